Context: an optimization exercise on an open-source flow, tuned for small area, a short achievable clock period and few clock cycles. The choices shown serve that exercise and are no tape-out recipe. In this exercise RTL edits were held to simulation tests only and were not proved equivalent to the original. The runs stand in the order in which they began. Some may have run side by side, so a run need not build on the results above it, and the first need not be the original design. Some runs may be left out. An edit can pass the tests and still lose a function that they never use. Power is estimated from default activity; no workload was simulated.

## design/flow/run.sh

```bash
#!/bin/bash
# synth_recipe.tcl (not shown) runs the flow's synth.tcl, then flattens the netlist and writes it again
# the make line also repeats each setting of config.mk as NAME=value (left out here)
make -C /OpenROAD-flow-scripts/flow DESIGN_CONFIG=/design/flow/config.mk WORK_HOME=/design/flow/orfs CLKGATE_MAP_FILE= SYNTH_SCRIPT=/design/flow/synth_recipe.tcl finish
```

## design/flow/config.mk

```make
export PLATFORM = sky130hd
export DESIGN_NAME = shufflish_core
export DESIGN_NICKNAME = shufflish_core
export VERILOG_FILES = /design/flow/design.v
export SDC_FILE = /design/flow/constraint.sdc
export NUM_CORES = 4
export LEC_CHECK = 0
export CAP_MARGIN = 20
export CORE_MARGIN = 2
export CORE_UTILIZATION = 40
export SLEW_MARGIN = 20
```

## design/flow/constraint.sdc

```tcl
create_clock -name core_clock -period 12.0 [get_ports {clk}]
set_input_delay 2.4000 -clock core_clock [delete_from_list [all_inputs] [get_ports {clk}]]
set_output_delay 2.4000 -clock core_clock [all_outputs]
set_load 0.01 [all_outputs]
```

## design/flow/design.v

```verilog
module shuf_rem (
    input  wire        clk,
    input  wire        rst_n,
    input  wire        start,
    input  wire [63:0] x_in,
    input  wire [63:0] n_in,
    output wire [63:0] r,
    output reg         done
);
    reg [64:0] acc;
    reg [63:0] x;
    reg [63:0] n;
    reg [6:0]  cnt;
    reg        run;
    wire [64:0] sh   = {acc[63:0], x[63]};
    wire [65:0] diff = {1'b0, sh} - {2'b00, n};
    wire        ge   = ~diff[65];
    assign r = acc[63:0];
    always @(posedge clk or negedge rst_n) begin
        if (!rst_n) begin
            acc  <= 65'd0;
            x    <= 64'd0;
            n    <= 64'd0;
            cnt  <= 7'd0;
            run  <= 1'b0;
            done <= 1'b0;
        end else begin
            done <= 1'b0;
            if (start) begin
                acc <= 65'd0;
                x   <= x_in;
                n   <= n_in;
                cnt <= 7'd64;
                run <= 1'b1;
            end else if (run) begin
                acc <= ge ? diff[64:0] : sh;
                x   <= {x[62:0], 1'b0};
                cnt <= cnt - 7'd1;
                if (cnt == 7'd1) begin
                    run  <= 1'b0;
                    done <= 1'b1;
                end
            end
        end
    end
endmodule
module shuf_modmul (
    input  wire        clk,
    input  wire        rst_n,
    input  wire        start,
    input  wire [63:0] x_in,
    input  wire [63:0] b_in,
    input  wire [63:0] n_in,
    output wire [63:0] r,
    output reg         done
);
    reg [63:0] acc;
    reg [63:0] x;
    reg [63:0] b;
    reg [63:0] n;
    reg [6:0]  cnt;
    reg        run;
    wire [64:0] dbl   = {acc, 1'b0};
    wire [65:0] dbl_d = {1'b0, dbl} - {2'b00, n};
    wire [64:0] t     = dbl_d[65] ? dbl : dbl_d[64:0];
    wire [64:0] sum   = t + (b[63] ? {1'b0, x} : 65'd0);
    wire [65:0] sum_d = {1'b0, sum} - {2'b00, n};
    wire [64:0] u     = sum_d[65] ? sum : sum_d[64:0];
    assign r = acc;
    always @(posedge clk or negedge rst_n) begin
        if (!rst_n) begin
            acc  <= 64'd0;
            x    <= 64'd0;
            b    <= 64'd0;
            n    <= 64'd0;
            cnt  <= 7'd0;
            run  <= 1'b0;
            done <= 1'b0;
        end else begin
            done <= 1'b0;
            if (start) begin
                acc <= 64'd0;
                x   <= x_in;
                b   <= b_in;
                n   <= n_in;
                cnt <= 7'd64;
                run <= 1'b1;
            end else if (run) begin
                acc <= u[63:0];
                b   <= {b[62:0], 1'b0};
                cnt <= cnt - 7'd1;
                if (cnt == 7'd1) begin
                    run  <= 1'b0;
                    done <= 1'b1;
                end
            end
        end
    end
endmodule
module shuf_gcd (
    input  wire        clk,
    input  wire        rst_n,
    input  wire        start,
    input  wire [63:0] u_in,
    input  wire [63:0] v_in,
    output reg         coprime,
    output reg         done
);
    reg [63:0] u;
    reg [63:0] v;
    reg        run;
    always @(posedge clk or negedge rst_n) begin
        if (!rst_n) begin
            u       <= 64'd0;
            v       <= 64'd0;
            run     <= 1'b0;
            coprime <= 1'b0;
            done    <= 1'b0;
        end else begin
            done <= 1'b0;
            if (start) begin
                u   <= u_in;
                v   <= v_in;
                run <= 1'b1;
            end else if (run) begin
                if (u == 64'd0 || v == 64'd0) begin
                    coprime <= (u == 64'd1) || (v == 64'd1);
                    run     <= 1'b0;
                    done    <= 1'b1;
                end else if (!u[0] && !v[0]) begin
                    coprime <= 1'b0;
                    run     <= 1'b0;
                    done    <= 1'b1;
                end else if (!u[0]) begin
                    u <= {1'b0, u[63:1]};
                end else if (!v[0]) begin
                    v <= {1'b0, v[63:1]};
                end else if (u >= v) begin
                    u <= u - v;
                end else begin
                    v <= v - u;
                end
            end
        end
    end
endmodule
module shuf_scramble (
    input  wire [63:0] d,
    input  wire [63:0] i,
    input  wire [1:0]  mode,
    output reg  [63:0] y
);
    wire [63:0] h    = {1'b0, i[63:1]};
    wire [63:0] rev  = d - 64'd1 - i;
    wire [63:0] revh = d - 64'd1 - h;
    always @(*) begin
        case (mode)
            2'd0:    y = i;
            2'd1:    y = rev;
            2'd2:    y = i[0] ? h : revh;
            default: y = i[0] ? revh : h;
        endcase
    end
endmodule
module shufflish_core (
    input  wire        clk,
    input  wire        rst_n,
    input  wire        req_valid,
    output wire        req_ready,
    input  wire        req_write,
    input  wire [7:0]  req_addr,
    input  wire [63:0] req_wdata,
    output wire        rsp_valid,
    output wire        rsp_err,
    output wire [63:0] rsp_rdata
);
    localparam [63:0] ID_VALUE = 64'h5348_5546_0001_0000;
    localparam [3:0] E_OK      = 4'd0,
                     E_ILLEGAL = 4'd1,
                     E_DIV0    = 4'd2,
                     E_RANGE   = 4'd3,
                     E_DOMAIN  = 4'd4,
                     E_PRIME   = 4'd5,
                     E_NOCFG   = 4'd6;
    localparam [3:0] S_IDLE     = 4'd0,
                     S_DEC      = 4'd1,
                     S_MM_REM   = 4'd2,
                     S_MM_RUN   = 4'd3,
                     S_EV_REM   = 4'd4,
                     S_EV_MM    = 4'd5,
                     S_CON_GCD  = 4'd6,
                     S_CON_PRE  = 4'd7,
                     S_CON_POST = 4'd8;
    reg [63:0] opa, opb, opc, opd;
    reg [63:0] result;
    reg [3:0]  err;
    reg [3:0]  last_op;
    reg        overrun;
    reg        cfg_valid;
    reg [63:0] cfg_domain, cfg_prime, cfg_pre, cfg_post;
    reg [1:0]  cfg_mode;
    reg [3:0]  state;
    reg [5:0]  cw;         
    reg        cw_rsv;     
    reg [63:0] la, lb, lc, ld;
    reg [63:0] pre_tmp;
    wire busy = (state != S_IDLE);
    reg        rdy_q;
    reg        rsp_q;
    reg        rsp_err_q;
    reg        rsp_rd_q;
    reg [3:0]  rsp_idx_q;
    assign req_ready = rdy_q;
    wire   acc       = req_valid & rdy_q;
    wire   bad_addr  = (req_addr[2:0] != 3'd0) || (req_addr >= 8'h68);
    wire   acc_ok    = acc & ~bad_addr;
    wire [3:0] idx   = req_addr[6:3];
    wire wr_status = acc_ok & req_write & (idx == 4'd1);
    wire wr_cmd    = acc_ok & req_write & (idx == 4'd2);
    reg         rem_start;
    reg  [63:0] rem_x, rem_n;
    wire [63:0] rem_r;
    wire        rem_done;
    reg         mm_start;
    reg  [63:0] mm_x, mm_b, mm_n;
    wire [63:0] mm_r;
    wire        mm_done;
    reg         gcd_start;
    wire        gcd_coprime;
    wire        gcd_done;
    shuf_rem u_rem (
        .clk(clk), .rst_n(rst_n), .start(rem_start),
        .x_in(rem_x), .n_in(rem_n), .r(rem_r), .done(rem_done)
    );
    shuf_modmul u_mm (
        .clk(clk), .rst_n(rst_n), .start(mm_start),
        .x_in(mm_x), .b_in(mm_b), .n_in(mm_n), .r(mm_r), .done(mm_done)
    );
    shuf_gcd u_gcd (
        .clk(clk), .rst_n(rst_n), .start(gcd_start),
        .u_in(lb), .v_in(lc), .coprime(gcd_coprime), .done(gcd_done)
    );
    wire [63:0] scr_cmd_y;
    shuf_scramble u_scr_cmd (.d(lc), .i(la), .mode(cw[5:4]), .y(scr_cmd_y));
    wire [64:0] ev_s1_sum = {1'b0, rem_r} + {1'b0, cfg_pre};
    wire [64:0] ev_s1_dif = ev_s1_sum - {1'b0, cfg_domain};
    wire [63:0] ev_s1     = ev_s1_dif[64] ? ev_s1_sum[63:0] : ev_s1_dif[63:0];
    wire [63:0] ev_s2;
    shuf_scramble u_scr_ev (.d(cfg_domain), .i(ev_s1), .mode(cfg_mode), .y(ev_s2));
    wire [64:0] ev_s4_sum = {1'b0, mm_r} + {1'b0, cfg_post};
    wire [64:0] ev_s4_dif = ev_s4_sum - {1'b0, cfg_domain};
    wire [63:0] ev_s4     = ev_s4_dif[64] ? ev_s4_sum[63:0] : ev_s4_dif[63:0];
    wire [3:0] op   = cw[3:0];
    wire [1:0] mode = cw[5:4];
    wire illegal = cw_rsv
                 || !(op == 4'h1 || op == 4'h2 || op == 4'h3 || op == 4'h4)
                 || ((op == 4'h1 || op == 4'h3) && mode != 2'd0);
    reg        fin;         
    reg [3:0]  fin_err;
    reg [63:0] fin_res;
    reg        fin_cfg_fail;    
    reg        fin_cfg_ok;      
    reg [3:0]  nstate;
    always @(*) begin
        fin          = 1'b0;
        fin_err      = E_OK;
        fin_res      = 64'd0;
        fin_cfg_fail = 1'b0;
        fin_cfg_ok   = 1'b0;
        nstate       = state;
        rem_start    = 1'b0;
        rem_x        = la;
        rem_n        = lc;
        mm_start     = 1'b0;
        mm_x         = rem_r;
        mm_b         = lb;
        mm_n         = lc;
        gcd_start    = 1'b0;
        case (state)
            S_DEC: begin
                if (illegal) begin
                    fin = 1'b1; fin_err = E_ILLEGAL;
                end else begin
                    case (op)
                        4'h1: begin
                            if (lc == 64'd0) begin
                                fin = 1'b1; fin_err = E_DIV0;
                            end else begin
                                rem_start = 1'b1;
                                nstate    = S_MM_REM;
                            end
                        end
                        4'h2: begin
                            fin = 1'b1;
                            if (lc == 64'd0 || la >= lc) fin_err = E_RANGE;
                            else                          fin_res = scr_cmd_y;
                        end
                        4'h3: begin
                            if (!cfg_valid) begin
                                fin = 1'b1; fin_err = E_NOCFG;
                            end else begin
                                rem_start = 1'b1;
                                rem_n     = cfg_domain;
                                nstate    = S_EV_REM;
                            end
                        end
                        default: begin  
                            if (lc == 64'd0 || lc[63]) begin
                                fin = 1'b1; fin_err = E_DOMAIN; fin_cfg_fail = 1'b1;
                            end else if (lb == 64'd0 || lb >= lc) begin
                                fin = 1'b1; fin_err = E_PRIME; fin_cfg_fail = 1'b1;
                            end else begin
                                gcd_start = 1'b1;
                                nstate    = S_CON_GCD;
                            end
                        end
                    endcase
                end
            end
            S_MM_REM: begin
                if (rem_done) begin
                    mm_start = 1'b1;
                    nstate   = S_MM_RUN;
                end
            end
            S_MM_RUN: begin
                if (mm_done) begin
                    fin = 1'b1; fin_res = mm_r;
                end
            end
            S_EV_REM: begin
                if (rem_done) begin
                    mm_start = 1'b1;
                    mm_x     = ev_s2;
                    mm_b     = cfg_prime;
                    mm_n     = cfg_domain;
                    nstate   = S_EV_MM;
                end
            end
            S_EV_MM: begin
                if (mm_done) begin
                    fin = 1'b1; fin_res = ev_s4;
                end
            end
            S_CON_GCD: begin
                if (gcd_done) begin
                    if (!gcd_coprime) begin
                        fin = 1'b1; fin_err = E_PRIME; fin_cfg_fail = 1'b1;
                    end else begin
                        rem_start = 1'b1;
                        nstate    = S_CON_PRE;
                    end
                end
            end
            S_CON_PRE: begin
                if (rem_done) begin
                    rem_start = 1'b1;
                    rem_x     = ld;
                    nstate    = S_CON_POST;
                end
            end
            S_CON_POST: begin
                if (rem_done) begin
                    fin = 1'b1; fin_cfg_ok = 1'b1;
                end
            end
            default: ;
        endcase
        if (fin) nstate = S_IDLE;
    end
    wire eng_free = ~busy | fin;
    wire cmd_go   = wr_cmd & eng_free;
    always @(posedge clk or negedge rst_n) begin
        if (!rst_n) begin
            state      <= S_IDLE;
            cw         <= 6'd0;
            cw_rsv     <= 1'b0;
            la         <= 64'd0;
            lb         <= 64'd0;
            lc         <= 64'd0;
            ld         <= 64'd0;
            pre_tmp    <= 64'd0;
            result     <= 64'd0;
            err        <= 4'd0;
            last_op    <= 4'd0;
            cfg_valid  <= 1'b0;
            cfg_domain <= 64'd0;
            cfg_prime  <= 64'd0;
            cfg_pre    <= 64'd0;
            cfg_post   <= 64'd0;
            cfg_mode   <= 2'd0;
        end else begin
            state <= nstate;
            if (state == S_CON_PRE && rem_done)
                pre_tmp <= rem_r;
            if (fin) begin
                err     <= fin_err;
                result  <= fin_res;
                last_op <= op;
                if (fin_cfg_fail)
                    cfg_valid <= 1'b0;
                if (fin_cfg_ok) begin
                    cfg_valid  <= 1'b1;
                    cfg_domain <= lc;
                    cfg_prime  <= lb;
                    cfg_pre    <= pre_tmp;
                    cfg_post   <= rem_r;
                    cfg_mode   <= mode;
                end
            end
            if (cmd_go) begin
                state  <= S_DEC;
                cw     <= req_wdata[5:0];
                cw_rsv <= (req_wdata[63:6] != 58'd0);
                la     <= opa;
                lb     <= opb;
                lc     <= opc;
                ld     <= opd;
            end
        end
    end
    always @(posedge clk or negedge rst_n) begin
        if (!rst_n) begin
            opa     <= 64'd0;
            opb     <= 64'd0;
            opc     <= 64'd0;
            opd     <= 64'd0;
            overrun <= 1'b0;
        end else begin
            if (acc_ok && req_write) begin
                case (idx)
                    4'd3: opa <= req_wdata;
                    4'd4: opb <= req_wdata;
                    4'd5: opc <= req_wdata;
                    4'd6: opd <= req_wdata;
                    default: ;
                endcase
            end
            if (wr_status && req_wdata[3])
                overrun <= 1'b0;
            if (wr_cmd && !eng_free)
                overrun <= 1'b1;
        end
    end
    always @(posedge clk or negedge rst_n) begin
        if (!rst_n) begin
            rdy_q     <= 1'b0;
            rsp_q     <= 1'b0;
            rsp_err_q <= 1'b0;
            rsp_rd_q  <= 1'b0;
            rsp_idx_q <= 4'd0;
        end else begin
            rdy_q     <= ~acc;
            rsp_q     <= acc;
            rsp_err_q <= acc & bad_addr;
            rsp_rd_q  <= acc & ~bad_addr & ~req_write;
            if (acc)
                rsp_idx_q <= idx;
        end
    end
    reg [63:0] rd_mux;
    always @(*) begin
        case (rsp_idx_q)
            4'd0:    rd_mux = ID_VALUE;
            4'd1:    rd_mux = {44'd0, last_op, 4'd0, err, 4'd0, overrun, 1'b0, cfg_valid, busy};
            4'd3:    rd_mux = opa;
            4'd4:    rd_mux = opb;
            4'd5:    rd_mux = opc;
            4'd6:    rd_mux = opd;
            4'd7:    rd_mux = result;
            4'd8:    rd_mux = cfg_domain;
            4'd9:    rd_mux = cfg_prime;
            4'd10:   rd_mux = cfg_pre;
            4'd11:   rd_mux = cfg_post;
            4'd12:   rd_mux = {62'd0, cfg_mode};
            default: rd_mux = 64'd0;    
        endcase
    end
    assign rsp_valid = rsp_q;
    assign rsp_err   = rsp_err_q;
    assign rsp_rdata = rsp_rd_q ? rd_mux : 64'd0;
endmodule
```

==> results of run 1 <==
worst register-to-register path: cells and delay by family (launching register included):
kind	cells	cell delay [ns]
compound gates	25	6.15
buf+inv	2	0.44
fa+ha+maj	3	1.07
flops	1	0.40
mux	1	0.42
simple gates	12	2.37
xor+xnor	2	0.65
worst max path at each step:
stage	from	endpoint	slack [ns]	depth (start not counted)
final	cfg_pre[3]	u_mm.x[61]	0.38	45
after global routing	u_rem.acc[23]	u_mm.x[56]	0.01	47
after CTS	u_rem.acc[38]	u_mm.x[56]	0.17	45
after detailed placement	cfg_pre[3]	u_mm.x[56]	-0.44	45
after global placement	cfg_pre[3]	u_mm.x[61]	-0.53	44
after floorplan	u_rem.acc[37]	u_mm.x[60]	1.24	52
metrics by stage:
| stage | setup TNS, ns | hold WS [ns] | cell area [um2] |
|---|---|---|---|
| floorplan | 0 | 0.441 | 130000 |
| global placement | -3.82 | 0.453 | 138000 |
| detailed placement | -3.16 | 0.459 | 138000 |
| CTS | 0 | 0.455 | 144000 |
| global route | 0 | 0.491 | 144000 |
| finish | 0 | 0.469 | 144000 |
repair_timing:
action / in CTS / in global routing
pin swaps: 0 / 3
resized for setup: 2 / 25
hold endpoints to repair: 0 / 0
setup buffers: 0 / 2
setup endpoints to repair: 20 / 95
metal layers:
layer,part of all wire,vias up,GRT usage
li1,-,57300,-
met5,0.00018,-,0
met3,0.088,1779,0.0728
met2,0.42,6940,0.572
met4,0.10,18,0.322
met1,0.38,63200,0.466
cell usage in the layout, fill, tap and decap left out, drive strengths merged, types with 484 or more instances in the layout:
cell,instances
a21oi,1199
ha,946
mux2,621
nand2,1697
dfrtp,1523
nor2,932
xnor2,768
a21o,537
buf,484
o21ai,1557
inv,737
cell type report:
cell class              count  area [um2]  share of cell area
flip-flops and latches   1523       38100               0.264
clock buffers             254        5420              0.0375
inverters                 738        2770              0.0192
clock inverters            88        1140             0.00790
repair buffers            625        5450              0.0377
well taps                4325        5410              0.0375
multi-input cells       12500       86100               0.596
diodes                     22        55.1            0.000381
logic make-up (layout without fill, tap and decap cells):
logic type	count (synthesis)	after routing
buffers and inverters	1607	1705
AOI/OAI and AO/OA	5306	5306
xor gates and xnor gates	1035	1035
other	0	22
adders and majority gates	1011	1011
DFF	1523	1523
and+or+nand+nor	4342	4342
muxes	845	845
power groups by stage:
stage,combinational [uW],sequential (uW),clock [uW]
5_1_grt,7700,5310,6480
6_report,7310,5310,6260
2_1_floorplan,4700,5320,0
3_5_place_dp,6980,5400,0
4_1_cts,7020,5310,6290
3_3_place_gp,7020,5400,0
==> run summary, run 1 <==
Power
Of the total power, the share spent switching nets is 0.401. The total power per unit cell area is between 100 and 150 nW/um2. The completed layout was analyzed and its total power is 18900 uW. The share of total power dissipated in combinational logic is 0.387. Across the VDD grid, the largest voltage drop is 0.146 mV. Of the total power, the clock network draws 0.332. The reported leakage power is 0.0673 uW. Of the total power, registers draw 0.281. The cell internal power dissipation is 11300 uW. In this run the power spent charging and discharging nets is 7580 uW.

Yosys
The net count after synthesis is approximately 17k. The cell type with the largest total area after synthesis is sky130_fd_sc_hd__dfrtp_1. The leading register cell type out of synthesis is sky130_fd_sc_hd__dfrtp_1.

The count of flip-flops with a built-in enable after synthesis is 0. Counting flops and latches in the post-synthesis netlist gives about 1.5k. The portion of synthesized area spent on multiplexers is 0.0723. Of the post-synthesis cell area, the dominant cell type holds 0.294. Of the total synthesized cell area, the portion taken by full adders, half adders and majority gates is 0.0972. The count of synthesis-stage warnings from yosys is 5.

The synthesized netlist occupies a cell area of 130000 um2. Of the total synthesized cell area, the portion taken by AND, OR, NAND and NOR gates is 0.156. The most common cell in the synthesized netlist is sky130_fd_sc_hd__nand2_1. The XOR/XNOR share of the synthesized area is 0.0704.

The fraction of synthesis flops using an asynchronous set or reset pin is 1.00. The share of the yosys chip area belonging to registers is 0.294. After synthesis, the cell types taking the most area are sky130_fd_sc_hd__dfrtp_1 29%, sky130_fd_sc_hd__ha_1 9.1%, sky130_fd_sc_hd__o21ai_0 5.9%, sky130_fd_sc_hd__mux2_2 5.3%, sky130_fd_sc_hd__xnor2_1 5.1%. The commonest cells after synthesis are 1696 x sky130_fd_sc_hd__nand2_1, 1526 x sky130_fd_sc_hd__o21ai_0, 1523 x sky130_fd_sc_hd__dfrtp_1. The compound-cell area share of the yosys netlist came to 0.263. The average instance in the mapped netlist occupies 8.28 um2. The largest family of logic cells by synthesized area is compound AO/OA/AOI/OAI gates. Synthesis instantiated 129 different standard cells from the library. Synthesis produced a netlist whose cell count is approximately 16k.

Outcome
The flow ran to the end and the layout has no timing, DRC or antenna violations.

Run
The max-capacitance violation count is 0.

Hold path
The worst hold path endpoint is u_mm.x[25]. In this run the most critical hold path is launched from u_mm.x[25]. The type of the most critical hold path is reg -> reg. The worst hold path passes through 2 cells.

Critical path
Data on the critical path is required at its endpoint by 12.73 ns. The worst register-to-register path has a depth of 45. The data arrival time of the worst path is 12.35 ns.

The setup slack of the most critical reg-to-reg path is between 0.3 and 0.4 ns. The biggest fanout along the worst timing path is 8. The classification of the worst setup path is reg -> reg.

The worst setup path is captured at a flip-flop. The peak per-stage delay on the critical path is about 0.62 ns. The startpoint of the lowest-slack register-to-register path is cfg_pre[3]. The startpoint type of the worst setup path is a flip-flop.

The worst-path cell with the longest stage delay is sky130_fd_sc_hd__a211oi_2. The combined buffer and inverter count along the critical path is 2. The top cell family by delay on the critical path is compound AO/OA/AOI/OAI gates. The end of the worst register-to-register path is u_mm.x[61].

Place
Before CTS, the worst setup slack after placement is -0.435 ns. The half-perimeter wire length after detailed placement is 507 mm. In this run the tool buffered the top-level ports with ~140 buffer cells. The number of placed instances, taps included, is 19.7k. Routability-driven placement finished with a final weighted congestion of roughly 1.0.

Floorplanning
The effective utilization at floorplan is 0.401. During I/O placement, the number of pins put on the boundary was 143. The standard cell core area is 323000 um2. The number of rows in the core area is 209.

The die covers around 330000 um2. In this run the horizontal extent of the chip is 574 um. From bottom edge to top edge, the die measures 574 um.

Route
The routed wire length is 648 mm. The routed layout has approximately 130k vias. After detailed routing, the average wire length per cell comes to 32.2 um. The first-pass iteration count of the detailed router is 9. The number of remaining DRC errors is 0. In the routed layout, each cell is associated on average with a via count of 6.43. In this run the remaining antenna-violating nets after routing total 0. For this block, the initial DRC count from the detailed router was 16.7k.

Finish
The finished layout holds 20.1k standard cells, fillers aside. The share of the core filled with cells in the final layout is 0.447. From synthesis to final layout, the design area changed by 11.3%. The count of filler cells inserted in the layout is ~32k. Of the cells placed in the final design, the portion with a size suffix greater than 1 is 0.106. In the final design database the tool counted ~17k nets.

CTS
The later pin in the worst-skew pair is clocked with a latency of 0.94 ns. The root buffer cell chosen for the clock tree is sky130_fd_sc_hd__clkbuf_16. The clock tree from TritonCTS is done. Clock tree synthesis found a total of 1523 sinks.

The H-tree was split into 4 levels. The largest buffer count on any clock path is 4. The number of hold-repair buffers added at the cts stage is 0.

The clock transition time at the flip-flop clock pins of the worst setup and hold paths is 0.06 ns. The number of clock buffers added by TritonCTS is 189.

Timing
Once routing completed, OpenROAD measured the worst setup slack at 0.384 ns. The number of endpoints with negative hold slack in the final report is 0. The max-slew headroom at the worst pin is 0.199.

The count of pins over their slew limit is 0. The maximum operating frequency is about 0.086 GHz. The time the final worst path needs with I/O delays and setup is 11.62 ns. Setup repair after global routing left no endpoint under its margin. The clock arrives with about 0.096 ns of skew.

At the pin with the least slew margin, the transition time is 1.20 ns. In the finished design, the share of the clock period the worst path needs comes to 0.968. Setup violations remaining at the end of the flow were counted as 0.

Global route
The maximum number of pins on one net before global-route repair is roughly 150. In the global route stage, overall resource usage came out at 0.379. The first global-routing pass estimated 911 mm of wire. The via count of the first global-routing pass came to 120k. Summed over all layers, the global routing overflow is 0. The initial antenna violation count came to 39.
Testbench counts, summed over its fixed seeds: cycles 592,360.
==> run 2: changes to the inputs <==
==> design/flow/design.v (replaced) <==
module shufflish_core (
    input  wire        clk,
    input  wire        rst_n,
    input  wire        req_valid,
    output wire        req_ready,
    input  wire        req_write,
    input  wire [7:0]  req_addr,
    input  wire [63:0] req_wdata,
    output wire        rsp_valid,
    output wire        rsp_err,
    output wire [63:0] rsp_rdata
);
    localparam [63:0] ID_VALUE = 64'h5348_5546_0001_0000;
    localparam [3:0] E_OK      = 4'd0,
                     E_ILLEGAL = 4'd1,
                     E_DIV0    = 4'd2,
                     E_RANGE   = 4'd3,
                     E_DOMAIN  = 4'd4,
                     E_PRIME   = 4'd5,
                     E_NOCFG   = 4'd6;
    localparam [4:0] S_IDLE = 5'd0,
                     S_DEC  = 5'd1,
                     S_NORM = 5'd2,    
                     S_MOD  = 5'd3,    
                     S_PRE  = 5'd4,    
                     S_XFER = 5'd5,    
                     S_SCR  = 5'd6,    
                     S_MM   = 5'd7,    
                     S_GCHK = 5'd8,    
                     S_GCD  = 5'd9,    
                     S_CWT  = 5'd10,   
                     S_PH1  = 5'd11,   
                     S_K1   = 5'd12,   
                     S_K2   = 5'd13,   
                     S_K3   = 5'd14,   
                     S_FINC = 5'd15,   
                     S_FAST = 5'd16,   
                     S_RES  = 5'd17;   
    reg [63:0] opa, opb, opc, opd;
    reg [63:0] result;
    reg [3:0]  err;
    reg [3:0]  last_op;
    reg        overrun;
    reg        cfg_valid;
    reg [63:0] cfg_domain, cfg_prime, cfg_pre, cfg_post;
    reg [1:0]  cfg_mode;
    reg        res_ever;    
    reg        cfg_ever;    
    reg [63:0] cfg_dn;      
    reg [63:0] cfg_k;       
    reg [5:0]  cfg_z;       
    reg [4:0]  state;
    reg [5:0]  cw;
    reg        cw_rsv;
    reg        ph;          
    reg [63:0] B, C, Dd, S;
    reg [63:0] Q1;          
    reg [5:0]  jc;          
    reg        neg_q;       
    reg        sv_ok;       
    reg        opa_last;    
    reg        opa_next;    
    wire busy = (state != S_IDLE);
    reg        rdy_q;
    reg        rsp_q;
    reg        rsp_err_q;
    reg [11:0] rsel_q;      
    assign req_ready = rdy_q;
    wire   acc       = req_valid & rdy_q;
    wire   bad_addr  = (req_addr[2:0] != 3'd0) || (req_addr >= 8'h68);
    wire   acc_ok    = acc & ~bad_addr;
    wire [3:0] idx   = req_addr[6:3];
    wire wr_status = acc_ok & req_write & (idx == 4'd1);
    wire wr_cmd    = acc_ok & req_write & (idx == 4'd2);
    wire wr_opa    = acc_ok & req_write & (idx == 4'd3);
    wire [3:0] op   = cw[3:0];
    wire [1:0] mode = cw[5:4];
    wire op_mm  = (op == 4'h1);
    wire op_scr = (op == 4'h2);
    wire op_ev  = (op == 4'h3);
    wire illegal = cw_rsv
                 || !(op == 4'h1 || op == 4'h2 || op == 4'h3 || op == 4'h4)
                 || ((op == 4'h1 || op == 4'h3) && mode != 2'd0);
    reg        xs_mm, xs_s, xs_t, xs_b, xs_k;   
    reg        x_inv, d_inv, z_pos;             
    reg        p_dd, p_v, p_q;                  
    reg        h_sel;                           
    wire [63:0] xsrc = ({64{xs_s | (xs_mm & B[0])}} & S)
                     | ({64{xs_t}} & cfg_pre)
                     | ({64{xs_b}} & B)
                     | ({64{xs_k}} & cfg_k);
    wire [65:0] x66  = {66{x_inv}} ^ {2'b00, xsrc};
    wire [65:0] d66  = {66{d_inv}} ^ {2'b00, Dd};
    wire [63:0] s_h  = {1'b0, S[63:1]};
    wire [63:0] zy   = h_sel ? s_h : C;
    wire [65:0] z66  = {66{~z_pos}} ^ {2'b00, zy};
    wire        cin  = x_inv | d_inv;
    wire [65:0] add_a  = d66 + x66 + {65'd0, cin};
    wire [65:0] csa_s  = d66 ^ x66 ^ z66;
    wire [65:0] csa_c  = {(d66[64:0] & x66[64:0]) | (d66[64:0] & z66[64:0]) |
                          (x66[64:0] & z66[64:0]), cin};
    wire [65:0] add_ac = csa_s + csa_c + {65'd0, ~z_pos};
    wire        a_neg  = add_a[65];
    wire        ac_neg = add_ac[65];
    wire [63:0] acc_n  = ac_neg ? add_a[63:0] : add_ac[63:0];    
    wire [63:0] sub_n  = a_neg ? add_ac[63:0] : add_a[63:0];     
    wire [63:0] sv     = mode[1] ? {1'b0, Dd[63:1]} : Dd;
    wire        s_rev  = (mode == 2'd1) | ((mode == 2'd2) & ~Dd[0]) |
                         ((mode == 2'd3) & Dd[0]);
    wire [64:0] p65 = p_dd ? {1'b0, Dd} : p_v ? {1'b0, sv} : p_q ? {1'b0, Q1} : {S, 1'b0};
    wire [65:0] add_d = {1'b0, p65} + {2'b11, ~zy} + 66'd1;
    wire        d_neg = add_d[65];
    wire [63:0] s_dbl = d_neg ? p65[63:0] : add_d[63:0];
    wire [63:0] scr_y = s_rev ? ~add_d[63:0] : sv;     
    wire        mm_last = (B[63:1] == 63'd0);
    wire        c_zero  = (C == 64'd0);
    wire        b_zero  = (B == 64'd0);
    wire        dd_zero = (Dd == 64'd0);
    wire        s_one   = (S == 64'd1);
    wire        j0       = (jc == 6'd0);
    wire        mod_done = (jc[5:1] == 5'd0);
    wire [63:0] mod_n    = (!ac_neg && !j0) ? add_ac[63:0]
                         : !a_neg           ? add_a[63:0]
                         : (!d_neg && !j0)  ? add_d[63:0]
                         :                    Dd;
    wire        q_wrap = &add_d;                  
    wire [63:0] q_inc  = Q1 + 64'd1;
    wire        ev_m2  = cfg_mode[1];
    wire        h_inc  = ~ev_m2 | Q1[0];          
    function neg_of(input [1:0] m, input s1_odd);
        neg_of = (m == 2'd1) | ((m == 2'd2) & ~s1_odd) | ((m == 2'd3) & s1_odd);
    endfunction
    reg        fin;
    reg [3:0]  fin_err;
    reg [63:0] fin_res;
    reg        fin_cfg_fail;
    reg        fin_cfg_ok;
    reg [4:0]  nstate;
    always @(*) begin
        fin          = 1'b0;
        fin_err      = E_OK;
        fin_res      = 64'd0;
        fin_cfg_fail = 1'b0;
        fin_cfg_ok   = 1'b0;
        nstate       = state;
        case (state)
            S_DEC: begin
                if (illegal) begin
                    fin = 1'b1; fin_err = E_ILLEGAL;
                end else begin
                    case (op)
                        4'h1: begin
                            if (c_zero) begin
                                fin = 1'b1; fin_err = E_DIV0;
                            end else begin
                                nstate = S_NORM;
                            end
                        end
                        4'h2: begin
                            if (!d_neg) begin
                                fin = 1'b1; fin_err = E_RANGE;
                            end else begin
                                nstate = S_SCR;
                            end
                        end
                        4'h3: begin
                            if (!cfg_valid) begin
                                fin = 1'b1; fin_err = E_NOCFG;
                            end else if (d_neg) begin
                                nstate = S_SCR;
                            end else begin
                                nstate = S_MOD;
                            end
                        end
                        default: begin  
                            if (c_zero || C[63]) begin
                                fin = 1'b1; fin_err = E_DOMAIN; fin_cfg_fail = 1'b1;
                            end else if (b_zero) begin
                                fin = 1'b1; fin_err = E_PRIME; fin_cfg_fail = 1'b1;
                            end else begin
                                nstate = S_GCHK;
                            end
                        end
                    endcase
                end
            end
            S_NORM: begin
                if (S[63]) nstate = S_MOD;
            end
            S_MOD: begin
                if (mod_done) begin
                    if (op_ev)      nstate = S_PRE;
                    else if (op_mm) nstate = S_XFER;
                    else if (!ph)   nstate = S_PH1;
                    else            nstate = S_K1;
                end
            end
            S_PRE:  nstate = S_SCR;
            S_XFER: nstate = S_MM;
            S_SCR: begin
                if (op_scr) begin
                    fin = 1'b1; fin_res = scr_y;
                end else begin
                    nstate = S_MM;
                end
            end
            S_MM: begin
                if (mm_last) begin
                    if (op_ev && neg_q) begin
                        nstate = S_RES;
                    end else begin
                        fin = 1'b1; fin_res = acc_n;
                    end
                end
            end
            S_GCHK: begin
                if (!a_neg) begin
                    fin = 1'b1; fin_err = E_PRIME; fin_cfg_fail = 1'b1;
                end else begin
                    nstate = S_GCD;
                end
            end
            S_GCD: begin
                if (dd_zero) begin
                    if (s_one) begin
                        nstate = S_CWT;
                    end else begin
                        fin = 1'b1; fin_err = E_PRIME; fin_cfg_fail = 1'b1;
                    end
                end else if (!Dd[0] && !S[0]) begin
                    fin = 1'b1; fin_err = E_PRIME; fin_cfg_fail = 1'b1;
                end
            end
            S_CWT: begin
                if (cfg_dn[63]) nstate = S_MOD;
            end
            S_PH1:  nstate = S_MOD;
            S_K1:   nstate = S_K2;
            S_K2:   nstate = S_K3;
            S_K3:   nstate = S_FINC;
            S_FINC: begin
                fin = 1'b1; fin_cfg_ok = 1'b1;
            end
            S_FAST: nstate = S_RES;
            S_RES: begin
                fin = 1'b1; fin_res = neg_q ? sub_n : Dd;
            end
            default: ;
        endcase
        if (fin) nstate = S_IDLE;
    end
    wire eng_free = ~busy | fin;
    wire cmd_go   = wr_cmd & eng_free;
    wire go_ev    = (req_wdata[3:0] == 4'h3);
    wire go_evok  = (req_wdata == 64'h3);
    wire fast_go  = go_evok & sv_ok & opa_next;
    wire [4:0] nxt = cmd_go ? (fast_go ? S_FAST : S_DEC) : nstate;
    always @(posedge clk or negedge rst_n) begin
        if (!rst_n) begin
            state      <= S_IDLE;
            xs_mm      <= 1'b0;
            xs_s       <= 1'b0;
            xs_t       <= 1'b0;
            xs_b       <= 1'b0;
            xs_k       <= 1'b0;
            x_inv      <= 1'b0;
            d_inv      <= 1'b0;
            z_pos      <= 1'b0;
            p_dd       <= 1'b0;
            p_v        <= 1'b0;
            p_q        <= 1'b0;
            h_sel      <= 1'b0;
            cw         <= 6'd0;
            cw_rsv     <= 1'b0;
            ph         <= 1'b0;
            sv_ok      <= 1'b0;
            opa_last   <= 1'b0;
            opa_next   <= 1'b0;
            res_ever   <= 1'b0;
            cfg_ever   <= 1'b0;
            err        <= 4'd0;
            last_op    <= 4'd0;
            cfg_valid  <= 1'b0;
            cfg_mode   <= 2'd0;
        end else begin
            state <= nxt;
            xs_mm <= (nxt == S_MM);
            xs_s  <= (nxt == S_MOD) | (nxt == S_GCHK) | (nxt == S_GCD);
            xs_t  <= (nxt == S_DEC) | (nxt == S_PRE);
            xs_b  <= (nxt == S_FAST) | (nxt == S_K3);
            xs_k  <= (nxt == S_RES);
            x_inv <= (nxt == S_MOD) | (nxt == S_GCHK) | (nxt == S_GCD) | (nxt == S_K3);
            h_sel <= (nxt == S_MOD);
            d_inv <= (nxt == S_RES);
            z_pos <= (nxt == S_RES) | (nxt == S_K3);
            p_dd  <= (nxt == S_DEC) | (nxt == S_MOD);
            p_v   <= (nxt == S_SCR);
            p_q   <= (nxt == S_FAST);
            if (state == S_PH1) ph <= 1'b1;
            if (fin) begin
                err      <= fin_err;
                res_ever <= 1'b1;
                last_op  <= op;
                if (fin_cfg_fail)
                    cfg_valid <= 1'b0;
                if (fin_cfg_ok) begin
                    cfg_valid <= 1'b1;
                    cfg_ever  <= 1'b1;
                    cfg_mode  <= mode;
                end
            end
            if (state == S_RES || (state == S_MM && op_ev && fin)) sv_ok <= 1'b1;
            if (cmd_go) begin
                cw     <= req_wdata[5:0];
                cw_rsv <= (req_wdata[63:6] != 58'd0);
                ph     <= 1'b0;
                sv_ok  <= 1'b0;
                if (go_evok) begin
                    opa_last <= 1'b1;
                    opa_next <= 1'b0;
                end
            end
            if (wr_opa) begin
                opa_last <= 1'b0;
                opa_next <= opa_last & ({1'b0, req_wdata} == {1'b0, opa} + 65'd1);
            end
        end
    end
    wire st_dec  = (state == S_DEC) & ~illegal;
    wire gcd_ini = st_dec & (op == 4'h4);
    always @(posedge clk) begin
        if (cmd_go) begin
            B  <= go_ev ? cfg_prime  : opb;
            C  <= go_ev ? cfg_domain : opc;
            if (!fast_go) Dd <= opa;
            S  <= cfg_dn;
            jc <= cfg_z;
        end else begin
            case (state)
                S_DEC: begin
                    if (op_ev && d_neg) Dd <= acc_n;            
                    if (op_mm) begin
                        S  <= C;
                        jc <= 6'd0;
                    end
                    if (op == 4'h4) begin                        
                        Dd <= B;
                        S  <= C;
                        Q1 <= opa;
                    end
                end
                S_NORM: begin
                    if (!S[63]) begin
                        S  <= {S[62:0], 1'b0};
                        jc <= jc + 6'd1;
                    end
                end
                S_MOD: begin
                    Dd <= mod_n;
                    S  <= {2'b00, S[63:2]};
                    jc <= jc - 6'd2;
                end
                S_PRE: Dd <= acc_n;
                S_XFER: begin
                    S  <= Dd;
                    Dd <= 64'd0;
                end
                S_SCR: begin                                     
                    Q1    <= Dd;
                    S     <= cfg_mode[1] ? {1'b0, Dd[63:1]} : Dd;
                    Dd    <= cfg_post;
                    neg_q <= neg_of(cfg_mode, Dd[0]);
                end
                S_MM: begin
                    Dd <= acc_n;
                    S  <= s_dbl;
                    B  <= {1'b0, B[63:1]};
                end
                S_GCD: begin
                    if (!Dd[0])     Dd <= {1'b0, Dd[63:1]};
                    else if (!S[0]) S  <= {1'b0, S[63:1]};
                    else if (!a_neg) Dd <= add_a[1] ? {1'b0, add_a[63:1]}
                                                    : {2'b00, add_a[63:2]};
                    else begin
                        Dd <= S;
                        S  <= Dd;
                    end
                end
                S_CWT: begin
                    Dd <= Q1;
                    S  <= cfg_dn;
                    jc <= cfg_z;
                end
                S_PH1: begin
                    Q1 <= Dd;
                    Dd <= cfg_k;
                    S  <= cfg_dn;
                    jc <= cfg_z;
                end
                S_K1: S  <= Dd;
                S_K2: Dd <= s_dbl;
                S_K3: Dd <= sub_n;
                S_FAST: begin
                    Q1    <= q_wrap ? 64'd0 : q_inc;
                    neg_q <= neg_of(cfg_mode, ~q_wrap & ~Q1[0]);
                    if (q_wrap)     Dd <= cfg_post;
                    else if (h_inc) Dd <= acc_n;
                end
                default: ;
            endcase
        end
    end
    always @(posedge clk) begin
        if (fin)
            result <= fin_res;
        if (fin && fin_cfg_ok) begin
            cfg_domain <= C;
            cfg_prime  <= B;
            cfg_pre    <= Q1;
            cfg_post   <= S;
        end
    end
    always @(posedge clk) begin
        if (gcd_ini) begin
            cfg_dn <= C;
            cfg_z  <= 6'd0;
        end else if ((state == S_GCHK || state == S_GCD || state == S_CWT) && !cfg_dn[63]) begin
            if (cfg_dn[63:60] == 4'd0) begin
                cfg_dn <= {cfg_dn[59:0], 4'd0};
                cfg_z  <= cfg_z + 6'd4;
            end else begin
                cfg_dn <= {cfg_dn[62:0], 1'b0};
                cfg_z  <= cfg_z + 6'd1;
            end
        end
        if (gcd_ini)
            cfg_k <= opd;
        if (state == S_FINC)
            cfg_k <= Dd;
    end
    always @(posedge clk or negedge rst_n) begin
        if (!rst_n) begin
            opa     <= 64'd0;
            opb     <= 64'd0;
            opc     <= 64'd0;
            opd     <= 64'd0;
            overrun <= 1'b0;
        end else begin
            if (acc_ok && req_write) begin
                case (idx)
                    4'd3: opa <= req_wdata;
                    4'd4: opb <= req_wdata;
                    4'd5: opc <= req_wdata;
                    4'd6: opd <= req_wdata;
                    default: ;
                endcase
            end
            if (wr_status && req_wdata[3])
                overrun <= 1'b0;
            if (wr_cmd && !eng_free)
                overrun <= 1'b1;
        end
    end
    wire rd_ok = acc_ok & ~req_write;
    always @(posedge clk or negedge rst_n) begin
        if (!rst_n) begin
            rdy_q     <= 1'b0;
            rsp_q     <= 1'b0;
            rsp_err_q <= 1'b0;
            rsel_q    <= 12'd0;
        end else begin
            rdy_q     <= ~acc;
            rsp_q     <= acc;
            rsp_err_q <= acc & bad_addr;
            rsel_q[0]  <= rd_ok & (idx == 4'd0);
            rsel_q[1]  <= rd_ok & (idx == 4'd1);
            rsel_q[2]  <= rd_ok & (idx == 4'd3);
            rsel_q[3]  <= rd_ok & (idx == 4'd4);
            rsel_q[4]  <= rd_ok & (idx == 4'd5);
            rsel_q[5]  <= rd_ok & (idx == 4'd6);
            rsel_q[6]  <= rd_ok & (idx == 4'd7);
            rsel_q[7]  <= rd_ok & (idx == 4'd8);
            rsel_q[8]  <= rd_ok & (idx == 4'd9);
            rsel_q[9]  <= rd_ok & (idx == 4'd10);
            rsel_q[10] <= rd_ok & (idx == 4'd11);
            rsel_q[11] <= rd_ok & (idx == 4'd12);
        end
    end
    wire [63:0] status = {44'd0, last_op, 4'd0, err, 4'd0, overrun, 1'b0, cfg_valid, busy};
    assign rsp_valid = rsp_q;
    assign rsp_err   = rsp_err_q;
    assign rsp_rdata = ({64{rsel_q[0]}}  & ID_VALUE)
                     | ({64{rsel_q[1]}}  & status)
                     | ({64{rsel_q[2]}}  & opa)
                     | ({64{rsel_q[3]}}  & opb)
                     | ({64{rsel_q[4]}}  & opc)
                     | ({64{rsel_q[5]}}  & opd)
                     | ({64{rsel_q[6] & res_ever}}  & result)
                     | ({64{rsel_q[7] & cfg_ever}}  & cfg_domain)
                     | ({64{rsel_q[8] & cfg_ever}}  & cfg_prime)
                     | ({64{rsel_q[9] & cfg_ever}}  & cfg_pre)
                     | ({64{rsel_q[10] & cfg_ever}} & cfg_post)
                     | ({64{rsel_q[11]}} & {62'd0, cfg_mode});
endmodule
--- a/design/flow/config.mk
+++ b/design/flow/config.mk
@@ -7,5 +7,9 @@
 export LEC_CHECK = 0
 export CAP_MARGIN = 20
+export CELL_PAD_IN_SITES_DETAIL_PLACEMENT = 1
+export CELL_PAD_IN_SITES_GLOBAL_PLACEMENT = 2
 export CORE_MARGIN = 2
-export CORE_UTILIZATION = 40
+export CORE_UTILIZATION = 30
+export CTS_BUF_LIST = sky130_fd_sc_hd__clkbuf_8
+export SETUP_SLACK_MARGIN = 5
 export SLEW_MARGIN = 20
==> run 2 against run 1 <==
Compared with the run above:
- register-to-register slack better by 4.4 ns
- sequential cell count decreased by 431
- critical path type unchanged
- non-clock buffer count up 153
- clock skew is 0.067 ns higher
==> run summary, run 2 <==
Outcome
The flow ran to the end and the layout has no timing, DRC or antenna violations.

Route
The detail-routed net length per standard cell is 45.1 um. Wires add up to about 630 mm. The DRC violation total after the first TritonRoute iteration is 16.5k. For this run, design rule violations remaining after detail routing come to 0. After detailed routing, the number of vias per cell comes to 6.76. Summing over every cut layer, the via total after detailed routing is 94.6k. The first TritonRoute pass finished after 13 iterations. Once detail routing completed, the nets flagged for antenna violations numbered 0.

Global route
The via count of the first global-routing pass is between 80k and 90k. The initial antenna violation count is 37. For this run the aggregate overflow at the end of global routing stands at 0.

Entering global routing, the biggest net connects ~130 pins. The first global-routing pass estimated 823 mm of wire. In the global route stage, overall resource usage came out at 0.409.

Timing
Setup total negative slack on the finished layout was measured at 0 ns. Setup repair after global routing could not meet its margin everywhere. The count of pins over their slew limit came to 0. The max-slew headroom at the worst pin is 0.0771.

For the pin with the worst max-slew slack, the measured transition is roughly 1.4 ns. Static timing analysis puts the maximum clock frequency at about 0.14 GHz. The routed design could run at a clock period as short as roughly 7.2 ns. The total setup violations reported at the end of the flow is 0. Between clock sinks in the finished design, the worst skew comes to 0.163 ns. The share of the cycle needed by the critical path after routing is 0.600. The number of endpoints with negative hold slack in the final report is 0.

Finish
For this run, the share of the core covered by cells in the final layout is 0.359. The area growth from synthesis to final layout is 18.9%. In the layout the commonest cells are 1266 x sky130_fd_sc_hd__nand2_1, 775 x sky130_fd_sc_hd__edfxtp_1, 688 x sky130_fd_sc_hd__nor2_1.

The number of nets at the end of the flow is 10.3k. The library cell used most frequently in the layout, excluding fill and tap cells, is sky130_fd_sc_hd__nand2_1. Of the cells placed in the final design, the portion with a size suffix greater than 1 is 0.192.

Critical path
The critical path goes through buf_12, a222oi_1, a21boi_4, xnor2_2, ha_2, a21oi_1, o21ai_0, a21oi_2, buf_4, o211ai_1, buf_4, buf_4, o211a_1, nor3_2, buf_4, nor2_4, buf_12, a221oi_1, o21ai_0, a22o_1, o41ai_2. Of all nets on the critical path, the largest fanout is 73. The peak per-stage delay on the critical path is 0.95 ns. The combined buffer and inverter count along the critical path is 6.

By startpoint and endpoint, the worst setup path is classified as reg -> reg. The top cell family by delay on the critical path is compound AO/OA/AOI/OAI gates. The worst setup path is captured at a flip-flop.

On the critical path, the stage with the largest delay is an instance of sky130_fd_sc_hd__a222oi_1. The library cell appearing most often on the critical path is sky130_fd_sc_hd__buf_4. The startpoint type of the worst setup path is a flip-flop. For the worst setup path, the data arrival time is 8.04 ns. At the worst endpoint, the required time is 12.84 ns.

Yosys
The count of flip-flops with a built-in enable after synthesis is 775. The post-synthesis register bit count is between 1k and 1.5k. The most used flip-flop cell after synthesis is sky130_fd_sc_hd__edfxtp_1. In this run the mean area of a mapped cell was slightly below 9 um2.

The cell type with the largest total area after synthesis is sky130_fd_sc_hd__edfxtp_1. The net count after synthesis is 10.2k. The synthesized instance count is 9847.

After synthesis, the cell types taking the most area are sky130_fd_sc_hd__edfxtp_1 27%, sky130_fd_sc_hd__dfrtp_1 9.0%, sky130_fd_sc_hd__nand2_1 5.5%, sky130_fd_sc_hd__mux2_2 5.5%, sky130_fd_sc_hd__mux2i_1 4.5%. By count the netlist is led by 1284 x sky130_fd_sc_hd__nand2_1, 775 x sky130_fd_sc_hd__edfxtp_1, 717 x sky130_fd_sc_hd__nor2_1. For this run, the number of Yosys warnings is 1.

The area share of the largest cell type after synthesis is 0.268. After synthesis the cells add up to between 80000 and 90000 um2. The share of the yosys chip area belonging to registers is 0.359.

sky130_fd_sc_hd__nand2_1 is the most common cell in the netlist. The distinct cell type count of the synthesized netlist is 104. The fraction of synthesis flops using an asynchronous set or reset pin is 0.285.

Floorplanning
The standard cell core area is 288000 um2. In this run the horizontal extent of the chip is around 540 um. The overall die height is 542 um. During I/O placement, the number of pins put on the boundary was 143. The effective utilization at floorplan is 0.302. The floorplan step defined a die boundary enclosing 294000 um2.

The number of rows in the core area is 197.

Place
Detailed placement ended at an HPWL of about 480 mm. Input and output buffers added on the ports amount to ~140. The routability congestion estimate from global placement is just over 1.

CTS
The number of levels the H-tree was split into is 4. The number of buffers created by CTS is between 200 and 250. The root buffer selected by CTS is sky130_fd_sc_hd__clkbuf_8. The longest clock path from root to sink contains 4 buffers. The clock latency on the worst-skew pair is 1.09 ns. The number of clock sinks is 1092. Clock-pin slew was measured on the worst setup and hold paths at 0.07 ns. Buffers inserted to repair hold after CTS numbered 0. TritonCTS built the clock tree.

Hold path
The type of the most critical hold path is reg -> reg.

Run
The max-capacitance violation count is 0.
run 2: cell count changes after synthesis, moves of 412 or more:
cell	change
sky130_fd_sc_hd__edfxtp_1	+775
sky130_fd_sc_hd__a21o_1	-473
sky130_fd_sc_hd__xnor2_1	-452
sky130_fd_sc_hd__dfrtp_1	-1212
sky130_fd_sc_hd__ha_1	-744
sky130_fd_sc_hd__a21oi_1	-594
sky130_fd_sc_hd__o21ai_0	-1007
sky130_fd_sc_hd__nand2_1	-412
run 2: cells by family (layout without fill, tap and decap cells):
group,Yosys count,in the layout,synth area share
AOI/OAI and AO/OA,2908,2910,0.232
DFF,1092,1092,0.359
adders and majority gates,272,272,0.0452
muxes,819,819,0.100
buffers and inverters,1207,1526,0.0528
other,0,37,0
xor gates and xnor gates,515,515,0.0519
and+or+nand+nor,3034,3038,0.159
run 2: metal layers:
| metal | global-route usage | wire length [um] | vias up |
|---|---|---|---|
| li1 | - | - | 37500 |
| met1 | 0.580 | 271000 | 49000 |
| met2 | 0.519 | 232000 | 7074 |
| met3 | 0.210 | 101000 | 967 |
| met4 | 0.129 | 25900 | 26 |
| met5 | 0.0107 | 379 | - |
run 2: cell type report:
class / count / area (um2)
clock inverter: 149 / 935
tap: 3781 / 4730
antenna: 37 / 92.6
sequential: 1092 / 31200
clock buffer: 252 / 3470
timing repair buffer: 778 / 7100
inverter: 347 / 1330
multi-input combinational: 7554 / 54500
fill: 32800 / 185000
run 2: worst paths after layout:
check	startpoint	end	slack, ns	cells past startpoint
worst min-delay path	B[23]	cfg_prime[23]	0.38	0
worst min register to register	B[23]	cfg_prime[23]	0.38	0
max in group asynchronous	rst_n	xs_t	8.31	3
min in group asynchronous	rst_n	opa[56]	1.34	1
worst max-delay path	xs_b	xs_t	4.80	21
worst max register to register	xs_b	xs_t	4.80	21
run 2: metrics by stage:
stage	cells	hold slack, ns	instance area, um2	setup slack [ns]
global placement	13400	0.432	94000	1.74
finish	14000	0.379	103000	4.80
floorplan	9847	0.424	87200	4.92
global route	14000	0.411	103000	4.86
CTS	13900	0.389	101000	4.89
detailed placement	13400	0.443	94300	1.82
run 2: timing repair:
item,4_1_cts,5_1_grt
cloned,11,8
gates resized for setup,365,324
hold endpoints to repair,0,0
endpoints found under the setup margin,753,489
setup buffers,85,51
pin swaps,62,74
Testbench counts for the RTL of run 2, summed over its fixed seeds: cycles 103,550.
Power of run 2 is not shown: the default activity estimate is doubtful for this run.
==> run 3: changes to the inputs <==
--- a/design/flow/design.v
+++ b/design/flow/design.v
@@ -35,5 +35,4 @@
                      S_K3   = 5'd14,   
                      S_FINC = 5'd15,   
-                     S_FAST = 5'd16,   
                      S_RES  = 5'd17;   
     reg [63:0] opa, opb, opc, opd;
@@ -58,7 +57,4 @@
     reg [5:0]  jc;          
     reg        neg_q;       
-    reg        sv_ok;       
-    reg        opa_last;    
-    reg        opa_next;    
     wire busy = (state != S_IDLE);
     reg        rdy_q;
@@ -73,5 +69,4 @@
     wire wr_status = acc_ok & req_write & (idx == 4'd1);
     wire wr_cmd    = acc_ok & req_write & (idx == 4'd2);
-    wire wr_opa    = acc_ok & req_write & (idx == 4'd3);
     wire [3:0] op   = cw[3:0];
     wire [1:0] mode = cw[5:4];
@@ -84,5 +79,5 @@
     reg        xs_mm, xs_s, xs_t, xs_b, xs_k;   
     reg        x_inv, d_inv, z_pos;             
-    reg        p_dd, p_v, p_q;                  
+    reg        p_dd, p_v;                       
     reg        h_sel;                           
     wire [63:0] xsrc = ({64{xs_s | (xs_mm & B[0])}} & S)
@@ -108,5 +103,5 @@
     wire        s_rev  = (mode == 2'd1) | ((mode == 2'd2) & ~Dd[0]) |
                          ((mode == 2'd3) & Dd[0]);
-    wire [64:0] p65 = p_dd ? {1'b0, Dd} : p_v ? {1'b0, sv} : p_q ? {1'b0, Q1} : {S, 1'b0};
+    wire [64:0] p65 = p_dd ? {1'b0, Dd} : p_v ? {1'b0, sv} : {S, 1'b0};
     wire [65:0] add_d = {1'b0, p65} + {2'b11, ~zy} + 66'd1;
     wire        d_neg = add_d[65];
@@ -124,8 +119,4 @@
                          : (!d_neg && !j0)  ? add_d[63:0]
                          :                    Dd;
-    wire        q_wrap = &add_d;                  
-    wire [63:0] q_inc  = Q1 + 64'd1;
-    wire        ev_m2  = cfg_mode[1];
-    wire        h_inc  = ~ev_m2 | Q1[0];          
     function neg_of(input [1:0] m, input s1_odd);
         neg_of = (m == 2'd1) | ((m == 2'd2) & ~s1_odd) | ((m == 2'd3) & s1_odd);
@@ -242,5 +233,4 @@
                 fin = 1'b1; fin_cfg_ok = 1'b1;
             end
-            S_FAST: nstate = S_RES;
             S_RES: begin
                 fin = 1'b1; fin_res = neg_q ? sub_n : Dd;
@@ -253,7 +243,5 @@
     wire cmd_go   = wr_cmd & eng_free;
     wire go_ev    = (req_wdata[3:0] == 4'h3);
-    wire go_evok  = (req_wdata == 64'h3);
-    wire fast_go  = go_evok & sv_ok & opa_next;
-    wire [4:0] nxt = cmd_go ? (fast_go ? S_FAST : S_DEC) : nstate;
+    wire [4:0] nxt = cmd_go ? S_DEC : nstate;
     always @(posedge clk or negedge rst_n) begin
         if (!rst_n) begin
@@ -269,12 +257,8 @@
             p_dd       <= 1'b0;
             p_v        <= 1'b0;
-            p_q        <= 1'b0;
             h_sel      <= 1'b0;
             cw         <= 6'd0;
             cw_rsv     <= 1'b0;
             ph         <= 1'b0;
-            sv_ok      <= 1'b0;
-            opa_last   <= 1'b0;
-            opa_next   <= 1'b0;
             res_ever   <= 1'b0;
             cfg_ever   <= 1'b0;
@@ -288,5 +272,5 @@
             xs_s  <= (nxt == S_MOD) | (nxt == S_GCHK) | (nxt == S_GCD);
             xs_t  <= (nxt == S_DEC) | (nxt == S_PRE);
-            xs_b  <= (nxt == S_FAST) | (nxt == S_K3);
+            xs_b  <= (nxt == S_K3);
             xs_k  <= (nxt == S_RES);
             x_inv <= (nxt == S_MOD) | (nxt == S_GCHK) | (nxt == S_GCD) | (nxt == S_K3);
@@ -296,5 +280,4 @@
             p_dd  <= (nxt == S_DEC) | (nxt == S_MOD);
             p_v   <= (nxt == S_SCR);
-            p_q   <= (nxt == S_FAST);
             if (state == S_PH1) ph <= 1'b1;
             if (fin) begin
@@ -310,18 +293,8 @@
                 end
             end
-            if (state == S_RES || (state == S_MM && op_ev && fin)) sv_ok <= 1'b1;
             if (cmd_go) begin
                 cw     <= req_wdata[5:0];
                 cw_rsv <= (req_wdata[63:6] != 58'd0);
                 ph     <= 1'b0;
-                sv_ok  <= 1'b0;
-                if (go_evok) begin
-                    opa_last <= 1'b1;
-                    opa_next <= 1'b0;
-                end
-            end
-            if (wr_opa) begin
-                opa_last <= 1'b0;
-                opa_next <= opa_last & ({1'b0, req_wdata} == {1'b0, opa} + 65'd1);
             end
         end
@@ -333,5 +306,5 @@
             B  <= go_ev ? cfg_prime  : opb;
             C  <= go_ev ? cfg_domain : opc;
-            if (!fast_go) Dd <= opa;
+            Dd <= opa;
             S  <= cfg_dn;
             jc <= cfg_z;
@@ -367,5 +340,4 @@
                 end
                 S_SCR: begin                                     
-                    Q1    <= Dd;
                     S     <= cfg_mode[1] ? {1'b0, Dd[63:1]} : Dd;
                     Dd    <= cfg_post;
@@ -401,10 +373,4 @@
                 S_K2: Dd <= s_dbl;
                 S_K3: Dd <= sub_n;
-                S_FAST: begin
-                    Q1    <= q_wrap ? 64'd0 : q_inc;
-                    neg_q <= neg_of(cfg_mode, ~q_wrap & ~Q1[0]);
-                    if (q_wrap)     Dd <= cfg_post;
-                    else if (h_inc) Dd <= acc_n;
-                end
                 default: ;
             endcase
==> run 3 against run 2 <==
Compared with the run above:
- still clean on timing, DRC and antenna
- die area down 6.1%
- critical path depth down 2
- sequential share of layout area up 3.0 points
==> run summary, run 3 <==
Global route
The via count of the first global-routing pass came to 79.6k. The first global-routing pass estimated 723 mm of wire. The total global routing overflow is 0. The initial antenna violation count is 45. Entering global routing, the biggest net connects 140 pins. For this run, the total global-route usage over all layers was measured as 0.377.

Route
Once detail routing completed, the nets flagged for antenna violations numbered 0. The detail-routed via count per cell is ~6.7. The routed design has 546 mm of wire. After detailed routing, the average wire length per cell comes to 43.3 um.

The first detailed-routing pass took 8 iterations. The DRC violation total after the first TritonRoute iteration is 14.1k. The number of remaining DRC errors is 0. The count of vias placed by the detailed router is 84.1k.

Yosys
After synthesis, the cell types taking the most area are sky130_fd_sc_hd__edfxtp_1 29%, sky130_fd_sc_hd__dfrtp_1 9.4%, sky130_fd_sc_hd__mux2_2 6.3%, sky130_fd_sc_hd__nand2_1 4.8%, sky130_fd_sc_hd__mux2i_1 4.7%. The count of synthesis-stage warnings from yosys is 1. Synthesis handed over a netlist of 8833 instances.

The synthesized area per cell is between 9 and 10 um2. The cell type with the largest total area after synthesis is sky130_fd_sc_hd__edfxtp_1. The distinct cell type count of the synthesized netlist is ~100. The share of the yosys chip area belonging to registers is 0.381.

The area share of the largest cell type after synthesis is 0.285. The cell area after technology mapping is between 80000 and 90000 um2. The leading register cell type out of synthesis is sky130_fd_sc_hd__edfxtp_1. Counting every net in the synthesized netlist gives 9179.

The post-synthesis register bit count is between 1k and 1.5k. The commonest cells after synthesis are 1046 x sky130_fd_sc_hd__nand2_1, 775 x sky130_fd_sc_hd__edfxtp_1, 704 x sky130_fd_sc_hd__nor2_1. The fraction of synthesis flops using an asynchronous set or reset pin is 0.282.

Counting flops with a built-in enable in the synthesized netlist gives roughly 780. The most common cell in the synthesized netlist is sky130_fd_sc_hd__nand2_1.

Finish
The most common library cell in the layout ignoring fill and taps is sky130_fd_sc_hd__nand2_1. The area growth from synthesis to final layout is 15.0%. Excluding fillers, the count of instances in the completed layout stands at 12.6k. In the final layout, the share of cells above drive strength 1 is 0.163.

In the final design database the tool counted ~9.2k nets. For this run, the share of the core covered by cells in the final layout is 0.347. The top cell types in the final layout, fill and taps aside, are 1034 x sky130_fd_sc_hd__nand2_1, 775 x sky130_fd_sc_hd__edfxtp_1, 687 x sky130_fd_sc_hd__nor2_1.

Place
The routability congestion estimate from global placement is 0.999. The count of input and output buffers is 142. After detailed placement, the design holds a cell count of 12.2k. Detailed placement ended at an HPWL of 403 mm.

Critical path
The worst setup path is launched from a flip-flop. The startpoint of the lowest-slack register-to-register path is B[13]. For the worst setup path, the data required time is 12.75 ns. In this run the worst setup path terminates at Dd[52]. The worst register-to-register path has a setup slack of 4.94 ns.

The capturing element type of the critical path is a flip-flop. Measured in cells, the most critical reg-to-reg path has a length of 19. The biggest fanout along the worst timing path is 12. The data arrival time of the worst path is approximately 7.8 ns. The classification of the worst setup path is reg -> reg.

The timing startpoint of the critical path is B[13]. The endpoint identified for the worst register-to-register timing path is Dd[52].

Timing
The share of the cycle needed by the critical path after routing is 0.588. Setup repair after global routing could not meet its margin everywhere. Setup violations remaining at the end of the flow were counted as 0. In the final timing run, aggregate negative setup slack is 0 ns. Derived from the worst setup path, the maximum achievable clock frequency is between 0.1 and 0.15 GHz. The number of endpoints with negative hold slack in the final report is 0. The slew at the pin closest to its max-slew limit is roughly 1.3 ns. The worst clock skew on the final layout is 0.0848 ns. Headroom to the max-slew limit came out at 0.157. The routed design could run at a clock period as short as 7.06 ns. The count of pins over their slew limit is 0.

Floorplanning
In this run the standard cell core region covers around 270000 um2. The number of top-level pins is 143. The number of rows in the core area is 191.

The die is 526 um tall. In this run the horizontal extent of the chip is about 530 um. The floorplan step defined a die boundary enclosing 276000 um2. The initial utilization of the core area, before any placement, comes to 0.301.

Run
The max-capacitance violation count is 0.

CTS
TritonCTS created ~200 clock buffers. The number of levels the H-tree was split into is 4. Clock latency on the worst-skew pair, taken at its later pin, is 1.02 ns. In this run the deepest clock path goes through 4 buffers.

The number of clock sinks is 1088. In this run the clock root is driven by a sky130_fd_sc_hd__clkbuf_8. TritonCTS built the clock tree. The clock transition time at the flip-flop clock pins of the worst setup and hold paths is 0.07 ns. In this run, post-CTS hold repair placed 0 buffers.

Outcome
The run finished with no timing, DRC or antenna violations.

Hold path
The startpoint identified for the worst hold timing path is Q1[49]. The path class of the tightest hold or removal check is reg -> reg.
## run 3: changes by cell type after synthesis, moves of 45 or more
cell,previous run,this run
sky130_fd_sc_hd__o22ai_1,67,17
sky130_fd_sc_hd__clkbuf_1,716,621
sky130_fd_sc_hd__o22a_1,2,121
sky130_fd_sc_hd__a221oi_1,168,213
sky130_fd_sc_hd__a21oi_1,601,473
sky130_fd_sc_hd__a22oi_1,177,108
sky130_fd_sc_hd__xor2_1,206,133
sky130_fd_sc_hd__xnor2_1,309,227
sky130_fd_sc_hd__nand3_1,205,152
sky130_fd_sc_hd__nand2_1,1284,1046
sky130_fd_sc_hd__nand4_1,195,141
sky130_fd_sc_hd__o21ai_0,519,419
## run 3: worst min path at each step
stage	to	slack [ns]	cells after the start
2_1_floorplan	cfg_pre[0]	0.42	0
3_3_place_gp	cfg_pre[17]	0.43	0
3_5_place_dp	cfg_pre[14]	0.43	0
4_1_cts	cfg_pre[49]	0.42	0
5_1_grt	cfg_pre[49]	0.41	0
6_report	cfg_pre[49]	0.42	0
## run 3: cell type report
cell class | count | area (um2)
clock inverter | 134 | 611
timing repair buffer | 599 | 5400
sequential | 1088 | 31100
inverter | 345 | 1330
tap | 3570 | 4470
clock buffer | 238 | 3280
multi-input combinational | 6621 | 47600
antenna | 24 | 60.1
fill | 30700 | 177000
## run 3: repair_timing
action,CTS,global route
pin swaps,26,29
endpoints found under the hold margin,0,0
resized for setup,155,111
setup buffers,28,17
cloned,5,4
setup endpoints to repair,673,384
## run 3: critical path, cell delays in order (launching register included)
cell and delay, ns:
sky130_fd_sc_hd__edfxtp_1 0.69, sky130_fd_sc_hd__a222oi_1 0.84, sky130_fd_sc_hd__a21boi_1 0.47, sky130_fd_sc_hd__xnor2_1 0.35, sky130_fd_sc_hd__inv_1 0.13, sky130_fd_sc_hd__fa_1 0.51, sky130_fd_sc_hd__inv_1 0.04, sky130_fd_sc_hd__ha_1 0.26
sky130_fd_sc_hd__a21oi_1 0.23, sky130_fd_sc_hd__o21ai_1 0.18, sky130_fd_sc_hd__a22oi_1 0.25, sky130_fd_sc_hd__o211ai_2 0.28, sky130_fd_sc_hd__o211ai_4 0.43, sky130_fd_sc_hd__a211oi_4 0.13, sky130_fd_sc_hd__buf_4 0.22, sky130_fd_sc_hd__a211o_2 0.59
sky130_fd_sc_hd__a21oi_4 0.34, sky130_fd_sc_hd__o21ai_0 0.30, sky130_fd_sc_hd__o2bb2ai_1 0.22, sky130_fd_sc_hd__o32a_1 0.35
## run 3: per-stage QoR
step           area [um2]  worst slack [ns]  hold slack, ns
3_3_place_gp        87900              3.13           0.427
4_1_cts             93000              4.93           0.423
3_5_place_dp        88000              3.34           0.431
6_report            93900              4.94           0.424
5_1_grt             93800              4.92           0.411
2_1_floorplan       81700              5.01           0.422
## run 3: cell families (layout without fill, tap and decap cells)
| group | after synthesis | after routing | share of synthesized area |
|---|---|---|---|
| AOI/OAI and AO/OA | 2618 | 2621 | 0.231 |
| and+or+nand+nor | 2528 | 2528 | 0.138 |
| buffers and inverters | 1127 | 1316 | 0.0529 |
| DFF | 1088 | 1088 | 0.381 |
| muxes | 842 | 842 | 0.110 |
| xor gates and xnor gates | 360 | 360 | 0.0386 |
| adders and majority gates | 270 | 270 | 0.0478 |
| other | 0 | 24 | 0 |
## run 3: routing by layer
layer	wire length, um	vias to the layer above	track usage
met5	108	-	0
met4	19100	14	0.113
met3	87400	717	0.183
met2	202000	6010	0.479
met1	238000	43800	0.547
li1	-	33500	-
Testbench counts for the RTL of run 3, summed over its fixed seeds: cycles 205,634.
Power of run 3 is not shown: the default activity estimate is doubtful for this run.
==> run 4: changes to the inputs <==
==> design/flow/design.v: back to that of run 2 <==
--- a/design/flow/config.mk
+++ b/design/flow/config.mk
@@ -7,8 +7,8 @@
 export LEC_CHECK = 0
 export CAP_MARGIN = 20
-export CELL_PAD_IN_SITES_DETAIL_PLACEMENT = 1
+export CELL_PAD_IN_SITES_DETAIL_PLACEMENT = 2
 export CELL_PAD_IN_SITES_GLOBAL_PLACEMENT = 2
 export CORE_MARGIN = 2
-export CORE_UTILIZATION = 30
+export CORE_UTILIZATION = 25
 export CTS_BUF_LIST = sky130_fd_sc_hd__clkbuf_8
 export SETUP_SLACK_MARGIN = 5
==> run 4 against run 3 <==
Compared with the run above:
- non-clock buffer count increased by 73
- routed wire length increased by 11%
- register-to-register slack got worse by 0.20 ns
- sequential cell count increased by 4
- synthesized cell count increased by 11%
- critical endpoint is now Dd[62]
- area after synthesis increased by 6.5%
- sequential share of layout area decreased by 2.8 points
- largest cell class unchanged
==> run summary, run 4 <==
Yosys
A synthesized cell averages 8.83 um2. Synthesis produced between 9k and 10k cells. The cell area after technology mapping is 86900 um2. The most numerous cell in the Yosys netlist is sky130_fd_sc_hd__nand2_1. The share of the yosys chip area belonging to registers is 0.359. The net count after synthesis is 10.2k. The leading register cell type out of synthesis is sky130_fd_sc_hd__edfxtp_1. In the synthesized netlist the async set-or-reset flop fraction comes to 0.285. The synthesized design contains between 700 and 800 enable-type register cells. For this run, the number of Yosys warnings is 1. Summed over all instances, the cell type with the most area after synthesis is sky130_fd_sc_hd__edfxtp_1. The distinct cell type count of the synthesized netlist is 104.

By area the synthesized netlist is led by sky130_fd_sc_hd__edfxtp_1 27%, sky130_fd_sc_hd__dfrtp_1 9.0%, sky130_fd_sc_hd__nand2_1 5.5%, sky130_fd_sc_hd__mux2_2 5.5%, sky130_fd_sc_hd__mux2i_1 4.5%. The commonest cells after synthesis are 1284 x sky130_fd_sc_hd__nand2_1, 775 x sky130_fd_sc_hd__edfxtp_1, 717 x sky130_fd_sc_hd__nor2_1. The share of synthesized area in the top cell type comes to 0.268. The post-synthesis register bit count is 1092.

Global route
Across every metal layer, demand over resource in global routing totals 0.328. The first-pass GRT wire length is 811 mm. The via count of the first global-routing pass came to 92.4k. The initial antenna violation count is 41.

The total global routing overflow is 0. The maximum number of pins on one net before global-route repair is 170.

Finish
The number of nets at the end of the flow is 10.2k. In the layout the commonest cells are 1264 x sky130_fd_sc_hd__nand2_1, 775 x sky130_fd_sc_hd__edfxtp_1, 689 x sky130_fd_sc_hd__nor2_1. In the final layout, the share of cells above drive strength 1 is 0.174. The number of non-filler instances in the completed layout is 14.7k. The most common library cell in the layout ignoring fill and taps is sky130_fd_sc_hd__nand2_1. The count of filler cells inserted in the layout is 38.5k. Compared with the post-synthesis result, the final layout area differs by 18.2%.

Critical path
The capturing element type of the critical path is a flip-flop. The end of the worst register-to-register path is Dd[62]. For the worst setup path, the data arrival time is between 7 and 8 ns. STA puts the critical path data required time at 12.72 ns. The setup slack of the most critical reg-to-reg path is 4.74 ns. The length in cells of the worst reg-to-reg path is 22. In this run the critical register-to-register path is launched from d_inv. The classification of the worst setup path is reg -> reg. The startpoint type of the worst setup path is a flip-flop. The biggest fanout along the worst timing path is 6.

Hold path
The start point of the worst hold path is C[63]. The worst hold path passes through 0 cells. The type of the most critical hold path is reg -> reg.

For hold timing, the worst endpoint is cfg_domain[63].

Floorplanning
The initial utilization of the core area, before any placement, comes to 0.251. Measured along the y axis, the die boundary spans between 500 and 600 um. The number of rows in the core area is between 200 and 250. The overall die area is around 350000 um2. The standard cell core area is 346000 um2. The number of top-level pins is 143. The horizontal extent of the die is 594 um.

Timing
The max-slew headroom at the worst pin is 0.0688. The number of endpoints with negative hold slack in the final report is 0. The maximum operating frequency is 0.138 GHz. The slew at the pin closest to its max-slew limit is 1.39 ns. Setup repair after global routing could not meet its margin everywhere. The count of pins over their slew limit is 0. In the finished design, the share of the clock period the worst path needs comes to 0.605. Between clock sinks in the finished design, the worst skew comes to 0.162 ns. The aggregate negative setup slack is 0 ns. The time the final worst path needs with I/O delays and setup is around 7.3 ns.

Setup violations remaining at the end of the flow were counted as 0.

CTS
The clock reaches the later pin of the worst-skew pair after 1.09 ns. CTS built an H-tree with a depth of 4. The number of buffers created by CTS is 214. The clock transition time at the flip-flop clock pins of the worst setup and hold paths is about 0.070 ns.

Counting every sink on the clock net gives about 1.1k. TritonCTS built the clock tree. The root buffer selected by CTS is sky130_fd_sc_hd__clkbuf_8.

The largest buffer count on any clock path is 4.

Outcome
The run finished with no timing, DRC or antenna violations.

Route
After detailed routing, the number of vias per cell comes to ~6.4. The detail-routed net length per standard cell is slightly above 40 um. The pre-antenna-repair detailed-routing pass consisted of 10 iterations. The routed layout has 93.3k vias.

The count of nets left with antenna violations once routing finished came out at 0. The routed design has 607 mm of wire. In the routed design, unresolved DRC markers number 0. After the first detailed-routing iteration, the DRC count stood at 14.3k.

Place
The number of placed cells counting well taps is 14.1k. Routability-driven placement finished with a final weighted congestion of 0.994. The half-perimeter wire length after detailed placement is 467 mm.

The count of buffers added on input and output ports is approximately 140.

Run
The max-capacitance violation count is 0.
run 4: routing by layer:
layer | share of wire | wire (um) | track usage | up-vias
li1 | - | - | - | 37200
met1 | 0.43 | 258000 | 0.455 | 49100
met2 | 0.40 | 241000 | 0.456 | 6089
met3 | 0.13 | 80600 | 0.123 | 857
met4 | 0.045 | 27000 | 0.124 | 10
met5 | 0.00010 | 62 | 0 | -
run 4: timing repair:
action,4_1_cts,5_1_grt
endpoints found under the hold margin,0,0
pin swaps,45,58
endpoints found under the setup margin,750,407
gates resized for setup,308,283
cloned,3,3
setup buffers,61,52
hold buffers,0,0
run 4: cells by family after synthesis:
logic type,synth area share
compound gates,0.232
xor+xnor,0.0519
fa+ha+maj,0.0452
buf+inv,0.0528
flops,0.359
mux,0.100
simple gates,0.159
run 4: per-stage QoR:
| step | hold slack, ns | util | setup WS, ns | cell area, um2 |
|---|---|---|---|---|
| after floorplan | 0.424 | - | 4.92 | 87200 |
| after global placement | 0.444 | 0.273 | 2.55 | 94700 |
| after detailed placement | 0.451 | 0.274 | 2.52 | 94700 |
| after CTS | 0.476 | 0.291 | 4.82 | 101000 |
| after global routing | 0.514 | 0.297 | 4.68 | 103000 |
| final | 0.498 | 0.297 | 4.74 | 103000 |
run 4: area by class of cell:
| type | count | area, um2 | share of cell area |
|---|---|---|---|
| Inverter | 347 | 1320 | 0.0128 |
| Timing Repair Buffer | 672 | 6140 | 0.0598 |
| Antenna cell | 24 | 60.1 | 0.000585 |
| Tap cell | 4578 | 5730 | 0.0558 |
| Clock inverter | 152 | 838 | 0.00816 |
| Multi-Input combinational cell | 7551 | 54200 | 0.527 |
| Clock buffer | 236 | 3250 | 0.0316 |
| Sequential cell | 1092 | 31200 | 0.304 |
run 4: how the worst max path moves through the flow:
stage               startpoint      to  slack [ns]  cells after the start
floorplan                  p_q  Dd[10]        4.92                     26
global placement         d_inv  Dd[62]        2.55                     19
finish                   d_inv  Dd[62]        4.74                     22
detailed placement       d_inv  Dd[62]        2.52                     19
CTS                      d_inv  Dd[62]        4.82                     20
global route              xs_t  Dd[62]        4.68                     18
run 4: worst max-delay path, cell delays in order, from the launching register on:
cell and delay, ns:
sky130_fd_sc_hd__dfrtp_4 0.54, sky130_fd_sc_hd__buf_12 0.16, sky130_fd_sc_hd__buf_4 0.16, sky130_fd_sc_hd__a222oi_1 0.73
sky130_fd_sc_hd__a21boi_4 0.43, sky130_fd_sc_hd__xnor2_2 0.17, sky130_fd_sc_hd__inv_1 0.08, sky130_fd_sc_hd__fa_1 0.48
sky130_fd_sc_hd__inv_1 0.05, sky130_fd_sc_hd__ha_1 0.36, sky130_fd_sc_hd__a21o_1 0.24, sky130_fd_sc_hd__a21oi_2 0.30
sky130_fd_sc_hd__a2111oi_2 0.12, sky130_fd_sc_hd__buf_4 0.18, sky130_fd_sc_hd__o21bai_4 0.37, sky130_fd_sc_hd__nand2b_4 0.13
sky130_fd_sc_hd__a2111o_1 0.47, sky130_fd_sc_hd__a311o_1 0.43, sky130_fd_sc_hd__a21oi_4 0.28, sky130_fd_sc_hd__xor2_2 0.29
sky130_fd_sc_hd__a21oi_1 0.07, sky130_fd_sc_hd__or4b_1 0.53, sky130_fd_sc_hd__o32a_1 0.35
Testbench counts for the RTL of run 4, summed over its fixed seeds: cycles 103,550.
Power of run 4 is not shown: the default activity estimate is doubtful for this run.

-- afterwards: timing with drivers on the ports --
The results above use ideal ports. As a check the final layouts listed here were re-extracted and re-timed, cells and wires unchanged.
Step 1 sets driving cells, clkbuf_16 on the clock port and buf_2 on the other inputs (assumed; they add their load-dependent delay and slew).
Step 2 times the ports against the registers' clock, not the clock port: input delays grow and output delays shrink by t, the midpoint of the rising clock arrivals with the driver on.
a / b / c = ideal / step 1 / step 2; a / b = the first two.
| run | shift t [ns] | setup slack, ns | hold WS [ns] | worst setup path after step 2 | pins driven straight from the clock port |
|---|---|---|---|---|---|
| run 1 | 1.006 | 0.384 / 0.384 / 0.384 | 0.469 / 0.469 / 0.469 | register to register | 1 |
| run 2 | 1.108 | 4.796 / 4.796 / 4.564 | 0.379 / 0.379 / 0.379 | input to register | 1 |
| run 3 | 1.062 | 4.943 / 4.943 / 4.943 | 0.424 / 0.424 / 0.424 | register to register | 1 |
| run 4 | 1.104 | 4.742 / 4.742 / 4.501 | 0.498 / 0.498 / 0.498 | input to register | 1 |
After both steps setup and hold are still met in every run listed. The setup slack of run 4, which loses most, moves by 0.000 ns with the drivers and by -0.241 ns with both steps.
